This is an optimization exercise on Yosys and OpenROAD, whose aim is small area, a short achievable clock period and few clock cycles per item, not a production implementation. Function was checked by simulation only, so behaviour that the tests miss may differ from the original. Order is by start time. A run may have started before the one above it ended, and the first run may already hold edits. Some runs may be left out. An edit can pass the tests and still lose a function that they never use.

==> design/flow/run.sh <==
#!/bin/bash
# synth_recipe.tcl (not shown) runs the flow's synth.tcl, then flattens the netlist and writes it again
# the make line also repeats each setting of config.mk as NAME=value (left out here)
make -C /OpenROAD-flow-scripts/flow DESIGN_CONFIG=/design/flow/config.mk WORK_HOME=/design/flow/orfs CLKGATE_MAP_FILE= SYNTH_SCRIPT=/design/flow/synth_recipe.tcl finish
==> design/flow/config.mk <==
export PLATFORM = sky130hd
export DESIGN_NAME = qprs_rs
export DESIGN_NICKNAME = qprs_rs
export VERILOG_FILES = /design/flow/design.v
export SDC_FILE = /design/flow/constraint.sdc
export NUM_CORES = 4
export LEC_CHECK = 0
export CAP_MARGIN = 20
export CORE_MARGIN = 2
export CORE_UTILIZATION = 40
export SLEW_MARGIN = 20
==> design/flow/constraint.sdc <==
create_clock -name core_clock -period 8.0 [get_ports {clk}]
set_input_delay 1.6000 -clock core_clock [delete_from_list [all_inputs] [get_ports {clk}]]
set_output_delay 1.6000 -clock core_clock [all_outputs]
set_load 0.01 [all_outputs]
==> design/flow/design.v <==
module qprs_gf_mul (
    input  wire [7:0] a,
    input  wire [7:0] b,
    output wire [7:0] p
);
    wire [7:0] r [0:8];
    assign r[0] = 8'h00;
    genvar i;
    generate
        for (i = 0; i < 8; i = i + 1) begin : g_step
            wire [7:0] dbl = {r[i][6:0], 1'b0} ^ (r[i][7] ? 8'h1D : 8'h00);
            assign r[i+1] = dbl ^ (b[7-i] ? a : 8'h00);
        end
    endgenerate
    assign p = r[8];
endmodule
module qprs_gen_rom (
    input  wire [4:0]   e,
    output wire [239:0] g
);
    assign g =
        ({240{e == 5'd1}} & 240'h000000000000000000000000000000000000000000000000000000000001) |
        ({240{e == 5'd2}} & 240'h000000000000000000000000000000000000000000000000000000000203) |
        ({240{e == 5'd3}} & 240'h000000000000000000000000000000000000000000000000000000080e07) |
        ({240{e == 5'd4}} & 240'h00000000000000000000000000000000000000000000000000004078360f) |
        ({240{e == 5'd5}} & 240'h0000000000000000000000000000000000000000000000000074933fc61f) |
        ({240{e == 5'd6}} & 240'h00000000000000000000000000000000000000000000000026e320da013f) |
        ({240{e == 5'd7}} & 240'h000000000000000000000000000000000000000000000075440ba49a7a7f) |
        ({240{e == 5'd8}} & 240'h0000000000000000000000000000000000000000000018c8adef36510bff) |
        ({240{e == 5'd9}} & 240'h00000000000000000000000000000000000000000025c5e8a4ebf59ecfe2) |
        ({240{e == 5'd10}} & 240'h0000000000000000000000000000000000000000c19d715f5ec76f9fc2d8) |
        ({240{e == 5'd11}} & 240'h00000000000000000000000000000000000000a07490f8a2db7b32a382ac) |
        ({240{e == 5'd12}} & 240'h00000000000000000000000000000000000061d57f5c54071fdc76437744) |
        ({240{e == 5'd13}} & 240'h00000000000000000000000000000000007884532b2e0d3411b111e34989) |
        ({240{e == 5'd14}} & 240'h00000000000000000000000000000000a3ead2a67fc39e2b97ae4672360e) |
        ({240{e == 5'd15}} & 240'h0000000000000000000000000000001a862097848b69690a4a70a36fc41d) |
        ({240{e == 5'd16}} & 240'h00000000000000000000000000003b243262e52941a3081ed144bd680d3b) |
        ({240{e == 5'd17}} & 240'h000000000000000000000000004f637d3555868f29f953c5167778534277) |
        ({240{e == 5'd18}} & 240'h00000000000000000000000092d943204bad5249dcf0d7c7af9571b7fbef) |
        ({240{e == 5'd19}} & 240'h0000000000000000000000b3ac218aad6d9285ee735598bbdf14921a08c2) |
        ({240{e == 5'd20}} & 240'h00000000000000000000aea57979c6e416bb24459670dc06636f05f0b998) |
        ({240{e == 5'd21}} & 240'h00000000000000000059ff528eec25f49e527c591cd643c28431830df32c) |
        ({240{e == 5'd22}} & 240'h0000000000000000f5911ae6da56fd437b1d891c2845bd13f4b6b083b359) |
        ({240{e == 5'd23}} & 240'h0000000000000047295d78028212c6711bc40313551998be888ca39a44b3) |
        ({240{e == 5'd24}} & 240'h0000000000007590d97ff7ed01ce2b3d488249e5967366d8edb246a9767a) |
        ({240{e == 5'd25}} & 240'h0000000000c1adab177de262a87e86518b6150385226d2cd06d735e431f5) |
        ({240{e == 5'd26}} & 240'h000000005e2b4d92904644872ae975d1289118ce384d98c7628804b733f6) |
        ({240{e == 5'd27}} & 240'h000000d9a49806d519c3717b66caa92169c1865e8b3a30967590911d3df0) |
        ({240{e == 5'd28}} & 240'h0000c53a4ab0937964b57fe9777538f70ca72964ae6796d0fb120d1c09fc) |
        ({240{e == 5'd29}} & 240'h00aa8f846c99bf703ac95255fb0f1857ff58204f8f36d95056aa30c4c1e4) |
        ({240{e == 5'd30}} & 240'h96826a0bc3d84ae42e121948f6b5338ad916b1674605624bc0c3494df6d4);
endmodule
module qprs_rs (
    input  wire        clk,
    input  wire        rst,
    input  wire        cmd_valid,
    output wire        cmd_ready,
    input  wire [15:0] cmd_k,
    input  wire [7:0]  cmd_e,
    input  wire        in_valid,
    output wire        in_ready,
    input  wire [7:0]  in_data,
    output wire        out_valid,
    input  wire        out_ready,
    output wire [7:0]  out_data,
    output wire        out_last,
    output wire        out_err
);
    localparam MAX_EC = 30;
    reg        nq_valid;
    reg  [7:0] nq_k;
    reg  [4:0] nq_e;
    reg        nq_bad;      
    assign cmd_ready = !nq_valid;
    wire cmd_fire = cmd_valid && !nq_valid;
    wire cmd_bad = (cmd_e == 8'd0) || (cmd_e > MAX_EC) ||
                   (cmd_k[15:8] != 8'd0) || (cmd_k[7:0] == 8'd0);
    wire [8:0] nq_sum = {1'b0, nq_k} + {4'd0, nq_e};
    wire nq_ok = !nq_bad && !nq_sum[8];
    reg        cur_active;   
    reg        cur_err;      
    reg        cur_first;    
    reg  [7:0] kcnt;         
    reg  [4:0] cur_e;
    reg        d_valid;
    reg        d_first;
    reg        d_last;
    reg  [4:0] d_e;
    reg  [7:0] d_data;
    reg        pend;
    reg        pend_err;
    reg  [4:0] pend_e;
    reg  [7:0] obuf [0:MAX_EC-1];
    reg  [4:0] ocnt;
    reg        oerr;
    wire load    = pend && (ocnt == 5'd0);
    wire proc_go = d_valid && !(d_first && pend && !load);
    assign in_ready = cur_active && (!d_valid || proc_go);
    wire in_fire  = in_valid && in_ready;
    wire cur_done = in_fire && (kcnt == 8'd1);
    wire cur_free = (!cur_active && !cur_err) || cur_done;
    wire take     = cur_free && nq_valid;
    wire err_move = cur_err && !d_valid && !pend;
    assign out_valid = (ocnt != 5'd0);
    assign out_data  = obuf[0];
    assign out_last  = (ocnt == 5'd1);
    assign out_err   = oerr;
    wire out_fire = out_valid && out_ready;
    always @(posedge clk) begin
        if (rst) begin
            nq_valid   <= 1'b0;
            cur_active <= 1'b0;
            cur_err    <= 1'b0;
            d_valid    <= 1'b0;
            pend       <= 1'b0;
            ocnt       <= 5'd0;
        end else begin
            if (take)
                nq_valid <= 1'b0;
            else if (cmd_fire)
                nq_valid <= 1'b1;
            if (take) begin
                cur_active <= nq_ok;
                cur_err    <= !nq_ok;
            end else begin
                if (cur_done) cur_active <= 1'b0;
                if (err_move) cur_err <= 1'b0;
            end
            if (in_fire)
                d_valid <= 1'b1;
            else if (proc_go)
                d_valid <= 1'b0;
            if ((proc_go && d_last) || err_move)
                pend <= 1'b1;
            else if (load)
                pend <= 1'b0;
            if (load)
                ocnt <= pend_err ? 5'd1 : pend_e;
            else if (out_fire)
                ocnt <= ocnt - 5'd1;
        end
    end
    always @(posedge clk) begin
        if (cmd_fire) begin
            nq_k   <= cmd_k[7:0];
            nq_e   <= cmd_e[4:0];
            nq_bad <= cmd_bad;
        end
        if (take) begin
            kcnt      <= nq_k;
            cur_e     <= nq_e;
            cur_first <= 1'b1;
        end else if (in_fire) begin
            kcnt      <= kcnt - 8'd1;
            cur_first <= 1'b0;
        end
        if (in_fire) begin
            d_data  <= in_data;
            d_first <= cur_first;
            d_last  <= (kcnt == 8'd1);
            d_e     <= cur_e;
        end
        if (proc_go && d_last) begin
            pend_err <= 1'b0;
            pend_e   <= d_e;
        end else if (err_move) begin
            pend_err <= 1'b1;
        end
        if (load)
            oerr <= pend_err;
    end
    wire [239:0] gen;
    qprs_gen_rom u_rom (.e(d_e), .g(gen));
    reg  [7:0] rem [0:MAX_EC-1];    
    wire [7:0] fb = d_data ^ (d_first ? 8'h00 : rem[0]);
    wire [7:0] bm [0:7];
    assign bm[0] = fb;
    genvar i, j;
    generate
        for (i = 1; i < 8; i = i + 1) begin : g_b
            assign bm[i] = {bm[i-1][6:0], 1'b0} ^ (bm[i-1][7] ? 8'h1D : 8'h00);
        end
    endgenerate
    wire [7:0] prod [0:MAX_EC-1];
    generate
        for (j = 0; j < MAX_EC; j = j + 1) begin : g_tap
            wire [7:0] gj = gen[8*j +: 8];
            assign prod[j] = (gj[0] ? bm[0] : 8'h00) ^ (gj[1] ? bm[1] : 8'h00) ^
                             (gj[2] ? bm[2] : 8'h00) ^ (gj[3] ? bm[3] : 8'h00) ^
                             (gj[4] ? bm[4] : 8'h00) ^ (gj[5] ? bm[5] : 8'h00) ^
                             (gj[6] ? bm[6] : 8'h00) ^ (gj[7] ? bm[7] : 8'h00);
        end
    endgenerate
    integer n;
    always @(posedge clk) begin
        if (proc_go) begin
            for (n = 0; n < MAX_EC - 1; n = n + 1)
                rem[n] <= (d_first ? 8'h00 : rem[n+1]) ^ prod[n];
            rem[MAX_EC-1] <= prod[MAX_EC-1];
        end
    end
    always @(posedge clk) begin
        if (load) begin
            obuf[0] <= pend_err ? 8'h03 : rem[0];
            for (n = 1; n < MAX_EC; n = n + 1)
                obuf[n] <= rem[n];
        end else if (out_fire) begin
            for (n = 0; n < MAX_EC - 1; n = n + 1)
                obuf[n] <= obuf[n+1];
        end
    end
endmodule
==> impl_results.md, run 1 <==
* Wire length on met2 at about 98 mm
* Unrepaired setup endpoints after global routing: false
* Yosys reg bits at 540
* Most frequent cells in the layout: nand2_1 (1571), xnor2_1 (1324), nor2_1 (996)
* HPWL Detailed at roughly 160 mm
* Post-CTS setup buffers at 0
* Maximum number of pins on one net before global-route repair at around 150
* Buf/Inv on CP at 3
* Pre-antenna DRT Iters at 9
* Post-synth EDFFs at 528
* Die Y at between 300 and 400 um
* Final min period at just under 5000 ps
* Worst-path fanout max at around 100
* Layout Skew at between 60 and 70 ps
* Period utilization at between 60% and 70%
* Hold Slack at 416.1 ps
* Worst Path Required at around 8500 ps
* Port Buffers at between 40 and 50
* Final Hold Viols at 0
* Avg WL per Cell at just under 30 um
* Cell Area, Synth at about 0.052 mm^2
* Critical Path Source Type: register
* Synthesized area per cell at between 7 and 8 um^2
* Most Frequent Cell on Critical Path: xnor2_1
* Worst-path clk slew at about 60 ps
* MaxCap Viol Count at 0
* Clk Latency, worst-skew pair at around 740 ps
* Largest cells by area after synthesis: edfxtp_1 (30%), xnor2_1 (22%), nand2_1 (11%)
* Vias at roughly 50000
* RD Place Congestion at roughly 1.1
* Core Area at about 0.13 mm^2
* Antenna violations before repair at 8
* Max clock buf depth at 3
* Status: finished clean
* Synth area leader: edfxtp_1
* Worst Setup Slack, final at approximately 3000 ps
* Via density at ~6.0
* Layout cell share with drive strength beyond 1 at roughly 6.7%
* DRT iter0 DRCs at 7369
* Slowest stage delay, CP at about 850 ps
* CP top delay family: buffers and inverters
* Num CTS Buffers at between 60 and 70
* Synthesized instance count at approximately 6600
* # DRC at 0
* Worst path arrival time at 5430 ps
* Die Footprint at around 0.13 mm^2
* Sequential fraction of the synthesis area at a little under a third
* DRT antenna net count at 0
* FILL cells at around 13000
* Top_reg_cell synth: edfxtp_1
* Leading cell type in the layout, fill and taps excluded: nand2_1
* Synth warn at 3
* Remaining Overflow, GRT at 0
* First-pass GRT wire length at around 340 mm
* GR Util All Layers at 35.38%
* Slew HR at between 10% and 20%
* # IOs at 50
* Setup violators final at 0
* Max Used Layer: met5
* CTS Hold Buffers Added at 0
* Final Max Slew Viols at 0
* Met3 Wirelength at ~33 mm
* Setup Crit Path Kind: reg -> reg
* Crit. End Element: register
* Fin nets at roughly 6400
* CTS tree: built
* Routed WL at 240.5 mm
* Area Overhead vs Synth at 8.890%
* Row Count at between 100 and 150
* Hold Path Class: reg -> reg
* CTS Sinks at 540
* Top flop regs: obuf (240), rem (240)
* H-tree levels at 3
* Slowest-stage cell, CP: nand2_2
* Maximum clock frequency at ~0.20 GHz
* Worst slack, placed at between 3000 and 4000 ps
* Worst-Margin Slew at between 1000 and 1500 ps
* Number of global-route vias before repair at roughly 47000
* Root buffer cell: clkbuf_16
* Post-synth top area share at 30.47%
* Sum of negative setup slack at 0 ps
* Met1 WL at a little over 90 mm
* Final Util at between 40% and 50%
* Crit path cell chain: buf_12, inv_4, a21oi_1, o211ai_1, nand2_2, buf_4, nand2_1, xnor3_1, xnor2_1, xnor2_1
* Async set-reset flop share out of synthesis at 0%
* Initial Utilization at about 40%
* CTS resizes at 0
* Syn_nets at 6629
* Die Width at 364.7 um
* Distinct cells, synth at around 100
==> cells by family after synthesis <==
family / synth area share (%)
simple gates: 23.47
xor+xnor: 30.30
compound gates: 9.926
flops: 30.93
buf+inv: 4.444
mux: 0.7334
fa+ha+maj: 0.1924
==> final timing paths <==
path | cells after the start | end | start | slack (ps)
setup / recovery | 10 | rem[22][4]$_DFFE_PP_ | d_first$_DFFE_PP_ | 3040
hold / removal | 0 | d_e[2]$_DFFE_PP_ | cur_e[2]$_DFFE_PP_ | 420
setup reg to reg | 10 | rem[22][4]$_DFFE_PP_ | d_first$_DFFE_PP_ | 3040
hold reg to reg | 0 | d_e[2]$_DFFE_PP_ | cur_e[2]$_DFFE_PP_ | 420
==> cells in the mapped netlist, types with 49 or more instances <==
master       n
o22ai_1     81
clkbuf_1   273
nand3_1     49
nand2_1   1572
o21ai_0    235
nor2_1    1000
xnor2_1   1335
buf_2      156
nor2b_1    134
xnor3_1     76
edfxtp_1   528
a21oi_1    244
xor2_1     233
==> per-stage QoR <==
step                      instances  area [um^2]
after floorplan                6584        52030
after global placement         8055        54390
after detailed placement       8058        54440
after CTS                      8178        56630
after global routing           8179        56650
final                          8182        56660
==> layer usage <==
metal / global-route usage, % / up-vias
met4: 21.39 / 4
met5: 0 / -
li1: - / 21080
met3: 10.88 / 915
met1: 46.45 / 23470
met2: 50.73 / 3827
==> cell type report <==
type                    count  area, um^2  share of cell area (%)
diodes                      3       7.507                 0.01325
clock buffers              84        1824                   3.220
clock inverters            36       362.8                  0.6404
inverters                  16       70.07                  0.1237
multi-input cells        5522       34050                   60.10
flip-flops and latches    540       16100                   28.41
well taps                1742        2180                   3.847
repair buffers            239        2069                   3.652
Testbench counts, summed over its fixed seeds: cycles 31,159, blocks 695.
Power of run 1 is not shown: the default activity estimate is doubtful for this run.
==> run 2: changes to the inputs <==
==> design/flow/design.v (replaced) <==
module qprs_gen_rom (
    input  wire [29:0]  sel,
    output wire [359:0] h
);
    assign h =
        ({360{sel[0]}} & 360'h000000000000000000000000000000000000000000000000000000000000000000000000000000000000000001) |
        ({360{sel[1]}} & 360'h000000000000000000000000000000000000000000000000000000000000000000000000000000000000002004) |
        ({360{sel[2]}} & 360'h00000000000000000000000000000000000000000000000000000000000000000000000000000000001002200c) |
        ({360{sel[3]}} & 360'h00000000000000000000000000000000000000000000000000000000000000000000000000000020031010a024) |
        ({360{sel[4]}} & 360'h00000000000000000000000000000000000000000000000000000000000000000000000000030844412480a064) |
        ({360{sel[5]}} & 360'h00000000000000000000000000000000000000000000000000000000000000000000000008a884080852001124) |
        ({360{sel[6]}} & 360'h000000000000000000000000000000000000000000000000000000000000000000000309208014488452312324) |
        ({360{sel[7]}} & 360'h0000000000000000000000000000000000000000000000000000000000000000000508104a18a410a241014924) |
        ({360{sel[8]}} & 360'h000000000000000000000000000000000000000000000000000000000000000089809890488894909462824882) |
        ({360{sel[9]}} & 360'h00000000000000000000000000000000000000000000000000000000000080146130126426280c2a4464802850) |
        ({360{sel[10]}} & 360'h0000000000000000000000000000000000000000000000000000000004803084409104828543141024844024a0) |
        ({360{sel[11]}} & 360'h00000000000000000000000000000000000000000000000000000028184932426024800c06486030a20430c208) |
        ({360{sel[12]}} & 360'h0000000000000000000000000000000000000000000000000003104082440940a2021108041501041884211411) |
        ({360{sel[13]}} & 360'h00000000000000000000000000000000000000000000000048489284248a32480446209444c4a220a30210a022) |
        ({360{sel[14]}} & 360'h00000000000000000000000000000000000000000000005240a08044c4084142912910122123004842a4808061) |
        ({360{sel[15]}} & 360'h000000000000000000000000000000000000000000114088102282889091201484010062841208521290021114) |
        ({360{sel[16]}} & 360'h00000000000000000000000000000000000000022428432110924940a42409191124480904a30c31024420230c) |
        ({360{sel[17]}} & 360'h0000000000000000000000000000000000004428512040802144a124221186090084c80c4a444930150c9148a4) |
        ({360{sel[18]}} & 360'h0000000000000000000000000000000005044a00814124a12a14424098a2304249450514864048442052010802) |
        ({360{sel[19]}} & 360'h0000000000000000000000000000004a248931131180a88804a51408820944a30086000a2842a4009900511450) |
        ({360{sel[20]}} & 360'h0000000000000000000000000002519242424228a008990846224232025106084a2048024081014040219040a0) |
        ({360{sel[21]}} & 360'h00000000000000000000000090944105288a85224a92120431406141106009020952104490850a500404504251) |
        ({360{sel[22]}} & 360'h00000000000000000000020c09126131000240204280a301054808004044249051450522410420484452208504) |
        ({360{sel[23]}} & 360'h00000000000000000030944085132490c8a100182209412121040221188944a30428a8508a150220a49130a312) |
        ({360{sel[24]}} & 360'h0000000000000008014a149404c32188228249032240a24141428124011024208a84282100a84c109888101909) |
        ({360{sel[25]}} & 360'h00000000000026209422144244020a20840c09289130984109044105082211022145080c28241000850c10490a) |
        ({360{sel[26]}} & 360'h00000000085148845000a84905180430131428a81249108129180140a26241411210044a309440441061121900) |
        ({360{sel[27]}} & 360'h00000080911221250044431128850932489130c30911090c02048c0912884a228c44a840914042021060011920) |
        ({360{sel[28]}} & 360'h0004924244082a045152430011281124224991402405024c92425008022442410a85124024a492100808801888) |
        ({360{sel[29]}} & 360'h44a4022920148048502128880a204205121090a50910441285104a50128c20a00928221480080421122190a848);
endmodule
module qprs_rs (
    input  wire        clk,
    input  wire        rst,
    input  wire        cmd_valid,
    output wire        cmd_ready,
    input  wire [15:0] cmd_k,
    input  wire [7:0]  cmd_e,
    input  wire        in_valid,
    output wire        in_ready,
    input  wire [7:0]  in_data,
    output wire        out_valid,
    input  wire        out_ready,
    output wire [7:0]  out_data,
    output wire        out_last,
    output wire        out_err
);
    localparam MAX_EC = 30;
    reg        nq_valid;
    reg  [7:0] nq_k;
    reg  [4:0] nq_e;
    reg        nq_bad;      
    assign cmd_ready = !nq_valid;
    wire cmd_fire = cmd_valid && !nq_valid;
    wire cmd_bad = (cmd_e == 8'd0) || (cmd_e > MAX_EC) ||
                   (cmd_k[15:8] != 8'd0) || (cmd_k[7:0] == 8'd0);
    wire [8:0] nq_sum = {1'b0, nq_k} + {4'd0, nq_e};
    wire nq_ok = !nq_bad && !nq_sum[8];
    reg        cur_active;   
    reg        cur_err;      
    reg        cur_first;    
    reg  [7:0] kcnt;         
    reg  [4:0] cur_e;
    reg        d_valid;
    reg        d_first;
    reg        d_last;
    reg  [4:0] d_e;
    reg  [7:0] d_data;
    reg  [7:0]  q [0:MAX_EC-2];   
    reg         qz;               
    reg  [29:0] p_sel;            
    reg  [7:0]  c0;               
    reg        pend;
    reg  [4:0] pend_e;
    reg        held;
    reg        held_err;
    reg  [4:0] held_e;
    reg  [7:0] obuf [0:MAX_EC-1];
    reg  [4:0] ocnt;
    reg        oerr;
    reg        ovalid;       
    reg        olast;        
    reg        iready;       
    wire load    = held && (!ovalid || (olast && out_ready));
    wire step_ok = !held || load;
    wire proc_go = d_valid && step_ok;
    wire flush   = pend && !d_valid && step_ok;
    wire step    = proc_go || flush;
    assign in_ready = iready;
    wire in_fire  = in_valid && iready;
    wire cur_done = in_fire && (kcnt == 8'd1);
    wire cur_free = (!cur_active && !cur_err) || cur_done;
    wire take     = cur_free && nq_valid;
    wire err_move = cur_err && !d_valid && !pend && !held;
    assign out_valid = ovalid;
    assign out_data  = obuf[0];
    assign out_last  = olast;
    assign out_err   = oerr;
    wire out_fire = ovalid && out_ready;
    wire cur_active_n = take ? nq_ok : (cur_active && !cur_done);
    wire d_valid_n    = in_fire || (d_valid && !proc_go);
    wire held_n       = (step && pend) || err_move || (held && !load);
    wire ovalid_n     = load || (ovalid && !(out_fire && olast));
    wire proc_go_n    = d_valid_n && !(held_n && ovalid_n);
    wire iready_n     = cur_active_n && (!d_valid_n || proc_go_n);
    always @(posedge clk) begin
        if (rst) begin
            nq_valid   <= 1'b0;
            cur_active <= 1'b0;
            cur_err    <= 1'b0;
            d_valid    <= 1'b0;
            pend       <= 1'b0;
            held       <= 1'b0;
            ocnt       <= 5'd0;
            ovalid     <= 1'b0;
            iready     <= 1'b0;
        end else begin
            ovalid <= ovalid_n;
            iready <= iready_n;
            held   <= held_n;
            if (take)
                nq_valid <= 1'b0;
            else if (cmd_fire)
                nq_valid <= 1'b1;
            if (take) begin
                cur_active <= nq_ok;
                cur_err    <= !nq_ok;
            end else begin
                if (cur_done) cur_active <= 1'b0;
                if (err_move) cur_err <= 1'b0;
            end
            if (in_fire)
                d_valid <= 1'b1;
            else if (proc_go)
                d_valid <= 1'b0;
            if (proc_go && d_last)
                pend <= 1'b1;
            else if (step)
                pend <= 1'b0;
            if (load)
                ocnt <= held_err ? 5'd1 : held_e;
            else if (out_fire)
                ocnt <= ocnt - 5'd1;
        end
    end
    always @(posedge clk) begin
        if (cmd_fire) begin
            nq_k   <= cmd_k[7:0];
            nq_e   <= cmd_e[4:0];
            nq_bad <= cmd_bad;
        end
        if (take) begin
            kcnt      <= nq_k;
            cur_e     <= nq_e;
            cur_first <= 1'b1;
        end else if (in_fire) begin
            kcnt      <= kcnt - 8'd1;
            cur_first <= 1'b0;
        end
        if (in_fire) begin
            d_data  <= in_data;
            d_first <= cur_first;
            d_last  <= (kcnt == 8'd1);
            d_e     <= cur_e;
        end
        if (proc_go && d_last)
            pend_e <= d_e;
        if (step && pend) begin
            held_err <= 1'b0;
            held_e   <= pend_e;
        end else if (err_move) begin
            held_err <= 1'b1;
        end
        if (load) begin
            oerr  <= held_err;
            olast <= held_err || (held_e == 5'd1);
        end else if (out_fire) begin
            olast <= (ocnt == 5'd2);
        end
    end
    wire [359:0] genh;
    qprs_gen_rom u_rom (.sel(p_sel), .h(genh));
    reg  [7:0] fbq_l;
    reg  [7:0] fbq_g0, fbq_g1, fbq_g2;
    wire [7:0] fv [0:3];
    assign fv[0] = fbq_l;
    assign fv[1] = ~fbq_g0;
    assign fv[2] = fbq_g1;
    assign fv[3] = ~fbq_g2;
    wire [7:0] bp [0:3][0:3][0:2];
    genvar i, j, p, c;
    generate
        for (c = 0; c < 4; c = c + 1) begin : g_copy
            wire [7:0] bm [0:7];    
            assign bm[0] = fv[c];
            for (i = 1; i < 8; i = i + 1) begin : g_b
                assign bm[i] = {bm[i-1][6:0], 1'b0} ^ (bm[i-1][7] ? 8'h1D : 8'h00);
            end
            for (p = 0; p < 4; p = p + 1) begin : g_bp
                assign bp[c][p][0] = bm[2*p];
                assign bp[c][p][1] = bm[2*p+1];
                assign bp[c][p][2] = bm[2*p] ^ bm[2*p+1];
            end
        end
    endgenerate
    wire [7:0] r [0:MAX_EC-1];
    wire [7:0] prod0;            
    generate
        for (j = 0; j < MAX_EC; j = j + 1) begin : g_tap
            localparam integer C = 1 + j / 10;
            wire [11:0] hj = genh[12*j +: 12];
            wire [7:0] pp [0:3];
            for (p = 0; p < 4; p = p + 1) begin : g_pair
                assign pp[p] = ({8{hj[3*p]}}   & bp[C][p][0]) |
                               ({8{hj[3*p+1]}} & bp[C][p][1]) |
                               ({8{hj[3*p+2]}} & bp[C][p][2]);
            end
            if (j == 0) begin : g_p0
                wire [11:0] hf = d_first ? 12'd0 : hj;
                wire [7:0] pf [0:3];
                for (p = 0; p < 4; p = p + 1) begin : g_pairf
                    assign pf[p] = ({8{hf[3*p]}}   & bp[0][p][0]) |
                                   ({8{hf[3*p+1]}} & bp[0][p][1]) |
                                   ({8{hf[3*p+2]}} & bp[0][p][2]);
                end
                assign prod0 = pf[0] ^ pf[1] ^ pf[2] ^ pf[3];
            end
            if (j < MAX_EC - 1) begin : g_q
                assign r[j] = (qz ? 8'h00 : q[j]) ^ pp[0] ^ pp[1] ^ pp[2] ^ pp[3];
            end else begin : g_noq
                assign r[j] = pp[0] ^ pp[1] ^ pp[2] ^ pp[3];
            end
        end
    endgenerate
    wire [29:0] d_sel;
    generate
        for (j = 0; j < MAX_EC; j = j + 1) begin : g_sel
            assign d_sel[j] = (d_e == j + 1);
        end
    endgenerate
    wire [7:0] dq = d_data ^ ((qz || d_first) ? 8'h00 : q[0]);
    integer n;
    always @(posedge clk) begin
        if (rst) begin
            fbq_g1 <= 8'h00;
            fbq_g2 <= 8'hFF;
        end else if (step) begin
            fbq_g1 <= dq ^ prod0;
            fbq_g2 <= ~(dq ^ prod0);
        end
    end
    always @(posedge clk) begin
        if (step) begin
            for (n = 0; n < MAX_EC - 1; n = n + 1)
                q[n] <= r[n+1];
            c0    <= r[0];
            qz    <= d_first || !proc_go;
            fbq_l    <= dq ^ prod0;
            fbq_g0 <= ~(dq ^ prod0);
            p_sel <= d_sel;
        end
    end
    always @(posedge clk) begin
        if (load) begin
            obuf[0] <= held_err ? 8'h03 : c0;
            for (n = 1; n < MAX_EC; n = n + 1)
                obuf[n] <= q[n-1];
        end else if (out_fire) begin
            for (n = 0; n < MAX_EC - 1; n = n + 1)
                obuf[n] <= obuf[n+1];
        end
    end
endmodule
--- a/design/flow/config.mk
+++ b/design/flow/config.mk
@@ -7,5 +7,7 @@
 export LEC_CHECK = 0
 export CAP_MARGIN = 20
 export CORE_MARGIN = 2
-export CORE_UTILIZATION = 40
+export CORE_UTILIZATION = 30
+export PLACE_DENSITY = 0.45
+export SETUP_SLACK_MARGIN = 4.8
 export SLEW_MARGIN = 20
==> impl_results.md, run 2 <==
* Status: finished clean
* Die Y at between 400 and 500 um
* Row Count at 154
* R2R Setup Slk at roughly 4700 ps
* # IOs at 50
* Via density at 6.037
* Crit. End Element: register
* RD Place Congestion at about 0.96
* Async set-reset flop share out of synthesis at 0%
* Beginning of the critical path: p_sel[16]$_DFFE_PP_
* Largest reg by FF count: obuf
* Die Footprint at 0.1804 mm^2
* DRT antenna net count at 0
* Port Buffers at 49
* First-pass GRT wire length at between 300 and 400 mm
* Hold Crit Start: pend_e[0]$_DFFE_PP_
* Syn_nets at ~6600
* CTS Sinks at ~600
* Fin nets at 6401
* Most frequent cells in the layout: a21oi_1 (965), nand2_1 (889), xnor2_1 (860)
* Largest cells by area after synthesis: edfxtp_1 (33%), xnor2_1 (15%), a21oi_1 (9.1%)
* GR Util All Layers at ~27%
* Worst path arrival time at approximately 4000 ps
* FF-to-FF path depth at 9
* Worst Setup Slack, final at 4736 ps
* Final Hold Viols at 0
* Avg WL per Cell at ~29 um
* Slew HR at between 20% and 30%
* Number of global-route vias before repair at between 40000 and 50000
* Sequential fraction of the synthesis area at roughly 34%
* Max reg flops at 240
* Setup violators final at 0
* Routed WL at between 200 and 300 mm
* Yosys reg bits at approximately 610
* Clk Latency, worst-skew pair at roughly 770 ps
* # DRC at 0
* Worst-path fanout max at 21
* Synthesized area per cell at between 8 and 9 um^2
* Synthesized instance count at 6577
* Post-synth top area share at roughly 33%
* HPWL Detailed at 161.0 mm
* Worst slack, placed at roughly 3400 ps
* Remaining Overflow, GRT at 0
* Num CTS Buffers at 80
* Synth warn at 3
* Hold Path Class: reg -> reg
* Max clock buf depth at 3
* Worst Path Required at between 8000 and 9000 ps
* Maximum clock frequency at 0.3064 GHz
* Count leader, synth: a21oi_1
* Post-synth EDFFs at roughly 580
* CTS tree: built
* Synth top cells by count: a21oi_1 (966), xnor2_1 (932), nand2_1 (898)
* Initial Utilization at a little under a third
* Worst r2r dst: fbq_l[7]$_DFFE_PP_
* Cell Area, Synth at roughly 0.053 mm^2
* Layout Skew at about 73 ps
* Pre-antenna DRT Iters at 9
* Worst-Margin Slew at 1104 ps
* Area Overhead vs Synth at 17.34%
* Period utilization at 40.80%
* Die Width at approximately 420 um
* Worst-path clk slew at 60 ps
* Layout cell share with drive strength beyond 1 at about an eighth
* DRT iter0 DRCs at around 8000
* Sum of negative setup slack at 0 ps
* Critical Path Sink: fbq_l[7]$_DFFE_PP_
* Synth area leader: edfxtp_1
* Top_reg_cell synth: edfxtp_1
* Distinct cells, synth at 80
* Antenna violations before repair at 7
* Top flop regs: obuf (240), q (232), p_sel (30)
* Core Area at approximately 0.18 mm^2
* Finished layout cell area at 0.06232 mm^2
* Setup Crit Path Kind: reg -> reg
* Root buffer cell: clkbuf_16
* Final min period at roughly 3300 ps
* Hold Slack at between 300 and 400 ps
* Vias at 52900
* Worst R2R Start: p_sel[16]$_DFFE_PP_
* MaxCap Viol Count at 0
* DP Area at roughly 0.056 mm^2
* Leading cell type in the layout, fill and taps excluded: a21oi_1
* H-tree levels at 3
* Maximum number of pins on one net before global-route repair at 101
* Unrepaired setup endpoints after global routing: true
* Critical Path Source Type: register
* Final Max Slew Viols at 0
* FILL cells at between 15000 and 20000
[run 2: kinds of logic (layout without fill, tap and decap cells)]
| logic type | after synthesis | in the layout | synth area share, % |
|---|---|---|---|
| simple gates | 1808 | 1810 | 15.96 |
| fa+ha+maj | 8 | 8 | 0.1885 |
| buf+inv | 752 | 593 | 5.386 |
| xor+xnor | 1139 | 1140 | 19.33 |
| mux | 10 | 10 | 0.2026 |
| other cells | 0 | 2 | 0 |
| flops | 612 | 612 | 34.02 |
| compound gates | 2248 | 2248 | 24.92 |
[run 2: worst max-delay path, cell delays in order, from the launching register on]
cell      delay, ps
edfxtp_1        450
buf_12          210
or4_4           500
or3_4           460
a222oi_1        350
mux2_2          410
xnor2_2         200
xor2_2          300
buf_4           170
buf_6            90
[run 2: per-stage QoR]
stage	util, %	std cells
after global routing	35.38	8761
after global placement	31.74	8468
final	35.39	8763
after CTS	34.73	8720
after detailed placement	31.76	8469
after floorplan	-	6577
[run 2: worst min-delay path by stage]
stage                               end  slack (ps)  cells after the start
finish              held_e[0]$_DFFE_PP_         390                      0
CTS                 held_e[0]$_DFFE_PP_         390                      0
detailed placement     d_e[0]$_DFFE_PP_         400                      0
global placement    held_e[3]$_DFFE_PP_         400                      0
floorplan              d_e[0]$_DFFE_PP_         400                      0
global route        held_e[0]$_DFFE_PP_         410                      0
[run 2: what timing repair did]
item,in CTS,in global routing
hold buffers,0,0
pin swaps,38,44
cloned,13,4
setup endpoints to repair,709,208
setup buffers,91,37
resized for setup,292,150
[run 2: final cells by class]
| class | instances | area, um^2 | area share, % |
|---|---|---|---|
| flip-flops and latches | 612 | 18100 | 29.04 |
| clock inverters | 48 | 525.5 | 0.8432 |
| clock buffers | 99 | 2176 | 3.491 |
| inverters | 51 | 245.2 | 0.3935 |
| diodes | 2 | 5.005 | 0.008031 |
| repair inverters | 1 | 8.758 | 0.01405 |
| well taps | 2340 | 2928 | 4.698 |
| repair buffers | 394 | 4085 | 6.555 |
| multi-input cells | 5216 | 34250 | 54.95 |
[run 2: layer usage]
layer	GRT usage (%)	share of wire [%]
met5	0	0.033
met4	13.22	5.5
met3	6.885	11
met2	40.38	42
met1	36.47	41
Testbench counts for the RTL of run 2, summed over its fixed seeds: cycles 30,817, blocks 695.
Power of run 2 is not shown: the default activity estimate is doubtful for this run.
==> run 3: changes to the inputs <==
--- a/design/flow/design.v
+++ b/design/flow/design.v
@@ -186,6 +186,7 @@
     wire [359:0] genh;
     qprs_gen_rom u_rom (.sel(p_sel), .h(genh));
     reg  [7:0] fbq_l;
+    reg  [11:0] hf_reg;          
     reg  [7:0] fbq_g0, fbq_g1, fbq_g2;
     wire [7:0] fv [0:3];
     assign fv[0] = fbq_l;
@@ -221,7 +222,7 @@
                                ({8{hj[3*p+2]}} & bp[C][p][2]);
             end
             if (j == 0) begin : g_p0
-                wire [11:0] hf = d_first ? 12'd0 : hj;
+                wire [11:0] hf = hf_reg;
                 wire [7:0] pf [0:3];
                 for (p = 0; p < 4; p = p + 1) begin : g_pairf
                     assign pf[p] = ({8{hf[3*p]}}   & bp[0][p][0]) |
@@ -243,6 +244,14 @@
             assign d_sel[j] = (d_e == j + 1);
         end
     endgenerate
+    wire [359:0] genh_d;
+    qprs_gen_rom u_rom_d (.sel(d_sel), .h(genh_d));
+    always @(posedge clk) begin
+        if (rst)
+            hf_reg <= 12'd0;
+        else if (step)
+            hf_reg <= (proc_go && !d_last) ? genh_d[11:0] : 12'd0;
+    end
     wire [7:0] dq = d_data ^ ((qz || d_first) ? 8'h00 : q[0]);
     integer n;
     always @(posedge clk) begin
==> impl_results.md, run 3 <==
* Setup violators final at 0
* Routed WL at ~250 mm
* Slowest stage delay, CP at 600 ps
* FILL cells at between 15000 and 20000
* Root buffer cell: clkbuf_16
* DRT antenna net count at 0
* Unrepaired setup endpoints after global routing: true
* Port Buffers at 49
* H-tree levels at 3
* Worst Path Required at between 8000 and 9000 ps
* Slew HR at about 17%
* Die Y at 425.8 um
* Sequential fraction of the synthesis area at 34.30%
* Synthesized instance count at between 6000 and 7000
* CTS Sinks at between 600 and 700
* Post-synth top area share at between 30% and 40%
* Most crowded layer after global routing: met2
* Most frequent cells in the layout: a21oi_1 (1018), nand2_1 (892), xnor2_1 (852)
* Crit. End Element: register
* Max clock buf depth at 3
* Count leader, synth: a21oi_1
* Compound-gate portion of the synthesized area at 24.81%
* Met3 Use GR at between 5 and 6%
* First-pass GRT wire length at roughly 350 mm
* Num CTS Buffers at 82
* Maximum clock frequency at around 0.3 GHz
* Area Overhead vs Synth at 15.99%
* Largest cells by area after synthesis: edfxtp_1 (33%), xnor2_1 (15%), a21oi_1 (9.6%)
* Period utilization at 40.75%
* Worst-path clk slew at 70 ps
* Worst-path fanout max at 36
* Post-synth EDFFs at just under 600
* Synthesized area per cell at 8.123 um^2
* Hold Path Class: reg -> reg
* Finished layout cell area at slightly above 0.06 mm^2
* Layout Skew at between 40 and 50 ps
* Max reg flops at 240
* Yosys reg bits at around 620
* Post-synthesis mux area share at less than 1%
* Leading cell type in the layout, fill and taps excluded: a21oi_1
* Final Hold Viols at 0
* Worst path arrival time at about 3700 ps
* Cells after DPL at ~8400
* Area share of fa/ha/maj cells after synthesis at less than 1%
* Crit path cell chain: buf_6, nor2_4, nand3_2, a221oi_1, xnor2_1, xnor2_1, xnor2_1, xnor2_1
* Most Frequent Cell on Critical Path: xnor2_1
* Synth top cells by count: a21oi_1 (1020), xnor2_1 (907), nand2_1 (897)
* DRT iter0 DRCs at 7514
* Distinct cells, synth at 79
* Number of global-route vias before repair at 48130
* Synth warn at 3
* Via density at between 5 and 6
* Final min period at around 3300 ps
* Top flop regs: obuf (240), q (232), p_sel (30)
* XOR/XNOR Fraction of Synth Area at 19.50%
* Synth area leader: edfxtp_1
* Initial Utilization at approximately 30%
* Pre-antenna DRT Iters at 12
* RD Place Congestion at slightly below 1
* Vias at 51900
* Row Count at 154
* Async set-reset flop share out of synthesis at 0%
* Layout cell share with drive strength beyond 1 at between 10% and 20%
* Status: finished clean
* # IOs at 50
* HPWL Detailed at roughly 150 mm
* Syn_nets at 6616
* Critical Path Source Type: register
* CP top delay family: simple AND/OR/NAND/NOR gates
* GR Util All Layers at roughly a quarter
* Non-Filler Instances at about 8700
* Die Width at between 400 and 500 um
* # DRC at 0
* MaxCap Viol Count at 0
* Remaining Overflow, GRT at 0
* FF/Latch Area at approximately 0.018 mm^2
* Worst-Margin Slew at around 1200 ps
* Multi-input logic area at approximately 0.034 mm^2
* Avg WL per Cell at around 28 um
* Antenna violations before repair at 1
* Final Max Slew Viols at 0
* Maximum number of pins on one net before global-route repair at between 100 and 150
* Core Area at 0.1765 mm^2
* Simple-Gate Fraction of Synth Area at between 15 and 20%
* Setup Crit Path Kind: reg -> reg
* Cell Area, Synth at ~0.053 mm^2
* Die Footprint at about 0.18 mm^2
* Largest family of logic cells by synthesized area: compound AO/OA/AOI/OAI gates
* Met2 GRT Util at approximately 40%
* CTS tree: built
* Slowest-stage cell, CP: nor2_4
* Buf/Inv on CP at 1
* Fin nets at 6357
* Clk Latency, worst-skew pair at 750 ps
* Top_reg_cell synth: edfxtp_1
* DP Area at about 0.056 mm^2
* Sum of negative setup slack at 0 ps
* Largest reg by FF count: obuf
* CTS Hold Buffers Added at 0
* Met1 usage at 35.45%
-- run 3: cells by family (layout without fill, tap and decap cells) --
kind of cell	Yosys count	after routing
mux	1	1
fa+ha+maj	8	8
other cells	0	1
simple gates	1796	1796
xor+xnor	1140	1143
buf+inv	751	555
flops	624	624
compound gates	2251	2251
-- run 3: worst paths after layout --
kind	to	slack, ps	startpoint	cells after the start
worst min register to register	d_e[2]$_DFFE_PP_	420	cur_e[2]$_DFFE_PP_	0
worst min-delay path	d_e[2]$_DFFE_PP_	420	cur_e[2]$_DFFE_PP_	0
worst max-delay path	q[8][2]$_DFFE_PP_	4740	p_sel[28]$_DFFE_PP_	8
worst max register to register	q[8][2]$_DFFE_PP_	4740	p_sel[28]$_DFFE_PP_	8
-- run 3: worst register-to-register path, delay by kind of cell, from the launching register on --
family / cells / cell delay (ps)
AND/OR/NAND/NOR: 2 / 1090
XOR/XNOR: 4 / 660
AO/OA/AOI/OAI: 1 / 550
flip-flops: 1 / 430
buffers and inverters: 1 / 270
-- run 3: layout make-up --
class,instances,area share [%]
antenna,1,0.004042
tap,2340,4.729
timing repair inverter,3,0.07074
multi-input combinational,5199,54.76
clock buffer,105,3.555
inverter,48,0.4042
clock inverter,45,0.9055
sequential,624,29.61
timing repair buffer,354,5.960
-- run 3: per-layer routing --
| layer | vias up | share of wire [%] | routed length (um) |
|---|---|---|---|
| met3 | 648 | 9.6 | 23450 |
| met5 | - | 0.020 | 50 |
| met1 | 25220 | 42 | 102700 |
| li1 | 23130 | - | - |
| met2 | 2893 | 44 | 107200 |
| met4 | 4 | 4.8 | 11810 |
-- run 3: timing repair --
item                                    4_1_cts  5_1_grt
pin swaps                                    25       23
setup buffers                                64       50
cloned                                       13        5
gates resized for setup                     242      114
endpoints found under the setup margin      733      495
-- run 3: through the flow --
step / setup WS (ps) / util [%] / hold slack [ps]
2_1_floorplan: 2294 / - / 400.3
3_3_place_gp: 3288 / 31.67 / 405.4
3_5_place_dp: 3241 / 31.69 / 404.5
4_1_cts: 4700 / 34.47 / 420.2
5_1_grt: 4701 / 35.07 / 424.5
6_report: 4740 / 35.07 / 419.8
Testbench counts for the RTL of run 3, summed over its fixed seeds: cycles 30,817, blocks 695.
Power of run 3 is not shown: the default activity estimate is doubtful for this run.
==> run 4: changes to the inputs <==
--- a/design/flow/config.mk
+++ b/design/flow/config.mk
@@ -8,6 +8,8 @@
 export CAP_MARGIN = 20
 export CORE_MARGIN = 2
 export CORE_UTILIZATION = 30
+export CTS_CLUSTER_DIAMETER = 120
+export CTS_CLUSTER_SIZE = 30
 export PLACE_DENSITY = 0.45
 export SETUP_SLACK_MARGIN = 4.8
 export SLEW_MARGIN = 20
==> impl_results.md, run 4 <==
* Cell Area, Synth at around 0.053 mm^2
* Final Util at between 30 and 40%
* Synth top cells by count: a21oi_1 (1020), xnor2_1 (907), nand2_1 (897)
* Die Footprint at between 0.15 and 0.2 mm^2
* Slew HR at between 10% and 20%
* Core Area at roughly 0.18 mm^2
* H-tree levels at 2
* DRT antenna net count at 0
* FF-to-FF path depth at 8
* Setup violators final at 0
* Worst-path clk slew at 110 ps
* Sum of negative setup slack at 0 ps
* Layout Skew at approximately 34 ps
* Maximum clock frequency at 0.2972 GHz
* # IOs at 50
* Max reg flops at 240
* Beginning of the critical path: out_ready
* Synth area leader: edfxtp_1
* RD Place Congestion at around 0.99
* Synthesized area per cell at between 8 and 9 um^2
* CTS tree: built
* CTS Hold Buffers Added at 0
* Remaining Overflow, GRT at 0
* Area Overhead vs Synth at 13.67%
* Fin nets at about 6300
* Top flop regs: obuf (240), q (232), p_sel (30)
* Most frequent cells in the layout: a21oi_1 (1018), nand2_1 (893), xnor2_1 (851)
* Worst Path Required at ~8400 ps
* Via density at 6.005
* HPWL Detailed at between 150 and 200 mm
* Post-synth EDFFs at just under 600
* Status: finished clean
* Final Max Slew Viols at 0
* DRT iter0 DRCs at around 7800
* Critical Path Sink: obuf[25][4]$_DFFE_PP_
* GR Util All Layers at between 20% and 30%
* Sequential fraction of the synthesis area at between 30% and 40%
* Critical Path Source Type: primary input
* Root buffer cell: clkbuf_16
* # DRC at 0
* Worst r2r dst: q[8][2]$_DFFE_PP_
* Period utilization at ~42%
* Worst R2R Start: p_sel[28]$_DFFE_PP_
* Number of global-route vias before repair at approximately 48000
* Initial Utilization at ~30%
* Largest reg by FF count: obuf
* Vias at 51930
* Worst-Margin Slew at ~1200 ps
* Max clock buf depth at 3
* Leading cell type in the layout, fill and taps excluded: a21oi_1
* Largest cells by area after synthesis: edfxtp_1 (33%), xnor2_1 (15%), a21oi_1 (9.6%)
* Pre-antenna DRT Iters at 12
* Final Hold Viols at 0
* Post-synth top area share at approximately a third
* Synthesized instance count at 6571
* Row Count at about 150
* Clk Latency, worst-skew pair at 670 ps
* Final min period at 3365 ps
* R2R Setup Slk at around 4700 ps
* Async set-reset flop share out of synthesis at 0%
* Hold Path Class: reg -> reg
* FILL cells at 18300
* Die Width at between 400 and 500 um
* Setup Crit Path Kind: in -> reg
* Count leader, synth: a21oi_1
* Port Buffers at roughly 50
* Routed WL at 247.2 mm
* Crit. End Element: register
* Syn_nets at between 6000 and 7000
* Top_reg_cell synth: edfxtp_1
* Num CTS Buffers at 34
* MaxCap Viol Count at 0
* Antenna violations before repair at 7
* Yosys reg bits at between 600 and 700
* Die Y at around 430 um
* Avg WL per Cell at roughly 29 um
* CTS Sinks at about 620
* Distinct cells, synth at 79
* Unrepaired setup endpoints after global routing: true
* Worst-path fanout max at 69
* Layout cell share with drive strength beyond 1 at between 10% and 20%
* First-pass GRT wire length at 346.0 mm
* Worst path arrival time at ~3800 ps
* Maximum number of pins on one net before global-route repair at 121
* Synth warn at 3
==> run 4: logic make-up (layout without fill, tap and decap cells) <==
| kind of cell | after synthesis | after routing | share of synthesized area [%] |
|---|---|---|---|
| flops | 624 | 624 | 34.30 |
| other cells | 0 | 5 | 0 |
| buf+inv | 751 | 480 | 5.560 |
| compound gates | 2251 | 2251 | 24.81 |
| xor+xnor | 1140 | 1143 | 19.50 |
| mux | 1 | 1 | 0.01875 |
| fa+ha+maj | 8 | 8 | 0.1875 |
| simple gates | 1796 | 1796 | 15.62 |
==> run 4: area by class of cell <==
class | instances | area, um^2 | share of cell area (%)
multi-input cells | 5199 | 33920 | 55.91
clock buffers | 39 | 869.6 | 1.433
inverters | 48 | 260.3 | 0.4289
diodes | 5 | 12.51 | 0.02062
clock inverters | 21 | 351.6 | 0.5795
repair buffers | 369 | 3953 | 6.515
well taps | 2340 | 2928 | 4.826
flip-flops and latches | 624 | 18330 | 30.22
repair inverters | 3 | 43.79 | 0.07218
==> run 4: routing by layer <==
metal  vias up  global-route usage, %  share of wire, %
met5         -                      0             0.014
met3       597                  4.272               9.3
met1     25350                  35.18                42
met2      2945                  39.14                44
li1      23040                      -                 -
met4         6                  11.22               4.6
==> run 4: what timing repair did <==
item                       4_1_cts  5_1_grt
gates cloned                    11       12
gates resized for setup        240      111
setup endpoints to repair      732      310
pin swaps                       29       28
setup buffers                   70       53
==> run 4: how the worst min path moves through the flow <==
| stage | end | slack, ps | startpoint | depth (start not counted) |
|---|---|---|---|---|
| after floorplan | d_e[0]$_DFFE_PP_ | 400 | cur_e[0]$_DFFE_PP_ | 0 |
| after global placement | d_e[2]$_DFFE_PP_ | 410 | cur_e[2]$_DFFE_PP_ | 0 |
| after detailed placement | d_e[2]$_DFFE_PP_ | 400 | cur_e[2]$_DFFE_PP_ | 0 |
| after CTS | held_e[1]$_DFFE_PP_ | 430 | pend_e[1]$_DFFE_PP_ | 0 |
| after global routing | d_e[4]$_DFFE_PP_ | 440 | cur_e[4]$_DFFE_PP_ | 0 |
| final | d_e[2]$_DFFE_PP_ | 430 | cur_e[2]$_DFFE_PP_ | 0 |
==> run 4: through the flow <==
| stage | setup slack, ps | cell area, um^2 | instances | hold WS [ps] |
|---|---|---|---|---|
| after floorplan | 2294 | 53440 | 6571 | 400.3 |
| after global placement | 3288 | 55910 | 8435 | 405.4 |
| after detailed placement | 3241 | 55940 | 8436 | 404.5 |
| after CTS | 4733 | 59340 | 8577 | 429.6 |
| after global routing | 4657 | 60660 | 8643 | 440.2 |
| final | 4635 | 60670 | 8648 | 432.0 |
==> run 4: worst max-delay path, cell delays in order <==
cell and delay, ps:
clkdlybuf4s50_1 510, a21boi_4 270, nand2b_4 310, clkinv_16 160
buf_16 360, nand2_1 150, nand2_1 60
Power of run 4 is not shown: the default activity estimate is doubtful for this run.
==> run 5: changes to the inputs <==
--- a/design/flow/design.v
+++ b/design/flow/design.v
@@ -73,7 +73,7 @@
     reg  [7:0] d_data;
     reg  [7:0]  q [0:MAX_EC-2];   
     reg         qz;               
-    reg  [29:0] p_sel;            
+    reg  [29:0] p_sel0, p_sel1, p_sel2;
     reg  [7:0]  c0;               
     reg        pend;
     reg  [4:0] pend_e;
@@ -183,8 +183,11 @@
             olast <= (ocnt == 5'd2);
         end
     end
-    wire [359:0] genh;
-    qprs_gen_rom u_rom (.sel(p_sel), .h(genh));
+    wire [359:0] genh0, genh1, genh2;
+    qprs_gen_rom u_rom0 (.sel(p_sel0),  .h(genh0));
+    qprs_gen_rom u_rom1 (.sel(~p_sel1), .h(genh1));
+    qprs_gen_rom u_rom2 (.sel(p_sel2),  .h(genh2));
+    wire [359:0] genh = {genh2[359:240], genh1[239:120], genh0[119:0]};
     reg  [7:0] fbq_l;
     reg  [11:0] hf_reg;          
     reg  [7:0] fbq_g0, fbq_g1, fbq_g2;
@@ -255,6 +258,12 @@
     wire [7:0] dq = d_data ^ ((qz || d_first) ? 8'h00 : q[0]);
     integer n;
     always @(posedge clk) begin
+        if (rst)
+            p_sel2 <= 30'd0;
+        else if (step)
+            p_sel2 <= d_sel;
+    end
+    always @(posedge clk) begin
         if (rst) begin
             fbq_g1 <= 8'h00;
             fbq_g2 <= 8'hFF;
@@ -271,7 +280,8 @@
             qz    <= d_first || !proc_go;
             fbq_l    <= dq ^ prod0;
             fbq_g0 <= ~(dq ^ prod0);
-            p_sel <= d_sel;
+            p_sel0 <= d_sel;
+            p_sel1 <= ~d_sel;
         end
     end
     always @(posedge clk) begin
--- a/design/flow/config.mk
+++ b/design/flow/config.mk
@@ -8,8 +8,6 @@
 export CAP_MARGIN = 20
 export CORE_MARGIN = 2
 export CORE_UTILIZATION = 30
-export CTS_CLUSTER_DIAMETER = 120
-export CTS_CLUSTER_SIZE = 30
 export PLACE_DENSITY = 0.45
 export SETUP_SLACK_MARGIN = 4.8
 export SLEW_MARGIN = 20
==> impl_results.md, run 5 <==
* Vias at between 50000 and 60000
* Hold Path Cell Cnt at 0
* Top_reg_cell synth: edfxtp_1
* Largest cells by area after synthesis: edfxtp_1 (33%), xnor2_1 (15%), a21oi_1 (8.3%)
* Die Y at about 430 um
* Sequential fraction of the synthesis area at 35.21%
* Antenna violations before repair at 1
* Layout Skew at between 40 and 50 ps
* Leading cell type in the layout, fill and taps excluded: nand2_1
* FF-to-FF path depth at 7
* Synth top cells by count: nand2_1 (1031), xnor2_1 (925), a21oi_1 (898)
* H-tree levels at 3
* Syn_nets at 6735
* Most frequent cells in the layout: nand2_1 (1026), a21oi_1 (898), xnor2_1 (861)
* Post-synth EDFFs at ~600
* Fin nets at about 6500
* Hold Path Class: reg -> reg
* Status: finished clean
* Largest reg by FF count: obuf
* Max reg flops at 240
* Async set-reset flop share out of synthesis at 0%
* Via density at approximately 5.8
* # DRC at 0
* Slew HR at approximately a quarter
* Setup violators final at 0
* Worst-Margin Slew at 1095 ps
* Num CTS Buffers at 82
* Synthesized area per cell at ~8.1 um^2
* Pre-antenna DRT Iters at 11
* GR Util All Layers at between 20% and 30%
* Max clock buf depth at 3
* Distinct cells, synth at 71
* Synth area leader: edfxtp_1
* HPWL Detailed at approximately 150 mm
* Port Buffers at 49
* Crit. End Element: register
* Post-synth top area share at between 30 and 40%
* RD Place Congestion at 0.9393
* Row Count at approximately 160
* Worst Path Required at between 8000 and 9000 ps
* Die Width at between 400 and 500 um
* First-pass GRT wire length at approximately 330 mm
* Clk Latency, worst-skew pair at roughly 710 ps
* Initial Utilization at between 30% and 40%
* MaxCap Viol Count at 0
* Final min period at 3233 ps
* Critical Path Source Type: register
* Cell Area, Synth at roughly 0.054 mm^2
* Avg WL per Cell at ~26 um
* Count leader, synth: nand2_1
* Remaining Overflow, GRT at 0
* # IOs at 50
* Worst-path clk slew at around 60 ps
* Maximum clock frequency at 0.3093 GHz
* Die Footprint at roughly 0.18 mm^2
* DRT antenna net count at 0
* Worst-path fanout max at 27
* CTS Hold Buffers Added at 0
* Synth warn at 3
* Root buffer cell: clkbuf_16
* Ant. Diodes at 0
* CTS Sinks at between 600 and 700
* DRT iter0 DRCs at approximately 7500
* Final Hold Viols at 0
* Area Overhead vs Synth at 15.16%
* Worst path arrival time at roughly 3700 ps
* Final Max Slew Viols at 0
* Number of global-route vias before repair at 47890
* Top flop regs: obuf (240), q (232), p_sel0 (30)
* Core Area at 0.1802 mm^2
* Layout cell share with drive strength beyond 1 at roughly 9.6%
* CTS tree: built
* Yosys reg bits at ~650
* Period utilization at 40.42%
* Routed WL at between 200 and 250 mm
* Maximum number of pins on one net before global-route repair at approximately 150
* Synthesized instance count at around 6700
* Unrepaired setup endpoints after global routing: true
* Setup Crit Path Kind: reg -> reg
* Sum of negative setup slack at 0 ps
run 5: per-layer routing:
layer	global-route usage [%]	up-vias	share of wire [%]	wire length (um)
li1	-	23520	-	-
met1	32.60	24960	42	96550
met2	36.60	2905	44	102100
met3	3.885	542	9.3	21530
met4	10.10	0	4.5	10410
met5	0	-	0	0
run 5: stage by stage:
step | setup WS, ps | util (%) | area (um^2) | instances | hold slack, ps
finish | 4767 | 34.69 | 62490 | 8917 | 415.6
global route | 4663 | 34.69 | 62490 | 8917 | 423.4
CTS | 4708 | 34.05 | 61350 | 8838 | 417.6
detailed placement | 3256 | 31.60 | 56930 | 8605 | 404.5
global placement | 3327 | 31.59 | 56920 | 8605 | 401.1
floorplan | 2300 | - | 54320 | 6690 | 400.3
run 5: logic make-up (layout without fill, tap and decap cells):
family / count (synthesis) / count (layout) / synth area share [%]
simple gates: 2057 / 2057 / 17.30
flops: 654 / 654 / 35.21
buf+inv: 743 / 597 / 5.273
xor+xnor: 1161 / 1164 / 19.34
compound gates: 2067 / 2067 / 22.69
fa+ha+maj: 8 / 8 / 0.1845
run 5: worst max-delay path: stages, from the launching register on:
cell and delay [ps]:
edfxtp_1 320, buf_4 370, and2_1 600, nand3_1 440
a221oi_1 460, xnor2_1 150, xnor2_1 470, xnor2_1 120
run 5: worst paths after layout:
path | from | to | slack, ps
worst max register to register | p_sel1[26]$_DFFE_PP_ | q[10][5]$_DFFE_PP_ | 4770
worst max-delay path | p_sel1[26]$_DFFE_PP_ | q[10][5]$_DFFE_PP_ | 4770
worst min-delay path | cur_e[2]$_DFFE_PP_ | d_e[2]$_DFFE_PP_ | 420
worst min register to register | cur_e[2]$_DFFE_PP_ | d_e[2]$_DFFE_PP_ | 420
run 5: what timing repair did:
| item | CTS | global route |
|---|---|---|
| endpoints found under the hold margin | 0 | 0 |
| resized for setup | 161 | 69 |
| cloned | 6 | 5 |
| setup buffers | 75 | 74 |
| setup endpoints to repair | 688 | 276 |
| pin swaps | 17 | 10 |
run 5: cell type report:
class	count	area (um^2)
fillers	18820	117700
multi-input cells	5296	33730
flip-flops and latches	654	19140
repair buffers	365	3576
well taps	2370	2965
clock buffers	103	2203
clock inverters	49	530.5
inverters	79	341.6
repair inverters	1	8.758
Testbench counts for the RTL of run 5, summed over its fixed seeds: cycles 30,817, blocks 695.
Power of run 5 is not shown: the default activity estimate is doubtful for this run.
==> run 6: changes to the inputs <==
--- a/design/flow/design.v
+++ b/design/flow/design.v
@@ -73,7 +73,7 @@
     reg  [7:0] d_data;
     reg  [7:0]  q [0:MAX_EC-2];   
     reg         qz;               
-    reg  [29:0] p_sel0, p_sel1, p_sel2;
+    reg  [29:0] p_sel;            
     reg  [7:0]  c0;               
     reg        pend;
     reg  [4:0] pend_e;
@@ -183,11 +183,8 @@
             olast <= (ocnt == 5'd2);
         end
     end
-    wire [359:0] genh0, genh1, genh2;
-    qprs_gen_rom u_rom0 (.sel(p_sel0),  .h(genh0));
-    qprs_gen_rom u_rom1 (.sel(~p_sel1), .h(genh1));
-    qprs_gen_rom u_rom2 (.sel(p_sel2),  .h(genh2));
-    wire [359:0] genh = {genh2[359:240], genh1[239:120], genh0[119:0]};
+    wire [359:0] genh;
+    qprs_gen_rom u_rom (.sel(p_sel), .h(genh));
     reg  [7:0] fbq_l;
     reg  [11:0] hf_reg;          
     reg  [7:0] fbq_g0, fbq_g1, fbq_g2;
@@ -258,12 +255,6 @@
     wire [7:0] dq = d_data ^ ((qz || d_first) ? 8'h00 : q[0]);
     integer n;
     always @(posedge clk) begin
-        if (rst)
-            p_sel2 <= 30'd0;
-        else if (step)
-            p_sel2 <= d_sel;
-    end
-    always @(posedge clk) begin
         if (rst) begin
             fbq_g1 <= 8'h00;
             fbq_g2 <= 8'hFF;
@@ -280,8 +271,7 @@
             qz    <= d_first || !proc_go;
             fbq_l    <= dq ^ prod0;
             fbq_g0 <= ~(dq ^ prod0);
-            p_sel0 <= d_sel;
-            p_sel1 <= ~d_sel;
+            p_sel <= d_sel;
         end
     end
     always @(posedge clk) begin
--- a/design/flow/config.mk
+++ b/design/flow/config.mk
@@ -7,7 +7,9 @@
 export LEC_CHECK = 0
 export CAP_MARGIN = 20
 export CORE_MARGIN = 2
-export CORE_UTILIZATION = 30
-export PLACE_DENSITY = 0.45
+export CORE_UTILIZATION = 35
+export CTS_CLUSTER_DIAMETER = 80
+export CTS_CLUSTER_SIZE = 24
+export PLACE_DENSITY = 0.5
 export SETUP_SLACK_MARGIN = 4.8
 export SLEW_MARGIN = 20
==> impl_results.md, run 6 <==
* Status: finished clean
* Setup violators final at 0
* Largest reg by FF count: obuf
* Worst-path fanout max at 33
* Port Buffers at just under 50
* Worst-path clk slew at 100 ps
* Yosys reg bits at between 600 and 700
* Core Area at 0.1517 mm^2
* Critical Path Source Type: register
* Final Max Slew Viols at 0
* Slew HR at 26.56%
* Die Footprint at around 0.16 mm^2
* Most Frequent Cell on Critical Path: xnor2_1
* Count leader, synth: a21oi_1
* Hold Path Class: reg -> reg
* Worst Path Required at between 8000 and 9000 ps
* DRT antenna net count at 0
* Fin nets at 6332
* Async set-reset flop share out of synthesis at 0%
* Via density at between 6 and 7
* Period utilization at 41.06%
* # DRC at 0
* H-tree levels at 2
* Top_reg_cell synth: edfxtp_1
* Num CTS Buffers at 49
* Clk Latency, worst-skew pair at between 700 and 800 ps
* Layout Skew at 37.03 ps
* Max clock buf depth at 3
* Sequential fraction of the synthesis area at 34.30%
* Max reg flops at between 200 and 250
* Sum of negative setup slack at 0 ps
* Final Hold Viols at 0
* Setup Crit Path Kind: reg -> reg
* Post-synth EDFFs at 581
* Row Count at roughly 140
* Remaining Overflow, GRT at 0
* Synth top cells by count: a21oi_1 (1020), xnor2_1 (907), nand2_1 (897)
* Cell Area, Synth at about 0.053 mm^2
* Syn_nets at about 6600
* Final min period at 3285 ps
* RD Place Congestion at slightly below 1
* MaxCap Viol Count at 0
* Maximum number of pins on one net before global-route repair at approximately 120
* Pre-antenna DRT Iters at 13
* Die Y at 394.5 um
* Top flop regs: obuf (240), q (232), p_sel (30)
* Slowest stage delay, CP at ~560 ps
* Avg WL per Cell at between 20 and 30 um
* CTS tree: built
* Synthesized area per cell at around 8 um^2
* CTS Hold Buffers Added at 0
* Root buffer cell: clkbuf_16
* HPWL Detailed at 148.0 mm
* Initial Utilization at a little over a third
* Synthesized instance count at ~6600
* Synth warn at 3
* Routed WL at roughly 230 mm
* Die Width at 394.5 um
* Worst-Margin Slew at around 1100 ps
* CTS Sinks at 624
* Layout cell share with drive strength beyond 1 at around 11%
* Slowest-stage cell, CP: nor2_4
* Worst path arrival time at about 3700 ps
* Unrepaired setup endpoints after global routing: true
* Maximum clock frequency at just over 0.3 GHz
* Number of global-route vias before repair at 47890
* DRT iter0 DRCs at 8135
* # IOs at 50
* Synth area leader: edfxtp_1
* Distinct cells, synth at approximately 80
* Largest cells by area after synthesis: edfxtp_1 (33%), xnor2_1 (15%), a21oi_1 (9.6%)
* Area Overhead vs Synth at 12.96%
* Antenna violations before repair at 4
* Post-synth top area share at roughly 33%
* Most frequent cells in the layout: a21oi_1 (1019), nand2_1 (891), xnor2_1 (847)
* GR Util All Layers at ~29%
* Leading cell type in the layout, fill and taps excluded: a21oi_1
* Crit path cell chain: buf_8, nor2_4, nand3_2, a222oi_1, xor2_1, xnor2_1, xnor2_1
* Vias at 52190
* Crit. End Element: register
* First-pass GRT wire length at 339.1 mm
## run 6: cell count changes after synthesis, sizes merged, moves of 29 or more
cell	before	now
a21oi	898	1020
o21ai	370	341
a222oi	152	118
nand2	1031	897
nor2	358	274
clkbuf	556	522
o22ai	410	510
inv	77	44
a22oi	101	141
buf	108	181
## run 6: stage by stage
step                      utilization (%)  hold slack (ps)  cell area (um^2)  cells  setup slack (ps)
after floorplan                         -            400.3             53440   6571              2294
after global placement              36.57            402.2             55490   8126              3374
after detailed placement            36.58            404.5             55500   8126              3280
after CTS                           38.98            414.4             59140   8300              4692
after global routing                39.73            427.3             60290   8357              4666
final                               39.74            414.6             60290   8358              4715
## run 6: worst paths after layout
| kind | startpoint | to | slack [ps] | cells past startpoint |
|---|---|---|---|---|
| worst max-delay path | p_sel[28]$_DFFE_PP_ | q[8][4]$_DFFE_PP_ | 4720 | 7 |
| worst min-delay path | pend_e[2]$_DFFE_PP_ | held_e[2]$_DFFE_PP_ | 410 | 0 |
| worst max register to register | p_sel[28]$_DFFE_PP_ | q[8][4]$_DFFE_PP_ | 4720 | 7 |
| worst min register to register | pend_e[2]$_DFFE_PP_ | held_e[2]$_DFFE_PP_ | 410 | 0 |
## run 6: kinds of logic (layout without fill, tap and decap cells)
| group | Yosys count | count (layout) | synth area share, % |
|---|---|---|---|
| xor gates and xnor gates | 1140 | 1144 | 19.50 |
| and+or+nand+nor | 1796 | 1797 | 15.62 |
| buffers and inverters | 751 | 502 | 5.560 |
| DFF | 624 | 624 | 34.30 |
| other | 0 | 1 | 0 |
| muxes | 1 | 1 | 0.01875 |
| AOI/OAI and AO/OA | 2251 | 2251 | 24.81 |
| adders and majority gates | 8 | 8 | 0.1875 |
## run 6: layer usage
layer | track usage [%] | share of wire (%) | vias to the layer above
met5 | 0 | 0.048 | -
met4 | 14.48 | 5.7 | 6
met3 | 5.685 | 10 | 731
met2 | 43.54 | 43 | 3198
met1 | 38.99 | 41 | 25190
li1 | - | - | 23060
## run 6: final cells by class
type,count,area (um^2)
flip-flops and latches,624,18330
fillers,15520,91440
repair buffers,361,3435
inverters,48,254.0
repair inverters,2,32.53
multi-input cells,5201,33880
well taps,2030,2540
clock inverters,39,546.8
clock buffers,52,1269
diodes,1,2.502
## run 6: repair_timing
action,4_1_cts,5_1_grt
resized for setup,199,137
setup endpoints to repair,759,494
pin swaps,26,27
setup buffers,73,55
cloned,10,2
## run 6: critical path, delay by kind of cell (launching register included)
kind	cells	cell delay [ps]
AOI/OAI and AO/OA	1	450
xor gates and xnor gates	3	710
DFF	1	540
and+or+nand+nor	2	1010
buffers and inverters	1	280
Testbench counts for the RTL of run 6, summed over its fixed seeds: cycles 30,817, blocks 695.
Power of run 6 is not shown: the default activity estimate is doubtful for this run.
==> run 7: changes to the inputs <==
--- a/design/flow/design.v
+++ b/design/flow/design.v
@@ -73,7 +73,7 @@
     reg  [7:0] d_data;
     reg  [7:0]  q [0:MAX_EC-2];   
     reg         qz;               
-    reg  [29:0] p_sel;            
+    reg  [29:0] p_sel0, p_sel1, p_sel2;
     reg  [7:0]  c0;               
     reg        pend;
     reg  [4:0] pend_e;
@@ -183,8 +183,11 @@
             olast <= (ocnt == 5'd2);
         end
     end
-    wire [359:0] genh;
-    qprs_gen_rom u_rom (.sel(p_sel), .h(genh));
+    wire [359:0] genh0, genh1, genh2;
+    qprs_gen_rom u_rom0 (.sel(p_sel0),  .h(genh0));
+    qprs_gen_rom u_rom1 (.sel(~p_sel1), .h(genh1));
+    qprs_gen_rom u_rom2 (.sel(p_sel2),  .h(genh2));
+    wire [359:0] genh = {genh2[359:240], genh1[239:120], genh0[119:0]};
     reg  [7:0] fbq_l;
     reg  [11:0] hf_reg;          
     reg  [7:0] fbq_g0, fbq_g1, fbq_g2;
@@ -255,6 +258,12 @@
     wire [7:0] dq = d_data ^ ((qz || d_first) ? 8'h00 : q[0]);
     integer n;
     always @(posedge clk) begin
+        if (rst)
+            p_sel2 <= 30'd0;
+        else if (step)
+            p_sel2 <= d_sel;
+    end
+    always @(posedge clk) begin
         if (rst) begin
             fbq_g1 <= 8'h00;
             fbq_g2 <= 8'hFF;
@@ -271,7 +280,8 @@
             qz    <= d_first || !proc_go;
             fbq_l    <= dq ^ prod0;
             fbq_g0 <= ~(dq ^ prod0);
-            p_sel <= d_sel;
+            p_sel0 <= d_sel;
+            p_sel1 <= ~d_sel;
         end
     end
     always @(posedge clk) begin
==> impl_results.md, run 7 <==
* # IOs at 50
* Synth warn at 3
* Die Width at ~400 um
* Row Count at roughly 140
* Root buffer cell: clkbuf_16
* Non-Filler Instances at 8526
* Hold Path Class: reg -> reg
* Count leader, synth: nand2_1
* Status: finished clean
* Final min period at between 3000 and 4000 ps
* FF/Latch Area at 0.01914 mm^2
* Setup violators final at 0
* Remaining Overflow, GRT at 0
* Synth area leader: edfxtp_1
* First-pass GRT wire length at 325.4 mm
* Post-synth top area share at between 30 and 40%
* H-tree levels at 2
* DRT iter0 DRCs at 7424
* Largest reg by FF count: obuf
* Via density at 6.126
* CTS tree: built
* Layout Skew at between 30 and 40 ps
* Distinct cells, synth at approximately 70
* Multi-input logic area at 0.03375 mm^2
* Sequential fraction of the synthesis area at 35.21%
* Cell Area, Synth at around 0.054 mm^2
* Async set-reset flop share out of synthesis at 0%
* Slew HR at about a quarter
* Routed WL at around 230 mm
* Number of global-route vias before repair at around 48000
* Period utilization at about two fifths
* Synth top cells by count: nand2_1 (1031), xnor2_1 (925), a21oi_1 (898)
* HPWL Detailed at about 140 mm
* Post-synth EDFFs at about 600
* Max clock buf depth at 3
* Yosys reg bits at roughly 650
* Largest cells by area after synthesis: edfxtp_1 (33%), xnor2_1 (15%), a21oi_1 (8.3%)
* # DRC at 0
* Crit. End Element: register
* Avg WL per Cell at about 26 um
* RD Place Congestion at about 0.98
* FILL cells at 15530
* Max reg flops at 240
* Port Buffers at between 40 and 50
* Setup Crit Path Kind: reg -> reg
* Clk Latency, worst-skew pair at around 730 ps
* Critical Path Source Type: register
* CTS Sinks at about 650
* Final Hold Viols at 0
* Most frequent cells in the layout: nand2_1 (1026), a21oi_1 (897), xnor2_1 (862)
* GR Util All Layers at roughly 27%
* Die Footprint at ~0.16 mm^2
* Antenna violations before repair at 4
* Initial Utilization at approximately a third
* Vias at around 52000
* Worst Path Required at ~8500 ps
* Cells after DPL at 8275
* Worst-path clk slew at around 100 ps
* Worst-path fanout max at 31
* Top flop regs: obuf (240), q (232), p_sel0 (30)
* Num CTS Buffers at just over 50
* Worst path arrival time at between 3000 and 4000 ps
* Fin nets at approximately 6500
* Core Area at ~0.15 mm^2
* Unrepaired setup endpoints after global routing: true
* DRT antenna net count at 0
* Synthesized area per cell at around 8.1 um^2
* Top_reg_cell synth: edfxtp_1
* Sum of negative setup slack at 0 ps
* Pre-antenna DRT Iters at 10
* MaxCap Viol Count at 0
* Maximum number of pins on one net before global-route repair at approximately 130
* Die Y at 397.8 um
* Final Max Slew Viols at 0
* Synthesized instance count at approximately 6700
* Worst-Margin Slew at 1117 ps
* Leading cell type in the layout, fill and taps excluded: nand2_1
* Maximum clock frequency at about 0.30 GHz
* Layout cell share with drive strength beyond 1 at approximately 9%
* Syn_nets at 6735
* Area Overhead vs Synth at 12.84%
-- run 7: changes by cell type in the layout (fill, tap and decap cells not counted), moves of 20 or more --
cell | previous run | this run
a22oi_1 | 141 | 100
o21ai_0 | 338 | 368
a222oi_1 | 118 | 152
nand3_1 | 34 | 74
xnor2_4 | 15 | 35
nand2_1 | 891 | 1026
inv_1 | 35 | 73
nor2_1 | 237 | 353
a21oi_1 | 1019 | 897
edfxtp_1 | 581 | 601
nor2b_1 | 137 | 117
o22ai_1 | 510 | 410
and3_1 | 10 | 36
-- run 7: repair_timing --
action | CTS | global route
cloned | 8 | 5
resized for setup | 160 | 81
setup buffers | 79 | 62
hold buffers | 0 | 0
hold endpoints to repair | 0 | 0
pin swaps | 15 | 12
setup endpoints to repair | 771 | 269
-- run 7: cell type report --
cell class / count / area share [%]
clock buffer: 56 / 2.149
timing repair inverter: 3 / 0.04086
timing repair buffer: 353 / 5.680
multi-input combinational: 5297 / 55.11
sequential: 654 / 31.26
clock inverter: 39 / 0.9950
antenna: 1 / 0.004086
inverter: 79 / 0.5844
tap: 2044 / 4.176
-- run 7: kinds of logic after synthesis --
logic type,count (synthesis),synth area share [%]
adders and majority gates,8,0.1845
DFF,654,35.21
xor gates and xnor gates,1161,19.34
buffers and inverters,743,5.273
and+or+nand+nor,2057,17.30
AOI/OAI and AO/OA,2067,22.69
-- run 7: critical path, cell delays in order (launching register included) --
cell      delay, ps
edfxtp_1        340
buf_4           360
and2_0          530
nand4_1         430
a222oi_1        520
xor2_1          220
xnor2_1         160
xnor3_1         470
-- run 7: final timing paths --
kind | depth (start not counted) | slack, ps | from | end
hold reg to reg | 0 | 430 | cur_e[3]$_DFFE_PP_ | d_e[3]$_DFFE_PP_
setup / recovery | 7 | 4650 | p_sel1[29]$_DFFE_PP_ | q[11][3]$_DFFE_PP_
setup reg to reg | 7 | 4650 | p_sel1[29]$_DFFE_PP_ | q[11][3]$_DFFE_PP_
hold / removal | 0 | 430 | cur_e[3]$_DFFE_PP_ | d_e[3]$_DFFE_PP_
-- run 7: per-stage QoR --
| stage | cell area [um^2] | setup slack (ps) | util (%) | hold WS, ps |
|---|---|---|---|---|
| after floorplan | 54320 | 2300 | - | 400.3 |
| after global placement | 56470 | 3391 | 36.66 | 401.9 |
| after detailed placement | 56500 | 3364 | 36.68 | 404.5 |
| after CTS | 60120 | 4557 | 39.03 | 429.4 |
| after global routing | 61240 | 4675 | 39.75 | 441.0 |
| final | 61240 | 4654 | 39.75 | 427.5 |
-- run 7: routing by layer --
| metal | wire, um | track usage, % |
|---|---|---|
| met5 | 75 | 0 |
| met4 | 10680 | 10.80 |
| met3 | 22530 | 4.733 |
| met2 | 97550 | 41.11 |
| met1 | 94180 | 37.49 |
Testbench counts for the RTL of run 7, summed over its fixed seeds: cycles 30,817, blocks 695.
Power of run 7 is not shown: the default activity estimate is doubtful for this run.
==> run 8: changes to the inputs <==
--- a/design/flow/design.v
+++ b/design/flow/design.v
@@ -73,7 +73,7 @@
     reg  [7:0] d_data;
     reg  [7:0]  q [0:MAX_EC-2];   
     reg         qz;               
-    reg  [29:0] p_sel0, p_sel1, p_sel2;
+    reg  [29:0] p_sel;            
     reg  [7:0]  c0;               
     reg        pend;
     reg  [4:0] pend_e;
@@ -183,11 +183,8 @@
             olast <= (ocnt == 5'd2);
         end
     end
-    wire [359:0] genh0, genh1, genh2;
-    qprs_gen_rom u_rom0 (.sel(p_sel0),  .h(genh0));
-    qprs_gen_rom u_rom1 (.sel(~p_sel1), .h(genh1));
-    qprs_gen_rom u_rom2 (.sel(p_sel2),  .h(genh2));
-    wire [359:0] genh = {genh2[359:240], genh1[239:120], genh0[119:0]};
+    wire [359:0] genh;
+    qprs_gen_rom u_rom (.sel(p_sel), .h(genh));
     reg  [7:0] fbq_l;
     reg  [11:0] hf_reg;          
     reg  [7:0] fbq_g0, fbq_g1, fbq_g2;
@@ -258,12 +255,6 @@
     wire [7:0] dq = d_data ^ ((qz || d_first) ? 8'h00 : q[0]);
     integer n;
     always @(posedge clk) begin
-        if (rst)
-            p_sel2 <= 30'd0;
-        else if (step)
-            p_sel2 <= d_sel;
-    end
-    always @(posedge clk) begin
         if (rst) begin
             fbq_g1 <= 8'h00;
             fbq_g2 <= 8'hFF;
@@ -280,8 +271,7 @@
             qz    <= d_first || !proc_go;
             fbq_l    <= dq ^ prod0;
             fbq_g0 <= ~(dq ^ prod0);
-            p_sel0 <= d_sel;
-            p_sel1 <= ~d_sel;
+            p_sel <= d_sel;
         end
     end
     always @(posedge clk) begin
--- a/design/flow/config.mk
+++ b/design/flow/config.mk
@@ -7,9 +7,9 @@
 export LEC_CHECK = 0
 export CAP_MARGIN = 20
 export CORE_MARGIN = 2
-export CORE_UTILIZATION = 35
+export CORE_UTILIZATION = 40
 export CTS_CLUSTER_DIAMETER = 80
 export CTS_CLUSTER_SIZE = 24
-export PLACE_DENSITY = 0.5
+export PLACE_DENSITY = 0.55
 export SETUP_SLACK_MARGIN = 4.8
 export SLEW_MARGIN = 20
==> impl_results.md, run 8 <==
* Max Used Layer: met5
* Setup Crit Path Kind: reg -> reg
* Status: finished clean
* Synthesized instance count at 6571
* Unrepaired setup endpoints after global routing: true
* Worst-path fanout max at approximately 110
* HPWL Detailed at between 100 and 150 mm
* Max reg flops at 240
* FF-to-FF path depth at 8
* Slew HR at approximately 29%
* Via density at ~6.5
* Sum of negative setup slack at 0 ps
* Count leader, synth: a21oi_1
* Synthesized area per cell at a little over 8 um^2
* H-tree levels at 2
* Area Overhead vs Synth at 12.30%
* Avg WL per Cell at about 28 um
* Compound-gate portion of the synthesized area at approximately a quarter
* Period utilization at around 41%
* First-pass GRT wire length at between 300 and 400 mm
* Final min period at ~3300 ps
* DRT iter0 DRCs at a little over 9000
* Layout cell share with drive strength beyond 1 at 10.82%
* Non-Filler Instances at a little over 8000
* Post-synth top area share at 32.69%
* Hold Crit Start: cur_e[3]$_DFFE_PP_
* Hold Path Class: reg -> reg
* CTS tree: built
* Final Max Slew Viols at 0
* Maximum clock frequency at 0.3022 GHz
* DRT antenna net count at 0
* DP Area at about 0.055 mm^2
* Root buffer cell: clkbuf_16
* Die Width at 369.3 um
* Clk Latency, worst-skew pair at 710 ps
* Worst-Margin Slew at roughly 1100 ps
* Worst Hold End: d_e[3]$_DFFE_PP_
* Layout Skew at 45.83 ps
* CTS Hold Buffers Added at 0
* Initial Utilization at between 40% and 50%
* Core Area at around 0.13 mm^2
* Hold Path Cell Cnt at 0
* Synth top cells by count: a21oi_1 (1020), xnor2_1 (907), nand2_1 (897)
* Area share of fa/ha/maj cells after synthesis at less than 1%
* Setup violators final at 0
* Number of global-route vias before repair at around 48000
* Largest cells by area after synthesis: edfxtp_1 (33%), xnor2_1 (15%), a21oi_1 (9.6%)
* Cells after DPL at 7846
* Post-synthesis mux area share at less than 1%
* Worst R2R Start: p_sel[29]$_DFFE_PP_
* MaxCap Viol Count at 0
* Maximum number of pins on one net before global-route repair at 131
* Crit. End Element: register
* Routed WL at 230.1 mm
* Finished layout cell area at 0.05994 mm^2
* Remaining Overflow, GRT at 0
* # DRC at 0
* Final Hold Viols at 0
* GR Util All Layers at roughly 32%
* Async set-reset flop share out of synthesis at 0%
* # IOs at 50
* Worst path arrival time at ~3700 ps
* Worst Path Required at 8420 ps
* Worst-path clk slew at ~100 ps
* Die Footprint at approximately 0.14 mm^2
* Vias at between 50000 and 60000
* CTS Sinks at 624
* Met3 Wirelength at roughly 29 mm
* Max clock buf depth at 3
* Cell Area, Synth at 0.05337 mm^2
* Num CTS Buffers at 48
* Simple-Gate Fraction of Synth Area at 15.62%
* Die Y at ~370 um
* Top flop regs: obuf (240), q (232), p_sel (30)
* Post-synth EDFFs at 581
* Distinct cells, synth at 79
* Yosys reg bits at about 620
* Most frequent cells in the layout: a21oi_1 (1018), nand2_1 (892), xnor2_1 (857)
* XOR/XNOR Fraction of Synth Area at between 10% and 20%
* Leading cell type in the layout, fill and taps excluded: a21oi_1
* Synth area leader: edfxtp_1
* Row Count at 134
* Worst r2r dst: q[16][0]$_DFFE_PP_
* Pre-antenna DRT Iters at 12
* Largest family of logic cells by synthesized area: compound AO/OA/AOI/OAI gates
* Syn_nets at ~6600
* Critical Path Source Type: register
* R2R Setup Slk at about 4700 ps
* Met1 WL at roughly 89 mm
* Top_reg_cell synth: edfxtp_1
* Largest reg by FF count: obuf
* Wire length on met2 at 96.64 mm
* Synth warn at 3
* Sequential fraction of the synthesis area at approximately a third
* Port Buffers at between 40 and 50
* Antenna violations before repair at 5
* Fin nets at about 6300
* RD Place Congestion at 1.038
-- run 8: changes by cell type after synthesis, sizes merged, moves of 24 or more --
cell,previous run,this run
clkbuf,556,522
nand2,1031,897
nor3,52,76
a21oi,898,1020
a22oi,101,141
a222oi,152,118
and2,39,15
inv,77,44
and3,37,11
o22ai,410,510
buf,108,181
nor2,358,274
nand3,77,51
o21ai,370,341
-- run 8: worst max-delay path, cell delays in order, from the launching register on --
cell and delay (ps):
edfxtp_1 430, buf_12 220, or2_4 570, nor4_4 490, o21ai_0 170, a22oi_1 310
xnor2_1 160, xnor2_2 370, xnor2_1 130
-- run 8: metrics by stage --
stage | setup slack [ps] | hold WS, ps | utilization, %
final | 4691 | 426.9 | 45.08
after global routing | 4671 | 444.7 | 45.07
after CTS | 4772 | 424.9 | 44.22
after detailed placement | 3372 | 404.5 | 41.39
after global placement | 3408 | 401.7 | 41.35
after floorplan | 2294 | 400.3 | -
-- run 8: area by class of cell --
class | count | area (um^2)
diodes | 3 | 7.507
clock inverters | 36 | 473.0
clock buffers | 54 | 1224
flip-flops and latches | 624 | 18330
multi-input cells | 5205 | 33820
repair inverters | 5 | 61.31
fillers | 12960 | 73020
repair buffers | 368 | 3546
well taps | 1768 | 2212
inverters | 48 | 259.0
-- run 8: routing by layer --
layer | up-vias | global-route usage (%)
met4 | 12 | 17.58
met1 | 25140 | 42.48
li1 | 23100 | -
met2 | 3776 | 47.18
met5 | - | 0.5342
met3 | 959 | 8.783
-- run 8: timing repair --
item / in CTS / in global routing
setup buffers: 93 / 59
endpoints found under the setup margin: 797 / 409
cloned: 15 / 5
gates resized for setup: 191 / 115
pin swaps: 33 / 32
hold endpoints to repair: 0 / 0
-- run 8: how the worst max path moves through the flow --
| stage | startpoint | endpoint | slack, ps |
|---|---|---|---|
| after CTS | p_sel[23]$_DFFE_PP_ | q[14][7]$_DFFE_PP_ | 4770 |
| final | p_sel[29]$_DFFE_PP_ | q[16][0]$_DFFE_PP_ | 4690 |
| after global placement | out_ready | q[12][6]$_DFFE_PP_ | 3410 |
| after floorplan | out_ready | obuf[0][0]$_DFFE_PP_ | 2290 |
| after global routing | p_sel[29]$_DFFE_PP_ | q[10][1]$_DFFE_PP_ | 4670 |
| after detailed placement | out_ready | q[12][7]$_DFFE_PP_ | 3370 |
-- run 8: cells by family (layout without fill, tap and decap cells) --
| logic type | after synthesis | count (layout) |
|---|---|---|
| AO/OA/AOI/OAI | 2251 | 2251 |
| XOR/XNOR | 1140 | 1146 |
| adder cells (fa/ha/maj) | 8 | 8 |
| buffers and inverters | 751 | 511 |
| flip-flops | 624 | 624 |
| multiplexers | 1 | 1 |
| other | 0 | 3 |
| AND/OR/NAND/NOR | 1796 | 1799 |
Testbench counts for the RTL of run 8, summed over its fixed seeds: cycles 30,817, blocks 695.
Power of run 8 is not shown: the default activity estimate is doubtful for this run.

[afterwards: timing with drivers on the ports]
Ports are ideal in the flow. The routed layouts listed here were re-timed in OpenROAD.
Step 1, drivers: a clkbuf_16 drives clk and a buf_2 each remaining input, both assumed.
Step 2 moves the port delays by t, midway between the first and last clock arrival at a register: inputs arrive t later, outputs are due t later. That takes back most of the time a late clock gives input paths.
Three values: no drivers, after step 1, after step 2; two values: the first two.
run	t, ns	setup WS [ns]	worst setup path at the end	slew at the worst register clock pin (ns)	cell pins on the clock port's net
run 1	0.793	3.039 / 3.039 / 3.039	register to register	0.07 / 0.07	1
run 2	0.814	4.736 / 4.736 / 4.092	input to register	0.08 / 0.08	1
run 3	0.818	4.740 / 4.740 / 4.111	input to register	0.07 / 0.07	1
run 4	0.743	4.635 / 4.672 / 3.950	input to register	0.12 / 0.12	1
run 5	0.782	4.767 / 4.767 / 4.105	input to register	0.06 / 0.06	1
run 6	0.780	4.715 / 4.715 / 4.139	input to register	0.10 / 0.10	1
run 7	0.791	4.654 / 4.654 / 4.106	input to register	0.10 / 0.10	1
run 8	0.772	4.691 / 4.691 / 4.150	input to register	0.10 / 0.10	1
After both steps every run listed still meets setup and hold. The setup slack of run 4, which loses most, moves by +0.037 ns with the drivers and by -0.685 ns with both steps.
